This is an optimization exercise on Yosys and OpenROAD, whose aim is small area, a short achievable clock period and few clock cycles per item, not a production implementation.
Only simulation tests tie the RTL to the original design; equivalence was not proved.
Order is by start time. A run may have started before the one above it ended, and the first run may already hold edits.
Some runs may be left out. An edit can pass the tests and still lose a function that they never use.
Power and IR drop assume default switching activity.

==> design/flow/design.v <==
module wm_enc (
    input  wire       clk,
    input  wire       rst,          
    input  wire       wr_en,
    input  wire [7:0] wr_addr,
    input  wire [7:0] wr_data,
    input  wire       start,
    input  wire [8:0] len,          
    input  wire [7:0] window,       
    input  wire [7:0] min_match,    
    output wire       busy,
    output wire       out_valid,
    output wire [7:0] out_data,
    input  wire       out_ready
);
    localparam [1:0] S_IDLE   = 2'd0,
                     S_SETUP  = 2'd1,
                     S_SEARCH = 2'd2,
                     S_EMIT   = 2'd3;
    reg [7:0] mem [0:255];
    reg [1:0] state;
    reg [8:0] n;           
    reg [7:0] w;           
    reg [7:0] m;           
    reg [8:0] pos;         
    reg [8:0] i;           
    reg [8:0] k;           
    reg [8:0] best_len;
    reg [8:0] best_off;
    reg [1:0] bcnt;        
    always @(posedge clk) begin
        if (wr_en && state == S_IDLE)
            mem[wr_addr] <= wr_data;
    end
    wire [8:0] addr_a = i + k;
    wire [8:0] addr_b = pos + k;
    wire [7:0] byte_a = mem[addr_a[7:0]];
    wire [7:0] byte_b = mem[addr_b[7:0]];
    wire extend = (k < 9'd255) && (addr_b < n) && (addr_a < pos) && (byte_a == byte_b);
    wire is_match = (best_len >= {1'b0, m});
    wire [8:0] win_start = (pos > {1'b0, w}) ? (pos - {1'b0, w}) : 9'd0;
    reg [7:0] tok_byte;
    always @(*) begin
        case (bcnt)
            2'd0:    tok_byte = is_match ? 8'h01 : 8'h00;
            2'd1:    tok_byte = is_match ? best_off[7:0] : byte_b;
            default: tok_byte = best_len[7:0];
        endcase
    end
    wire last_byte = is_match ? (bcnt == 2'd2) : (bcnt == 2'd1);
    always @(posedge clk) begin
        if (rst) begin
            state <= S_IDLE;
        end else begin
            case (state)
                S_IDLE: begin
                    if (start) begin
                        n     <= len;
                        w     <= window;
                        m     <= (min_match < 8'd3) ? 8'd3 : min_match;
                        pos   <= 9'd0;
                        state <= S_SETUP;
                    end
                end
                S_SETUP: begin
                    if (pos >= n) begin
                        state <= S_IDLE;
                    end else begin
                        i        <= win_start;
                        k        <= 9'd0;
                        best_len <= 9'd0;
                        best_off <= 9'd0;
                        bcnt     <= 2'd0;
                        state    <= S_SEARCH;
                    end
                end
                S_SEARCH: begin
                    if (i >= pos) begin
                        k     <= 9'd0;
                        state <= S_EMIT;
                    end else if (extend) begin
                        k <= k + 9'd1;
                    end else begin
                        if (k > best_len) begin
                            best_len <= k;
                            best_off <= pos - i;
                        end
                        i <= i + 9'd1;
                        k <= 9'd0;
                    end
                end
                S_EMIT: begin
                    if (out_ready) begin
                        if (last_byte) begin
                            pos   <= pos + (is_match ? best_len : 9'd1);
                            state <= S_SETUP;
                        end else begin
                            bcnt <= bcnt + 2'd1;
                        end
                    end
                end
            endcase
        end
    end
    assign busy      = (state != S_IDLE);
    assign out_valid = (state == S_EMIT);
    assign out_data  = tok_byte;
endmodule
==> design/flow/run.sh <==
#!/bin/bash
# synth_recipe.tcl (not shown) runs the flow's synth.tcl, then flattens the netlist and writes it again
# the make line also repeats each setting of config.mk as NAME=value (left out here)
make -C /OpenROAD-flow-scripts/flow DESIGN_CONFIG=/design/flow/config.mk WORK_HOME=/design/flow/orfs CLKGATE_MAP_FILE= SYNTH_SCRIPT=/design/flow/synth_recipe.tcl finish
==> design/flow/config.mk <==
export PLATFORM = sky130hd
export DESIGN_NAME = wm_enc
export DESIGN_NICKNAME = wm_enc
export VERILOG_FILES = /design/flow/design.v
export SDC_FILE = /design/flow/constraint.sdc
export NUM_CORES = 4
export LEC_CHECK = 0
export CAP_MARGIN = 20
export CORE_MARGIN = 2
export CORE_UTILIZATION = 40
export SLEW_MARGIN = 20
==> design/flow/constraint.sdc <==
create_clock -name core_clock -period 10.0 [get_ports {clk}]
set_input_delay 2.0000 -clock core_clock [delete_from_list [all_inputs] [get_ports {clk}]]
set_output_delay 2.0000 -clock core_clock [all_outputs]
set_load 0.01 [all_outputs]
==> flow_summary.json, run 1 <==
{
  "status": "complete, no violations",
  "max-cap-violations": 0,
  "yosysWarnings": 1,
  "clk_latency_ns": 0.92,
  "cts_tree": "done",
  "grtUsageMet3": 0.0809,
  "synth_ff_type": "edfxtp_1",
  "first_global_vias": 59270,
  "layout-area-overhead-vs-synth_pct": 12.1,
  "path_clk_slew_ns": 0.06,
  "finalMaxSlewViolations": 0,
  "netlist_area_um2": 103000,
  "synthTopCellsByCount": "edfxtp_1, mux4_2, nand2_1, nor2_1, clkbuf_1",
  "via_per_inst": 6.60,
  "antenna_found_initial": 18,
  "core_um2": 255000,
  "cts_hold_buffers": 0,
  "hpwl_um": 224000,
  "rows": 185,
  "drive_gt1_frac": 0.318,
  "die_y_um": 510,
  "grt-busiest-layer": "met2",
  "period_needed_ns": 9.57,
  "crit_required_ns": 8.00,
  "setup_tns_ns": 0,
  "use_met1": 0.351,
  "critPathLaunch": "pos[1]",
  "worst_slew_pin_slew_ns": 1.41,
  "synth_area_per_cell_um2": 18.5,
  "fmax_mhz": 105,
  "postRouteAntennaNets": 0,
  "wl_um": 349000,
  "layout.cells.non_filler": 9201,
  "grt_first_pass_wirelength_um": 480000,
  "cts_buffer_depth": 3,
  "multi_input_area_um2": 36900,
  "setup_violations": 0,
  "rsz0062_at_grt": "no",
  "initial_core_util": 0.403,
  "r2r_setup_slack_ns": 2.18,
  "ctsHtreeMaxLevel": 4,
  "synth_edf_count": 2119,
  "dieArea_um2": 261000,
  "synthTopCellsByArea": "edfxtp_1, mux4_2, nand2_1",
  "gp_congestion": 0.955,
  "finalCritPeriodShare": 0.957,
  "numCtsBuffers": 218,
  "die_w_um": 510,
  "path_class": "flip-flop to output pin",
  "synth_top_area_share": 0.620,
  "arrival_ns": 7.57,
  "grt_use_met2": 0.401,
  "powerDensity_nw_per_um2": 232,
  "synth.most_common_cell": "edfxtp_1",
  "ys_seq_area_frac": 0.621,
  "drc": 0,
  "cts_resized": 0,
  "seq_area_um2": 63700,
  "cts.root.buffer_cell": "clkbuf_16",
  "synthDistinctLibCells": 81,
  "hold_path.class": "flip-flop to flip-flop",
  "startpoint_type": "flip-flop",
  "min_from": "state[0]",
  "gr-total-overflow": 0,
  "dr.pass1.iters": 6,
  "async_flop_share": 0,
  "worst-path-max-fanout": 29,
  "fin_nets": 5795,
  "endpoint_kind": "output pin",
  "drt-initial-drc-count": 8820,
  "hold_viol": 0,
  "synth_cells": 5557,
  "via_count": 60699,
  "track_usage": 0.266,
  "max_slew_margin": 0.0539,
  "yosysTopAreaCell": "edfxtp_1",
  "numPortBuffers": 55,
  "wire_per_inst_um": 37.9,
  "grt_max_degree": 162,
  "yosys_register_bits": 2121,
  "cts_setup_buffers": 0,
  "peakVddDrop_mv": 0.221,
  "clock-skew-final_ns": 0.0578,
  "num-fill-cells": 21556,
  "dp_cells": 8786,
  "cts_sinks": 2121,
  "p_leak_nw": 36.2,
  "io_pins": 56,
  "r2r_start": "k[0]"
}
==> layout by cell type (no fill, tap or decap), types with 31 or more instances in the layout <==
| cell type | n |
|---|---|
| a31oi_1 | 40 |
| o22ai_1 | 49 |
| nor2_1 | 301 |
| o21ai_0 | 46 |
| mux4_2 | 1127 |
| ha_1 | 97 |
| clkdlybuf4s50_1 | 47 |
| clkbuf_16 | 219 |
| mux2i_1 | 93 |
| buf_4 | 199 |
| mux2_2 | 82 |
| nand3_1 | 161 |
| clkinv_2 | 34 |
| inv_1 | 79 |
| nand2_1 | 349 |
| a21oi_1 | 75 |
| clkinv_1 | 38 |
| nor2_2 | 46 |
| and3_1 | 57 |
| nand4_1 | 44 |
| clkbuf_1 | 46 |
| edfxtp_1 | 2119 |
| a21o_1 | 31 |
==> area by class of cell <==
cell class	count	share of cell area
diodes	18	0.000392
well taps	3366	0.0366
flip-flops and latches	2121	0.554
multi-input cells	2930	0.321
clock inverters	127	0.0135
inverters	89	0.00305
repair buffers	285	0.0232
clock buffers	265	0.0491
==> critical path: stages, from the launching register on <==
cell             delay (ns)
edfxtp_1               0.64
inv_1                  0.23
fa_4                   1.52
buf_4                  0.40
mux4_2                 0.35
mux4_2                 0.50
and2_1                 0.18
a311oi_1               1.09
nand3b_1               0.25
nand3_1                0.34
mux2_2                 0.41
nand2_1                0.07
o31ai_1                0.09
clkdlybuf4s50_1        0.52
==> power breakdown <==
part | switching (mW) | total [mW] | internal [mW]
Combinational | 5.41 | 8.49 | 3.08
Sequential | 0.0414 | 9.87 | 9.82
Clock | 3.61 | 8.36 | 4.75
==> state kept, by name (all words and copies together) (netlist names), 8 cells and up <==
signal / flops
k: 9
w: 8
n: 9
mem: 2048
m: 8
best_off: 8
pos: 9
best_len: 9
i: 9
==> per-stage QoR <==
stage / util / hold WS [ns] / power [mW] / area [um^2] / setup WS (ns)
floorplan: - / 0.518 / 14.8 / 103000 / 3.94
global placement: 0.422 / 0.534 / 18.3 / 108000 / 1.70
detailed placement: 0.423 / 0.548 / 18.3 / 108000 / 1.66
CTS: 0.451 / 0.555 / 26.5 / 115000 / 0.668
global route: 0.452 / 0.604 / 27.2 / 115000 / 0.528
finish: 0.452 / 0.555 / 26.7 / 115000 / 0.434
==> per-layer routing <==
layer	routed length [um]	vias up
li1	-	23543
met1	130000	32402
met2	159000	3979
met3	41400	765
met4	19200	10
met5	66	-
==> worst paths after layout <==
kind	endpoint	cells past startpoint
worst min-delay path	state[0]	2
worst max register to register	best_off[6]	15
worst min register to register	state[0]	2
worst max-delay path	out_data[2]	13
==> logic make-up after synthesis <==
logic type / synth area share
simple gates: 0.0472
flops: 0.621
xor+xnor: 0.00449
mux: 0.266
fa+ha+maj: 0.0131
buf+inv: 0.0227
compound gates: 0.0259
Testbench counts, summed over its fixed seeds: cycles 250,208, items 13,160.
==> inputs of run 2 (changes only) <==
==> design/flow/design.v (replaced) <==
module wm_enc (
    input  wire       clk,
    input  wire       rst,          
    input  wire       wr_en,
    input  wire [7:0] wr_addr,
    input  wire [7:0] wr_data,
    input  wire       start,
    input  wire [8:0] len,          
    input  wire [7:0] window,       
    input  wire [7:0] min_match,    
    output wire       busy,
    output wire       out_valid,
    output wire [7:0] out_data,
    input  wire       out_ready
);
    localparam FD = 3;              
    reg [7:0] mem [0:255];
    reg       wr_q;
    reg [7:0] wa_q;
    reg [7:0] wd_q;
    reg       busy_r;
    always @(posedge clk) begin
        if (rst) wr_q <= 1'b0;
        else     wr_q <= wr_en & ~busy_r;
        wa_q <= wr_addr;
        wd_q <= wr_data;
    end
    always @(posedge clk) begin
        if (wr_q)
            mem[wa_q] <= wd_q;
    end
    reg [8:0] n;           
    reg [7:0] w;           
    reg [7:0] m;           
    reg       srch;        
    reg [8:0] pos;         
    reg [8:0] cur;         
    reg [8:0] ra;          
    reg [7:0] j;           
    reg [8:0] lo;          
    reg       first;       
    reg       cur_lt_n;    
    reg [7:0] b;           
    reg [7:0] lit;         
    reg [7:0] b1;          
    reg [255:0] A;         
    reg [16:0] fq [0:FD-1];    
    reg [1:0]  fcnt;
    reg       ov;
    reg [7:0] od;
    reg [7:0] nb1, nb2;
    reg [1:0] rem;
    wire [7:0] rd = mem[ra[7:0]];
    wire [255:0] eq;
    genvar g;
    generate
        for (g = 0; g < 256; g = g + 1) begin : g_eq
            assign eq[g] = (mem[g] == b);
        end
    endgenerate
    wire [255:0] lt_pos, ge_lo;
    generate
        for (g = 0; g < 256; g = g + 1) begin : g_th
            assign lt_pos[g] = (pos > g);
            assign ge_lo[g]  = (lo <= g);
        end
    endgenerate
    wire [255:0] prev = first ? ge_lo : {A[254:0], 1'b0};
    wire [255:0] acand = eq & lt_pos & prev;
    wire         any = (|acand) & (first | cur_lt_n);
    reg [7:0] amin;
    integer q;
    always @(*) begin
        amin = 8'd0;
        for (q = 255; q >= 0; q = q - 1)
            if (A[q]) amin = q[7:0];
    end
    wire [8:0] off = cur - 9'd1 - {1'b0, amin};
    wire run = srch && (fcnt != FD);
    wire is_m = !first && ({1'b0, j} >= {1'b0, m});
    wire tok = run && !any;
    wire [16:0] tok_d = is_m ? {1'b1, off[7:0], j} : {1'b0, (first ? b : lit), 8'd0};
    wire [8:0] pos1 = pos + 9'd1;
    wire [8:0] lo_p1 = (pos1 > {1'b0, w}) ? pos1 - {1'b0, w} : 9'd0;
    wire [8:0] lo_cur = (cur > {1'b0, w}) ? cur - {1'b0, w} : 9'd0;
    wire take = !ov || out_ready;                
    wire pop = take && (rem == 2'd0) && (fcnt != 0);
    always @(posedge clk) begin
        if (rst) begin
            busy_r <= 1'b0;
            srch   <= 1'b0;
        end else if (!busy_r) begin
            if (start) begin
                busy_r <= 1'b1;
                srch   <= (len != 9'd0);
            end
        end else begin
            if (tok && (is_m ? (cur >= n) : (pos1 >= n)))
                srch <= 1'b0;
            if (!srch && fcnt == 2'd0 && rem == 2'd0 && take)
                busy_r <= 1'b0;
        end
    end
    always @(posedge clk) begin
        if (!busy_r) begin
            n     <= len;
            w     <= window;
            m     <= (min_match < 8'd3) ? 8'd3 : min_match;
            pos   <= 9'd0;
            cur   <= 9'd0;
            ra    <= 9'd1;
            j     <= 8'd0;
            lo    <= 9'd0;
            first <= 1'b1;
            cur_lt_n <= 1'b1;
            b     <= (wr_q && wa_q == 8'd0) ? wd_q : mem[0];
        end else if (run) begin
            A <= acand;
            if (first) begin
                lit <= b;
                b1  <= rd;
            end
            if (any) begin
                first <= 1'b0;
                cur   <= ra;
                ra    <= ra + 9'd1;
                cur_lt_n <= (ra < n);
                j     <= j + 8'd1;
                b     <= rd;
            end else if (is_m) begin
                first <= 1'b1;
                pos   <= cur;
                j     <= 8'd0;
                lo    <= lo_cur;
            end else begin
                first <= 1'b1;
                pos   <= pos1;
                cur   <= pos1;
                ra    <= pos + 9'd2;
                cur_lt_n <= 1'b1;
                j     <= 8'd0;
                lo    <= lo_p1;
                b     <= first ? rd : b1;
            end
        end
    end
    integer e;
    always @(posedge clk) begin
        if (rst || !busy_r) begin
            fcnt <= 2'd0;
        end else begin
            if (pop) begin
                for (e = 0; e < FD - 1; e = e + 1)
                    fq[e] <= fq[e + 1];
            end
            if (tok) begin
                if (pop) fq[fcnt - 2'd1] <= tok_d;
                else     fq[fcnt] <= tok_d;
            end
            fcnt <= fcnt + {1'b0, tok} - {1'b0, pop};
        end
    end
    always @(posedge clk) begin
        if (rst || !busy_r) begin
            ov  <= 1'b0;
            rem <= 2'd0;
        end else if (take) begin
            if (rem != 2'd0) begin
                ov  <= 1'b1;
                od  <= nb1;
                nb1 <= nb2;
                rem <= rem - 2'd1;
            end else if (fcnt != 0) begin
                ov  <= 1'b1;
                od  <= {7'd0, fq[0][16]};
                nb1 <= fq[0][15:8];
                nb2 <= fq[0][7:0];
                rem <= fq[0][16] ? 2'd2 : 2'd1;
            end else begin
                ov  <= 1'b0;
            end
        end
    end
    assign busy      = busy_r;
    assign out_valid = ov;
    assign out_data  = od;
endmodule
==> run 2 against run 1 <==
Sequential power is 19% higher. First-iteration DRC count is 90% higher. Via count is 67% higher. Critical endpoint is now lo[1].
==> flow_summary.json, run 2 <==
{
  "cts_buffer_depth": 4,
  "cts_setup_buffers": 0,
  "endpoint_kind": "flip-flop",
  "powerDensity_nw_per_um2": 174,
  "clock-skew-final_ns": 0.0766,
  "rows": 212,
  "numPortBuffers": 55,
  "core_um2": 333000,
  "power.share.combinational": 0.141,
  "swShare": 0.286,
  "fin_ws_ns": 0.796,
  "p_seq_frac": 0.443,
  "status": "complete, no violations",
  "track_usage": 0.416,
  "via_count": 101124,
  "synth_ff_type": "edfxtp_1",
  "hold_path.class": "flip-flop to flip-flop",
  "yosysTopAreaCell": "edfxtp_1",
  "yosysWarnings": 1,
  "synth_edf_count": 2428,
  "max_slew_margin": 0.0630,
  "cts_tree": "done",
  "crit_required_ns": 10.72,
  "met2_length_um": 300000,
  "rsz0062_at_grt": "no",
  "max_stage_delay_ns": 1.07,
  "cts.root.buffer_cell": "clkbuf_16",
  "crit_top_cell": "buf_4",
  "hpwl_um": 548000,
  "io_pins": 56,
  "dieArea_um2": 340000,
  "first_global_vias": 96112,
  "largest_reg_flops": 2048,
  "synth_top_area_share": 0.544,
  "wire_per_inst_um": 49.1,
  "regMostFlops": "mem",
  "hold_viol": 0,
  "postRouteAntennaNets": 0,
  "worst_slew_pin_slew_ns": 1.39,
  "setup_violations": 0,
  "ctsHtreeMaxLevel": 5,
  "p_switching_mw": 7.58,
  "clk_latency_ns": 1.00,
  "die_w_um": 583,
  "gp_congestion": 1.17,
  "numCtsBuffers": 294,
  "synthDistinctLibCells": 95,
  "crit_slowest_cell": "a221oi_1",
  "worstPathCellList": "inv_1 > ha_1 > buf_4 > nand2b_1 > nand2_1 > a21oi_1 > a2111oi_0 > buf_4 > or4_1 > or4_1 > nor4_1 > nand4_1 > o32ai_4 > nand2_2 > buf_4 > a221oi_1 > a211oi_1",
  "p_int_mw": 18.9,
  "netlist_area_um2": 134000,
  "arrival_ns": 9.92,
  "peakVddDrop_mv": 0.146,
  "finalInstanceArea_um2": 152000,
  "wl_um": 720000,
  "p_leak_nw": 47.5,
  "path_clk_slew_ns": 0.06,
  "setup_tns_ns": 0,
  "cts_hold_buffers": 0,
  "synth_cells": 9813,
  "pwr-share-clk": 0.416,
  "final_common_cell": "edfxtp_1",
  "wl_met3_um": 87200,
  "dp_worst_setup_slack_ns": 1.47,
  "fin_nets": 10116,
  "ys_seq_area_frac": 0.556,
  "grt_max_degree": 133,
  "reg_top3": "mem: 2048 flops, A: 256 flops, fq: 51 flops",
  "placed_area_um2": 142000,
  "gr-total-overflow": 0,
  "synth.most_common_cell": "edfxtp_1",
  "period_needed_ns": 9.20,
  "m1WireLength_um": 273000,
  "finalMaxSlewViolations": 0,
  "synth_area_per_cell_um2": 13.7,
  "antenna_found_initial": 123,
  "die_y_um": 583,
  "startpoint_type": "flip-flop",
  "initial_core_util": 0.402,
  "worst-path-max-fanout": 28,
  "layout-area-overhead-vs-synth_pct": 13.4,
  "dr.pass1.iters": 6,
  "drc": 0,
  "synthTopCellsByArea": "edfxtp_1, mux4_2, xor2_1",
  "path_class": "flip-flop to flip-flop",
  "drt-initial-drc-count": 16749,
  "yosys_register_bits": 2506,
  "fmax_mhz": 109,
  "drive_gt1_frac": 0.185,
  "top_layer_used": "met5",
  "finalCritPeriodShare": 0.920,
  "synthTopCellsByCount": "edfxtp_1, xor2_1, xnor2_1, mux4_2, nor2_1",
  "max-cap-violations": 0,
  "async_flop_share": 0,
  "cts_resized": 0,
  "mostFrequentLayoutCells": "edfxtp_1, xor2_1, xnor2_1, mux4_2, nor2_1",
  "cts_sinks": 2506,
  "via_per_inst": 6.89,
  "grt_first_pass_wirelength_um": 939000
}
[run 2: cell count changes after synthesis, sizes merged, moves of 153 or more]
cell	delta
mux4	-449
o2111ai	+153
nor2	+263
o21ai	+247
xnor2	+1004
nor4	+421
edfxtp	+309
buf	+169
xor2	+1032
a21oi	+234
[run 2: worst paths after layout]
| path | startpoint | end | slack, ns | depth (start not counted) |
|---|---|---|---|---|
| max | pos[1] | lo[1] | 0.80 | 17 |
| min | fq[0][5] | nb2[5] | 0.42 | 0 |
| max reg2reg | pos[1] | lo[1] | 0.80 | 17 |
| min reg2reg | fq[0][5] | nb2[5] | 0.42 | 0 |
[run 2: critical path, delay by kind of cell (launching register included)]
| kind | cells | cell delay [ns] |
|---|---|---|
| simple gates | 7 | 4.32 |
| compound gates | 5 | 2.69 |
| buf+inv | 4 | 1.21 |
| flops | 1 | 0.48 |
| fa+ha+maj | 1 | 0.22 |
[run 2: area by class of cell]
type	count	area [um^2]
clock inverters	177	1930
fillers	29635	181000
well taps	4387	5490
inverters	136	510
multi-input cells	6481	56800
clock buffers	354	7640
diodes	59	148
flip-flops and latches	2506	74600
repair buffers	573	4930
[run 2: cells by family (layout without fill, tap and decap cells)]
family	count (synthesis)	count (layout)	synth area share
AOI/OAI and AO/OA	1303	1303	0.0657
xor gates and xnor gates	2086	2086	0.136
adders and majority gates	78	78	0.00745
buffers and inverters	826	1240	0.0288
DFF	2506	2506	0.556
muxes	738	738	0.119
other	0	59	0
and+or+nand+nor	2276	2276	0.0871
[run 2: power by group through the flow]
stage	logic [mW]	clock network, mW	registers [mW]
5_1_grt	3.76	11.4	11.7
2_1_floorplan	2.03	0	11.9
3_3_place_gp	3.57	0	11.9
3_5_place_dp	3.58	0	11.9
4_1_cts	3.60	11.0	11.7
6_report	3.74	11.0	11.7
[run 2: metal layers]
layer	track usage	vias up
li1	-	38383
met1	0.547	52973
met2	0.592	7936
met3	0.125	1744
met4	0.277	88
met5	0	-
[run 2: through the flow]
step	util	std cells	total power [mW]	hold slack, ns
3_5_place_dp	0.426	14080	15.5	0.405
3_3_place_gp	0.425	14059	15.5	0.405
6_report	0.456	14673	26.5	0.417
2_1_floorplan	-	9813	13.9	0.400
4_1_cts	0.455	14611	26.3	0.418
5_1_grt	0.456	14622	26.9	0.431
Testbench counts for the RTL of run 2, summed over its fixed seeds: cycles 34,977, items 13,160.
==> inputs of run 3 (changes only) <==
==> design/flow/design.v (replaced) <==
module wm_slice (
    input  wire [127:0] mem,       
    input  wire [7:0]   b,
    input  wire [15:0]  prev,      
    input  wire         h_lt_c,    
    input  wire         h_eq_c,    
    input  wire [15:0]  l_lt_c,    
    input  wire         h_lt_l,    
    input  wire         h_eq_l,
    input  wire [15:0]  l_lt_l,
    input  wire         h_eq_p,    
    input  wire [15:0]  l_eq_p,    
    output wire [15:0]  init,
    output wire [15:0]  cont,
    output wire         any_i,
    output wire         any_c
);
    genvar k;
    generate
        for (k = 0; k < 16; k = k + 1) begin : g_a
            wire eq  = (mem[8*k+7:8*k] == b);
            wire lt_c = h_lt_c | (h_eq_c & l_lt_c[k]);
            wire ge_l = ~(h_lt_l | (h_eq_l & l_lt_l[k]));
            wire at_p = h_eq_p & l_eq_p[k];
            assign init[k] = eq & lt_c & ge_l;
            assign cont[k] = eq & prev[k] & ~at_p;
        end
    endgenerate
    assign any_i = |init;
    assign any_c = |cont;
endmodule
module wm_pe256 (
    input  wire [255:0] v,
    output wire [7:0]   idx
);
    wire [127:0] v1;  wire [127:0] i1;
    wire [63:0]  v2;  wire [127:0] i2;
    wire [31:0]  v3;  wire [95:0]  i3;
    wire [15:0]  v4;  wire [63:0]  i4;
    wire [7:0]   v5;  wire [39:0]  i5;
    wire [3:0]   v6;  wire [23:0]  i6;
    wire [1:0]   v7;  wire [13:0]  i7;
    genvar g;
    generate
        for (g = 0; g < 128; g = g + 1) begin : l1
            assign v1[g] = v[2*g] | v[2*g+1];
            assign i1[g] = ~v[2*g];
        end
        for (g = 0; g < 64; g = g + 1) begin : l2
            assign v2[g] = v1[2*g] | v1[2*g+1];
            assign i2[2*g+1:2*g] = v1[2*g] ? {1'b0, i1[2*g]} : {1'b1, i1[2*g+1]};
        end
        for (g = 0; g < 32; g = g + 1) begin : l3
            assign v3[g] = v2[2*g] | v2[2*g+1];
            assign i3[3*g+2:3*g] = v2[2*g] ? {1'b0, i2[4*g+1:4*g]} : {1'b1, i2[4*g+3:4*g+2]};
        end
        for (g = 0; g < 16; g = g + 1) begin : l4
            assign v4[g] = v3[2*g] | v3[2*g+1];
            assign i4[4*g+3:4*g] = v3[2*g] ? {1'b0, i3[6*g+2:6*g]} : {1'b1, i3[6*g+5:6*g+3]};
        end
        for (g = 0; g < 8; g = g + 1) begin : l5
            assign v5[g] = v4[2*g] | v4[2*g+1];
            assign i5[5*g+4:5*g] = v4[2*g] ? {1'b0, i4[8*g+3:8*g]} : {1'b1, i4[8*g+7:8*g+4]};
        end
        for (g = 0; g < 4; g = g + 1) begin : l6
            assign v6[g] = v5[2*g] | v5[2*g+1];
            assign i6[6*g+5:6*g] = v5[2*g] ? {1'b0, i5[10*g+4:10*g]} : {1'b1, i5[10*g+9:10*g+5]};
        end
        for (g = 0; g < 2; g = g + 1) begin : l7
            assign v7[g] = v6[2*g] | v6[2*g+1];
            assign i7[7*g+6:7*g] = v6[2*g] ? {1'b0, i6[12*g+5:12*g]} : {1'b1, i6[12*g+11:12*g+6]};
        end
    endgenerate
    assign idx = v7[0] ? {1'b0, i7[6:0]} : {1'b1, i7[13:7]};
endmodule
module wm_enc (
    input  wire       clk,
    input  wire       rst,          
    input  wire       wr_en,
    input  wire [7:0] wr_addr,
    input  wire [7:0] wr_data,
    input  wire       start,
    input  wire [8:0] len,          
    input  wire [7:0] window,       
    input  wire [7:0] min_match,    
    output wire       busy,
    output wire       out_valid,
    output wire [7:0] out_data,
    input  wire       out_ready
);
    localparam FD = 4;              
    localparam FW = 2;              
    localparam [1:0] P_IDLE  = 2'd0,    
                     P_FIRST = 2'd1,    
                     P_CONT  = 2'd2;    
    reg [7:0] mem [0:255];
    reg       wr_q;
    reg [7:0] wa_q;
    reg [7:0] wd_q;
    reg       busy_r;
    always @(posedge clk) begin
        if (rst) wr_q <= 1'b0;
        else     wr_q <= wr_en & ~busy_r;
        wa_q <= wr_addr;
        wd_q <= wr_data;
    end
    always @(posedge clk) begin
        if (wr_q)
            mem[wa_q] <= wd_q;
    end
    reg [8:0] n;           
    reg [7:0] w;           
    reg [7:0] m;           
    reg       srch;        
    reg [8:0] pos;         
    reg [8:0] cur;         
    reg [8:0] ra;          
    reg [8:0] ra2;         
    reg [7:0] pf;          
    reg [8:0] lo_cur;      
    reg [8:0] lo_ra;       
    reg       cur_lt_n;    
    reg [7:0] b;           
    reg [8:0] cur_p;       
    reg       curp_lt_n;
    reg [7:0] b_p;         
    reg [8:0] lo_cp;       
    reg [8:0] lo_q1;       
    reg [8:0] lo_q2;       
    reg [7:0] lit;         
    reg [7:0] b1;          
    reg [7:0] b2;          
    reg [1:0] pk;          
    reg [7:0] pj;          
    reg       pj_ge_m;     
    reg       pj_ge_2;     
    reg [255:0] A;         
    reg [255:0] I;         
    reg [15:0] any_as;     
    reg [15:0] any_iss;    
    reg [7:0] amin;        
    reg [16:0] fq [0:FD-1];    
    reg [FW-1:0] wp, rp;
    reg [FW:0]   fcnt;
    reg       ov;
    reg [7:0] od;
    reg [7:0] nb1, nb2;
    reg [1:0] rem;
    wire [7:0] rd = mem[ra2[7:0]];
    wire any_a = (|any_as) & curp_lt_n;             
    wire any_i = |any_iss;                           
    wire r_first = srch && (pk == P_FIRST);
    wire r_cont  = srch && (pk == P_CONT);
    wire go_on   = r_cont && any_a;                  
    wire r_end   = (r_first && !any_i) || (r_cont && !any_a);
    wire e_match = r_cont && pj_ge_m;                
    wire e_next  = r_cont && !any_a && (pj_ge_m || !pj_ge_2);
    wire e_back  = r_cont && !any_a && !pj_ge_m && pj_ge_2;
    wire [8:0] pos1 = pos + 9'd1;
    wire done = (r_first && !any_i && !cur_lt_n) || (r_cont && !any_a && !e_back && !curp_lt_n);
    wire room = ({1'b0, fcnt} + {{FW{1'b0}}, r_end}) < FD;
    wire k_first = srch && !done && room && ((r_first && !any_i) || pk == P_IDLE);
    wire k_one   = srch && !done && ((r_first && any_i) || (e_next && room));
    wire k_cont  = go_on;
    wire restart = srch && !done && ((e_next && !room) || e_back);
    wire adv     = k_first || k_one || k_cont;
    wire [8:0] off = cur_p - 9'd1 - {1'b0, amin};
    wire [16:0] tok_d = e_match ? {1'b1, off[7:0], pj} : {1'b0, lit, 8'd0};
    wire use_i = (pk == P_FIRST) ? any_i : !any_a;
    wire clr   = (pk == P_IDLE) || (pk == P_FIRST && !any_i);
    wire [255:0] live = A | (I & {256{use_i}});
    wire [8:0] pos_e = (pk == P_CONT && !any_a) ? cur_p : pos;
    wire [15:0] h_lt_c, h_eq_c, l_lt_c, h_lt_l, h_eq_l, l_lt_l, h_eq_p, l_eq_p;
    genvar g;
    generate
        for (g = 0; g < 16; g = g + 1) begin : g_dec
            assign h_lt_c[g] = cur[8] | (cur[7:4] > g);
            assign h_eq_c[g] = ~cur[8] & (cur[7:4] == g);
            assign l_lt_c[g] = (cur[3:0] > g);
            assign h_lt_l[g] = lo_cur[8] | (lo_cur[7:4] > g);
            assign h_eq_l[g] = ~lo_cur[8] & (lo_cur[7:4] == g);
            assign l_lt_l[g] = (lo_cur[3:0] > g);
            assign h_eq_p[g] = clr | (~pos_e[8] & (pos_e[7:4] == g));
            assign l_eq_p[g] = clr | (pos_e[3:0] == g);
        end
    endgenerate
    wire [255:0] init, cont;
    wire [15:0]  any_is, any_cs;
    generate
        for (g = 0; g < 16; g = g + 1) begin : g_sl
            wire [127:0] mb;
            genvar k;
            for (k = 0; k < 16; k = k + 1) begin : g_m
                assign mb[8*k+7:8*k] = mem[16*g+k];
            end
            wire [15:0] prev;
            if (g == 0) begin : g_p0
                assign prev = {live[14:0], 1'b0};
            end else begin : g_pn
                assign prev = live[16*g+14:16*g-1];
            end
            wm_slice u_sl (
                .mem(mb), .b(b), .prev(prev),
                .h_lt_c(h_lt_c[g]), .h_eq_c(h_eq_c[g]), .l_lt_c(l_lt_c),
                .h_lt_l(h_lt_l[g]), .h_eq_l(h_eq_l[g]), .l_lt_l(l_lt_l),
                .h_eq_p(h_eq_p[g]), .l_eq_p(l_eq_p),
                .init(init[16*g+15:16*g]), .cont(cont[16*g+15:16*g]),
                .any_i(any_is[g]), .any_c(any_cs[g]));
        end
    endgenerate
    wire [7:0] amin_d;
    wm_pe256 u_pe (.v(A), .idx(amin_d));
    wire [7:0] pj1 = pj + 8'd1;
    wire pj1_ge_m = ({1'b0, pj} + 9'd1 >= {1'b0, m});
    wire [7:0] j_now = k_cont ? pj1 : {7'd0, k_one};
    wire [8:0] pos2 = pos + 9'd2;
    wire [8:0] pos3 = pos + 9'd3;
    wire [8:0] ra1  = ra + 9'd1;
    wire [8:0] lo_r1  = (ra1 > {1'b0, w}) ? ra1 - {1'b0, w} : 9'd0;
    wire take = !ov || out_ready;                
    wire pop = take && (rem == 2'd0) && (fcnt != 0);
    wire byp = take && (rem == 2'd0) && (fcnt == 0) && r_end;
    wire push = r_end && !byp;
    always @(posedge clk) begin
        if (rst) begin
            busy_r <= 1'b0;
            srch   <= 1'b0;
        end else if (!busy_r) begin
            if (start) begin
                busy_r <= 1'b1;
                srch   <= (len != 9'd0);
            end
        end else begin
            if (done)
                srch <= 1'b0;
            if (!srch && fcnt == 0 && rem == 2'd0 && take)
                busy_r <= 1'b0;
        end
    end
    always @(posedge clk) begin
        A      <= cont;
        I      <= init;
        any_as <= any_cs;
        any_iss <= any_is;
        amin   <= amin_d;
        pj     <= j_now;
        pj_ge_m <= k_cont && pj1_ge_m;
        pj_ge_2 <= k_cont;
        if (!busy_r) begin
            n      <= len;
            w      <= window;
            m      <= (min_match < 8'd3) ? 8'd3 : min_match;
            pk     <= P_IDLE;
            pos    <= 9'd0;
            cur    <= 9'd0;
            ra     <= 9'd1;
            ra2    <= 9'd2;
            lo_cur <= 9'd0;
            lo_ra  <= (window == 8'd0) ? 9'd1 : 9'd0;
            cur_lt_n <= 1'b1;
            b      <= (wr_q && wa_q == 8'd0) ? wd_q : mem[0];
            pf     <= (wr_q && wa_q == 8'd1) ? wd_q : mem[1];
        end else begin
            pk <= k_first ? P_FIRST : (k_one || k_cont) ? P_CONT : P_IDLE;
            if (k_first) begin
                pos   <= cur;
                lo_q1 <= lo_ra;
                lo_q2 <= lo_r1;
                lit   <= b;
                b1    <= pf;
                b2    <= rd;
            end
            if (k_one && r_cont) begin
                pos   <= cur_p;
                lo_q1 <= lo_cur;
                lo_q2 <= lo_ra;
                lit   <= b_p;
                b1    <= b;
                b2    <= pf;
            end
            if (adv) begin
                cur    <= ra;
                ra     <= ra2;
                ra2    <= ra2 + 9'd1;
                lo_cur <= lo_ra;
                lo_ra  <= lo_r1;
                cur_lt_n <= (ra < n);
                b      <= pf;
                pf     <= rd;
            end else if (restart) begin
                cur    <= e_back ? pos1 : cur_p;
                ra     <= e_back ? pos2 : cur;
                ra2    <= e_back ? pos3 : ra;
                lo_cur <= e_back ? lo_q1 : lo_cp;
                lo_ra  <= e_back ? lo_q2 : lo_cur;
                cur_lt_n <= e_back || curp_lt_n;
                b      <= e_back ? b1 : b_p;
                pf     <= e_back ? b2 : b;
            end
            cur_p     <= cur;
            lo_cp     <= lo_cur;
            curp_lt_n <= cur_lt_n;
            b_p       <= b;
        end
    end
    always @(posedge clk) begin
        if (rst || !busy_r) begin
            fcnt <= 0;
            wp   <= 0;
            rp   <= 0;
        end else begin
            if (push) begin
                fq[wp] <= tok_d;
                wp <= wp + 1'b1;
            end
            if (pop) rp <= rp + 1'b1;
            fcnt <= fcnt + push - pop;
        end
    end
    always @(posedge clk) begin
        if (rst || !busy_r) begin
            ov  <= 1'b0;
            od  <= 8'd0;
            rem <= 2'd0;
        end else if (take) begin
            if (rem != 2'd0) begin
                ov  <= 1'b1;
                od  <= nb1;
                nb1 <= nb2;
                rem <= rem - 2'd1;
            end else if (fcnt != 0) begin
                ov  <= 1'b1;
                od  <= {7'd0, fq[rp][16]};
                nb1 <= fq[rp][15:8];
                nb2 <= fq[rp][7:0];
                rem <= fq[rp][16] ? 2'd2 : 2'd1;
            end else if (r_end) begin
                ov  <= 1'b1;
                od  <= {7'd0, tok_d[16]};
                nb1 <= tok_d[15:8];
                nb2 <= tok_d[7:0];
                rem <= tok_d[16] ? 2'd2 : 2'd1;
            end else begin
                ov  <= 1'b0;
            end
        end
    end
    assign busy      = busy_r;
    assign out_valid = ov;
    assign out_data  = od;
endmodule
==> design/flow/flow/run.sh (new file) <==
#!/bin/bash
# Own layout flow: the standard ORFS flow (standard.sh, its synthesis unchanged), with
#  - clock tree synthesis with larger sink clusters and without dummy loads, which the tree
#    does not need for balance here.
# The clock, the constraints and everything that is measured stay as the standard flow has them.
# make's full output goes to flow_make.log; each ORFS step writes its own log under orfs/logs/.
set -euo pipefail
cd "$(dirname "$0")/.."
bash standard.sh SETUP_SLACK_MARGIN=6.5 \
  "CTS_ARGS=-sink_clustering_enable -repair_clock_nets -sink_clustering_size 25 -sink_clustering_max_diameter 100 -dont_use_dummy_load" \
  finish > flow_make.log 2>&1
==> design/flow/standard.sh (new file) <==
#!/bin/bash
# synth_recipe.tcl (not shown) runs the flow's synth.tcl, then flattens the netlist and writes it again
# the make line also repeats each setting of config.mk as NAME=value (left out here)
make -C /OpenROAD-flow-scripts/flow DESIGN_CONFIG=/design/flow/config.mk WORK_HOME=/design/flow/orfs CLKGATE_MAP_FILE= SYNTH_SCRIPT=/design/flow/synth_recipe.tcl "${@:-finish}"
--- a/design/flow/config.mk
+++ b/design/flow/config.mk
@@ -7,5 +7,5 @@
 export LEC_CHECK = 0
-export CAP_MARGIN = 20
+export CAP_MARGIN = 30
 export CORE_MARGIN = 2
-export CORE_UTILIZATION = 40
+export CORE_UTILIZATION = 55
 export SLEW_MARGIN = 20
removed: design/flow/run.sh
==> run 3 against run 2 <==
Final area rose by 3.6%. Worst hold slack improved by 0.056 ns. Non-clock buffer count rose by 113. Synthesized area rose by 5.0%. Sequential share of layout area rose by 2.2 points. Global-route usage rose by 3.9 points. Clock skew fell by 0.0047 ns. Wire length fell by 15%.
==> flow_summary.json, run 3 <==
{
  "status": "complete, no violations",
  "fin_nets": 11276,
  "r2r_start": "cur[5]",
  "netlist_area_um2": 141000,
  "ctsHtreeMaxLevel": 4,
  "core_um2": 254000,
  "yosysWarnings": 1,
  "gr-total-overflow": 0,
  "hold_viol": 0,
  "pwr-share-clk": 0.286,
  "reg_top3": "mem: 2048 flops, I: 255 flops, A: 254 flops",
  "synth_area_per_cell_um2": 12.7,
  "crit_required_ns": 10.69,
  "synth_fa_ha_area_frac": 0.00443,
  "critPathLaunch": "cur[5]",
  "regMostFlops": "mem",
  "worst_slew_pin_slew_ns": 1.28,
  "largest_reg_flops": 2048,
  "synth_top_area_share": 0.480,
  "synth.most_common_cell": "edfxtp_1",
  "via_count": 106349,
  "wl_um": 612000,
  "power_mw": 22.4,
  "drive_gt1_frac": 0.155,
  "synth-compound-area-share": 0.0822,
  "synthSimpleGateAreaFrac": 0.0953,
  "cts_tree": "done",
  "path_class": "flip-flop to flip-flop",
  "first_global_vias": 97646,
  "via_per_inst": 7.30,
  "dr.pass1.iters": 9,
  "clock-skew-final_ns": 0.0719,
  "yosys_register_bits": 2905,
  "die_y_um": 510,
  "layout-area-overhead-vs-synth_pct": 11.9,
  "synthDistinctLibCells": 95,
  "drt-initial-drc-count": 18737,
  "startpoint_type": "flip-flop",
  "p_seq_frac": 0.586,
  "swShare": 0.263,
  "synth_edf_count": 2251,
  "initial_core_util": 0.554,
  "setup_violations": 0,
  "finalMaxSlewViolations": 0,
  "grt_first_pass_wirelength_um": 815000,
  "fmax_mhz": 261,
  "p_leak_nw": 54.1,
  "multi_input_area_um2": 59200,
  "wire_per_inst_um": 42.0,
  "power.share.combinational": 0.128,
  "die_w_um": 510,
  "period_needed_ns": 3.83,
  "peakVddDrop_mv": 0.188,
  "finalCritPeriodShare": 0.383,
  "numPortBuffers": 55,
  "synth.area.mux_share": 0.0883,
  "gp_congestion": 1.06,
  "dieArea_um2": 260000,
  "cts.root.buffer_cell": "clkbuf_16",
  "synth_ff_type": "edfxtp_1",
  "max-cap-violations": 0,
  "num-fill-cells": 19473,
  "drc": 0,
  "synth_cells": 11087,
  "synth-xor-area-share": 0.130,
  "seq_area_um2": 80800,
  "track_usage": 0.454,
  "p_int_mw": 16.5,
  "hpwl_um": 388000,
  "ys_seq_area_frac": 0.573,
  "antenna_found_initial": 53,
  "p_switching_mw": 5.90,
  "synth_comb_area_leader": "XOR/XNOR gates",
  "max_slew_margin": 0.147,
  "synthTopCellsByCount": "edfxtp_1, xor2_1, nand2_1, nor4_1, dfxtp_1",
  "min_from": "I[0]",
  "final_common_cell": "edfxtp_1",
  "hold_path.class": "flip-flop to flip-flop",
  "cts_hold_buffers": 0,
  "io_pins": 56,
  "cts_sinks": 2905,
  "grt_max_degree": 130,
  "synthTopCellsByArea": "edfxtp_1, xor2_1, dfxtp_1",
  "postRouteAntennaNets": 0,
  "powerDensity_nw_per_um2": 142,
  "numCtsBuffers": 142,
  "cts_buffer_depth": 3,
  "path_clk_slew_ns": 0.10,
  "clk_latency_ns": 0.87,
  "rsz0062_at_grt": "yes",
  "rows": 185,
  "endpoint_kind": "flip-flop",
  "mostFrequentLayoutCells": "edfxtp_1, xor2_1, nand2_1, nor4_1, dfxtp_1",
  "arrival_ns": 4.52,
  "worst-path-max-fanout": 22,
  "r2r_setup_slack_ns": 6.17,
  "setup_tns_ns": 0,
  "yosysTopAreaCell": "edfxtp_1",
  "async_flop_share": 0
}
[run 3: changes by cell type after synthesis, sizes merged, moves of 151 or more]
cell	previous run	this run
mux2i	26	304
a211oi	100	278
edfxtp	2428	2251
xor2	1051	2013
nand2	382	719
dfxtp	78	654
xnor2	1035	83
nor4	430	686
a21oi	309	563
o2111ai	158	7
mux4	680	405
[run 3: repair_timing]
item,in CTS,in global routing
gates resized for setup,564,344
cloned,61,20
pin swaps,86,110
setup buffers,163,109
setup endpoints to repair,1045,523
[run 3: final cells by class]
cell class              count  share of cell area
inverters                 109             0.00269
multi-input cells        7338               0.376
diodes                     28            0.000445
well taps                3366              0.0267
clock buffers             142              0.0226
flip-flops and latches   2905               0.513
repair buffers            686              0.0591
[run 3: cell families after synthesis]
group / count (synthesis)
mux: 732
compound gates: 1769
flops: 2905
fa+ha+maj: 48
xor+xnor: 2096
simple gates: 2685
buf+inv: 852
[run 3: worst paths after layout]
| kind | depth (start not counted) | end |
|---|---|---|
| worst max-delay path | 7 | any_iss[10] |
| worst min-delay path | 2 | A[1] |
| worst max register to register | 7 | any_iss[10] |
| worst min register to register | 2 | A[1] |
[run 3: metal layers]
layer,GRT usage,vias up,routed length [um]
li1,-,41905,-
met3,0.163,1897,94100
met1,0.615,53598,223000
met5,0,-,356
met2,0.637,8901,251000
met4,0.249,48,44400
[run 3: worst max-delay path, stage by stage (launching register included)]
cell and delay, ns:
dfxtp_1 0.33, buf_4 0.40, nand2b_1 0.51, nor2_1 0.89, a21oi_1 0.16, a2111oi_0 0.73, nor4_1 0.21, nand4_1 0.39
[run 3: stage by stage]
step | setup slack [ns] | hold slack, ns | util | cells | instance area [um^2]
2_1_floorplan | 6.12 | 0.406 | - | 11087 | 141000
3_3_place_gp | 3.65 | 0.457 | 0.570 | 14014 | 145000
3_5_place_dp | 4.22 | 0.452 | 0.571 | 14043 | 145000
4_1_cts | 6.35 | 0.465 | 0.608 | 14409 | 154000
5_1_grt | 6.28 | 0.508 | 0.619 | 14553 | 157000
6_report | 6.17 | 0.473 | 0.620 | 14574 | 157000
[run 3: power by group through the flow]
stage | sequential (mW) | clock (mW) | combinational (mW)
after floorplan | 13.4 | 0 | 1.54
after global placement | 13.4 | 0 | 2.36
after detailed placement | 13.4 | 0 | 2.39
after CTS | 13.1 | 6.37 | 2.67
after global routing | 13.1 | 6.74 | 2.93
final | 13.1 | 6.42 | 2.87
Testbench counts for the RTL of run 3, summed over its fixed seeds: cycles 33,539, items 13,160.
==> inputs of run 4 (changes only) <==
--- a/design/flow/design.v
+++ b/design/flow/design.v
@@ -31,45 +31,12 @@
 endmodule
-module wm_pe256 (
-    input  wire [255:0] v,
-    output wire [7:0]   idx
+module wm_pe16 (
+    input  wire [15:0] v,
+    output reg  [3:0]  idx
 );
-    wire [127:0] v1;  wire [127:0] i1;
-    wire [63:0]  v2;  wire [127:0] i2;
-    wire [31:0]  v3;  wire [95:0]  i3;
-    wire [15:0]  v4;  wire [63:0]  i4;
-    wire [7:0]   v5;  wire [39:0]  i5;
-    wire [3:0]   v6;  wire [23:0]  i6;
-    wire [1:0]   v7;  wire [13:0]  i7;
-    genvar g;
-    generate
-        for (g = 0; g < 128; g = g + 1) begin : l1
-            assign v1[g] = v[2*g] | v[2*g+1];
-            assign i1[g] = ~v[2*g];
-        end
-        for (g = 0; g < 64; g = g + 1) begin : l2
-            assign v2[g] = v1[2*g] | v1[2*g+1];
-            assign i2[2*g+1:2*g] = v1[2*g] ? {1'b0, i1[2*g]} : {1'b1, i1[2*g+1]};
-        end
-        for (g = 0; g < 32; g = g + 1) begin : l3
-            assign v3[g] = v2[2*g] | v2[2*g+1];
-            assign i3[3*g+2:3*g] = v2[2*g] ? {1'b0, i2[4*g+1:4*g]} : {1'b1, i2[4*g+3:4*g+2]};
-        end
-        for (g = 0; g < 16; g = g + 1) begin : l4
-            assign v4[g] = v3[2*g] | v3[2*g+1];
-            assign i4[4*g+3:4*g] = v3[2*g] ? {1'b0, i3[6*g+2:6*g]} : {1'b1, i3[6*g+5:6*g+3]};
-        end
-        for (g = 0; g < 8; g = g + 1) begin : l5
-            assign v5[g] = v4[2*g] | v4[2*g+1];
-            assign i5[5*g+4:5*g] = v4[2*g] ? {1'b0, i4[8*g+3:8*g]} : {1'b1, i4[8*g+7:8*g+4]};
-        end
-        for (g = 0; g < 4; g = g + 1) begin : l6
-            assign v6[g] = v5[2*g] | v5[2*g+1];
-            assign i6[6*g+5:6*g] = v5[2*g] ? {1'b0, i5[10*g+4:10*g]} : {1'b1, i5[10*g+9:10*g+5]};
-        end
-        for (g = 0; g < 2; g = g + 1) begin : l7
-            assign v7[g] = v6[2*g] | v6[2*g+1];
-            assign i7[7*g+6:7*g] = v6[2*g] ? {1'b0, i6[12*g+5:12*g]} : {1'b1, i6[12*g+11:12*g+6]};
-        end
-    endgenerate
-    assign idx = v7[0] ? {1'b0, i7[6:0]} : {1'b1, i7[13:7]};
+    integer q;
+    always @(*) begin
+        idx = 4'd0;
+        for (q = 15; q >= 0; q = q - 1)
+            if (v[q]) idx = q[3:0];
+    end
 endmodule
@@ -149,2 +116,5 @@
     wire [7:0] rd = mem[ra2[7:0]];
+    wire [7:0] x0 = (wr_q && wa_q == 8'd0) ? wd_q : mem[0];
+    wire [7:0] x1 = (wr_q && wa_q == 8'd1) ? wd_q : mem[1];
+    wire [7:0] x2 = (wr_q && wa_q == 8'd2) ? wd_q : mem[2];
     wire any_a = (|any_as) & curp_lt_n;             
@@ -210,4 +180,13 @@
     endgenerate
-    wire [7:0] amin_d;
-    wm_pe256 u_pe (.v(A), .idx(amin_d));
+    wire [63:0] blk_i;
+    wire [15:0] blk_v;
+    wire [3:0]  blk;
+    generate
+        for (g = 0; g < 16; g = g + 1) begin : g_pb
+            wm_pe16 u_p (.v(A[16*g+15:16*g]), .idx(blk_i[4*g+3:4*g]));
+            assign blk_v[g] = |A[16*g+15:16*g];
+        end
+    endgenerate
+    wm_pe16 u_pb (.v(blk_v), .idx(blk));
+    wire [7:0] amin_d = {blk, blk_i[4*blk +: 4]};
     wire [7:0] pj1 = pj + 8'd1;
@@ -230,3 +209,3 @@
                 busy_r <= 1'b1;
-                srch   <= (len != 9'd0);
+                srch   <= (len > 9'd1);
             end
@@ -253,11 +232,11 @@
             pk     <= P_IDLE;
-            pos    <= 9'd0;
-            cur    <= 9'd0;
-            ra     <= 9'd1;
-            ra2    <= 9'd2;
-            lo_cur <= 9'd0;
-            lo_ra  <= (window == 8'd0) ? 9'd1 : 9'd0;
+            pos    <= 9'd1;
+            cur    <= 9'd1;
+            ra     <= 9'd2;
+            ra2    <= 9'd3;
+            lo_cur <= (window == 8'd0) ? 9'd1 : 9'd0;
+            lo_ra  <= (window == 8'd0) ? 9'd2 : (window == 8'd1) ? 9'd1 : 9'd0;
             cur_lt_n <= 1'b1;
-            b      <= (wr_q && wa_q == 8'd0) ? wd_q : mem[0];
-            pf     <= (wr_q && wa_q == 8'd1) ? wd_q : mem[1];
+            b      <= x1;
+            pf     <= x2;
         end else begin
@@ -320,3 +299,3 @@
     always @(posedge clk) begin
-        if (rst || !busy_r) begin
+        if (rst) begin
             ov  <= 1'b0;
@@ -324,2 +303,7 @@
             rem <= 2'd0;
+        end else if (!busy_r) begin
+            ov  <= start && (len != 9'd0);
+            od  <= 8'd0;
+            nb1 <= x0;
+            rem <= (start && (len != 9'd0)) ? 2'd1 : 2'd0;
         end else if (take) begin
==> run 4 against run 3 <==
Via count fell by 6.1%. Synthesized cell count fell by 5.9%. Final area is 0.48% higher. Synthesized area is essentially flat. Sequential share of layout area shrank 0.18 points. Utilization up 0.24 points. Clock-buffer cell count fell by 2. First-iteration DRC count down 13%. Worst setup slack got worse by 0.24 ns. Combinational power rose by 36%.
==> flow_summary.json, run 4 <==
{
  "status": "complete, no violations",
  "drive_gt1_frac": 0.194,
  "die_y_um": 510,
  "synthTopCellsByArea": "edfxtp_1, xor2_1, mux4_2",
  "layout.cells.non_filler": 13939,
  "placed_area_um2": 145000,
  "wl_um": 565000,
  "io_pins": 56,
  "track_usage": 0.418,
  "initial_core_util": 0.553,
  "final_common_cell": "edfxtp_1",
  "grtUsageMet3": 0.115,
  "synthDistinctLibCells": 90,
  "numCtsBuffers": 140,
  "fmax_mhz": 245,
  "netlist_area_um2": 141000,
  "hold_viol": 0,
  "yosysWarnings": 2,
  "power.share.combinational": 0.167,
  "cts.root.buffer_cell": "clkbuf_16",
  "path_class": "flip-flop to flip-flop",
  "ys_seq_area_frac": 0.574,
  "drt-initial-drc-count": 16287,
  "mostFrequentLayoutCells": "edfxtp_1, xor2_1, mux4_2, dfxtp_1, nor4_1",
  "wire_per_inst_um": 40.6,
  "antenna_found_initial": 55,
  "synth_area_per_cell_um2": 13.5,
  "regMostFlops": "mem",
  "num-fill-cells": 19065,
  "period_needed_ns": 4.08,
  "synth_edf_count": 2260,
  "synth_top_area_share": 0.482,
  "finalMaxSlewViolations": 0,
  "endpoint_kind": "flip-flop",
  "dp_cells": 13416,
  "rsz0062_at_grt": "yes",
  "synth_cells": 10437,
  "arrival_ns": 4.64,
  "hold_path.class": "flip-flop to flip-flop",
  "fin_nets": 10642,
  "setup_violations": 0,
  "swShare": 0.276,
  "startpoint_type": "flip-flop",
  "dp_worst_setup_slack_ns": 4.71,
  "fin_ws_ns": 5.92,
  "cts_buffer_depth": 3,
  "via_count": 99850,
  "synth_ff_type": "edfxtp_1",
  "synthTopCellsByCount": "edfxtp_1, xor2_1, mux4_2, nor4_1, dfxtp_1",
  "worst-path-max-fanout": 5,
  "core_um2": 254000,
  "postRouteAntennaNets": 0,
  "finalInstanceArea_um2": 158000,
  "die_w_um": 510,
  "max_slew_margin": 0.196,
  "dieArea_um2": 260000,
  "clk_latency_ns": 0.87,
  "largest_reg_flops": 2048,
  "via_per_inst": 7.16,
  "pwr-share-clk": 0.271,
  "crit_top_cell": "mux4_2",
  "async_flop_share": 0,
  "reg_top3": "mem: 2048 flops, A: 255 flops, I: 255 flops",
  "grt_max_degree": 122,
  "first_global_vias": 93667,
  "max_stage_delay_ns": 0.59,
  "synth.most_common_cell": "edfxtp_1",
  "p_seq_frac": 0.562,
  "crit_required_ns": 10.57,
  "p_leak_nw": 51.9,
  "power_mw": 23.4,
  "powerDensity_nw_per_um2": 148,
  "p_switching_mw": 6.46,
  "worstPathCellList": "buf_12 > buf_16 > buf_12 > buf_4 > buf_4 > mux4_2 > mux4_2 > mux4_2 > a22oi_2 > nand2_2 > nor2_2 > a21oi_1",
  "gr-total-overflow": 0,
  "yosysTopAreaCell": "edfxtp_1",
  "finalCritPeriodShare": 0.408,
  "numPortBuffers": 55,
  "worst_slew_pin_slew_ns": 1.20,
  "grt-busiest-layer": "met2",
  "crit_slowest_cell": "mux4_2",
  "max-cap-violations": 0,
  "cts_sinks": 2906,
  "rows": 185,
  "gp_congestion": 1.04,
  "grt_use_met2": 0.605,
  "use_met1": 0.579,
  "hpwl_um": 364000,
  "p_int_mw": 16.9,
  "ctsHtreeMaxLevel": 4,
  "drc": 0,
  "path_clk_slew_ns": 0.11,
  "clock-skew-final_ns": 0.0831,
  "dr.pass1.iters": 8,
  "yosys_register_bits": 2906,
  "setup_tns_ns": 0,
  "peakVddDrop_mv": 0.200,
  "cts_tree": "done",
  "layout-area-overhead-vs-synth_pct": 12.4,
  "grt_first_pass_wirelength_um": 756000
}
-- run 4: cell types whose count changed in the layout (fill, tap and decap cells not counted), moves of 55 or more --
cell     change
mux2i_1    -272
mux4_2     +284
nand2_1    -127
nor4_1      -56
nor4_2      +61
o21ai_0    -126
o22ai_1     -55
xnor2_1     +59
xor2_1      -57
-- run 4: kinds of logic after synthesis --
group,after synthesis,share of synthesized area
adder cells (fa/ha/maj),48,0.00443
flip-flops,2906,0.574
AND/OR/NAND/NOR,2351,0.0830
buffers and inverters,843,0.0242
XOR/XNOR,2099,0.131
AO/OA/AOI/OAI,1456,0.0700
multiplexers,734,0.114
-- run 4: final cells by class --
cell class / count / area [um^2] / area share
diodes: 27 / 67.6 / 0.000427
clock buffers: 140 / 3500 / 0.0221
inverters: 136 / 522 / 0.00330
multi-input cells: 6692 / 60000 / 0.379
flip-flops and latches: 2906 / 80900 / 0.511
well taps: 3366 / 4210 / 0.0266
repair buffers: 672 / 9060 / 0.0573
-- run 4: path summary, 6_finish.rpt --
check             slack (ns)  endpoint  cells past startpoint  startpoint
setup reg to reg        5.92     pf[1]                     12   flip-flop
setup / recovery        5.92     pf[1]                     12   flip-flop
hold / removal          0.44      A[1]                      2        I[0]
hold reg to reg         0.44      A[1]                      2        I[0]
-- run 4: metrics by stage --
stage / utilization / hold slack [ns]
floorplan: - / 0.406
global placement: 0.571 / 0.453
detailed placement: 0.572 / 0.452
CTS: 0.607 / 0.428
global route: 0.622 / 0.450
finish: 0.622 / 0.440
-- run 4: critical path, delay by kind of cell (launching register included) --
family                 cells  cell delay [ns]
multiplexers               3             1.66
buffers and inverters      5             0.74
AO/OA/AOI/OAI              2             0.64
flip-flops                 1             0.40
AND/OR/NAND/NOR            2             0.31
-- run 4: power groups by stage --
| stage | logic (mW) | clock network (mW) | registers (mW) |
|---|---|---|---|
| finish | 3.90 | 6.33 | 13.1 |
| global route | 3.99 | 6.70 | 13.1 |
| CTS | 3.62 | 6.32 | 13.1 |
| detailed placement | 3.27 | 0 | 13.4 |
| global placement | 3.20 | 0 | 13.4 |
| floorplan | 2.06 | 0 | 13.4 |
-- run 4: repair_timing --
action	in CTS	in global routing
setup buffers	161	106
hold buffers	0	0
setup endpoints to repair	836	451
cloned	42	41
gates resized for setup	595	423
pin swaps	135	136
-- run 4: layer usage --
| metal | vias up | wire (um) |
|---|---|---|
| met5 | - | 266 |
| met4 | 40 | 37800 |
| met3 | 1483 | 74800 |
| met2 | 7337 | 241000 |
| met1 | 51179 | 211000 |
| li1 | 39811 | - |
Testbench counts for the RTL of run 4, summed over its fixed seeds: cycles 33,427, items 13,160.
==> inputs of run 5 (changes only) <==
--- a/design/flow/flow/run.sh
+++ b/design/flow/flow/run.sh
@@ -8,3 +8,3 @@
 cd "$(dirname "$0")/.."
-bash standard.sh SETUP_SLACK_MARGIN=6.5 \
+bash standard.sh SETUP_SLACK_MARGIN=6.8 \
   "CTS_ARGS=-sink_clustering_enable -repair_clock_nets -sink_clustering_size 25 -sink_clustering_max_diameter 100 -dont_use_dummy_load" \
--- a/design/flow/config.mk
+++ b/design/flow/config.mk
@@ -9,3 +9,3 @@
 export CORE_MARGIN = 2
-export CORE_UTILIZATION = 55
+export CORE_UTILIZATION = 50
 export SLEW_MARGIN = 20
==> run 5 against run 4 <==
Critical endpoint is now any_as[11]. Largest cell class unchanged. Synthesized area did not move. Sequential cell count did not move. Cell count rose by 5.2%. Clock power rose by 4.1%. Clock-buffer cell count rose by 6. Die area rose by 9.9%. Power rose by 3.0%. Maximum frequency fell by 0.51%. Clock skew rose by 0.021 ns.
==> flow_summary.json, run 5 <==
{
  "status": "complete, no violations",
  "path_delay_family": "simple AND/OR/NAND/NOR gates",
  "path_clk_slew_ns": 0.10,
  "whs_ns": 0.518,
  "ctsHtreeMaxLevel": 4,
  "hold_depth": 2,
  "critPathLaunch": "any_as[12]",
  "core_um2": 280000,
  "netlist_area_um2": 141000,
  "layout-area-overhead-vs-synth_pct": 19.6,
  "antenna_found_initial": 54,
  "drc": 0,
  "arrival_ns": 4.70,
  "synth_top_area_share": 0.482,
  "grt_max_degree": 102,
  "fin_ws_ns": 5.90,
  "hpwl_um": 371000,
  "dieArea_um2": 286000,
  "clk_latency_ns": 0.94,
  "dr.pass1.iters": 8,
  "powerDensity_nw_per_um2": 143,
  "grt_first_pass_wirelength_um": 805000,
  "regMostFlops": "mem",
  "via_count": 103647,
  "cp_num_buf_inv": 3,
  "p_leak_nw": 55.1,
  "r2r-end": "any_as[11]",
  "reg_top3": "mem: 2048 flops, A: 255 flops, I: 255 flops",
  "finalMaxSlewViolations": 0,
  "numPortBuffers": 55,
  "first_global_vias": 97599,
  "io_pins": 56,
  "fin_nets": 11009,
  "track_usage": 0.404,
  "synth_cells": 10437,
  "r2r_setup_slack_ns": 5.90,
  "drive_gt1_frac": 0.264,
  "numCtsBuffers": 146,
  "yosysTopAreaCell": "edfxtp_1",
  "worst_slew_pin_slew_ns": 1.26,
  "synth_edf_count": 2260,
  "setup_tns_ns": 0,
  "rsz0062_at_grt": "yes",
  "synth.most_common_cell": "edfxtp_1",
  "postRouteAntennaNets": 0,
  "synth_ff_type": "edfxtp_1",
  "cts.root.buffer_cell": "clkbuf_16",
  "hold_viol": 0,
  "rows": 194,
  "gr-total-overflow": 0,
  "cts_buffer_depth": 4,
  "wire_per_inst_um": 41.4,
  "endpoint_kind": "flip-flop",
  "cts_sinks": 2906,
  "die_w_um": 535,
  "drt-initial-drc-count": 17154,
  "hold_path.class": "flip-flop to flip-flop",
  "fmax_mhz": 244,
  "via_per_inst": 7.07,
  "max-cap-violations": 0,
  "synthTopCellsByCount": "edfxtp_1, xor2_1, mux4_2, nor4_1, dfxtp_1",
  "yosysWarnings": 2,
  "wl_um": 608000,
  "largest_reg_flops": 2048,
  "power_mw": 24.1,
  "gp_congestion": 1.04,
  "r2r_start": "any_as[12]",
  "path_class": "flip-flop to flip-flop",
  "crit_slowest_cell": "o41a_4",
  "hold_path_end": "od[6]",
  "max_stage_delay_ns": 0.60,
  "min_from": "nb1[6]",
  "finalCritPeriodShare": 0.410,
  "worst-path-max-fanout": 16,
  "initial_core_util": 0.503,
  "worstPathCellList": "or4_4 > o41a_4 > nor2_4 > buf_12 > buf_16 > nand4b_1 > o31a_4 > o21ai_4 > buf_12 > a211oi_2 > nor4_2 > nand4_1",
  "synth_area_per_cell_um2": 13.5,
  "final_common_cell": "edfxtp_1",
  "synthTopCellsByArea": "edfxtp_1, xor2_1, mux4_2",
  "max_slew_margin": 0.163,
  "mostFrequentLayoutCells": "edfxtp_1, xor2_1, mux4_2, dfxtp_1, nor4_1",
  "startpoint_type": "flip-flop",
  "cts_tree": "done",
  "peakVddDrop_mv": 0.177,
  "setup_violations": 0,
  "synthDistinctLibCells": 90,
  "crit_required_ns": 10.60,
  "async_flop_share": 0,
  "period_needed_ns": 4.10,
  "dp_worst_setup_slack_ns": 4.69,
  "crit_top_cell": "buf_12",
  "die_y_um": 535,
  "ys_seq_area_frac": 0.574,
  "ff2ff_path_depth": 12,
  "clock-skew-final_ns": 0.104,
  "yosys_register_bits": 2906
}
[run 5: final cells by class]
class                      count  area, um^2
fill                       21129      111000
sequential                  2906       80900
clock buffer                 146        3650
multi-input combinational   6698       64100
inverter                     136         531
tap                         3724        4660
timing repair buffer        1027       14400
antenna                       31        77.6
[run 5: timing repair]
item,in CTS,in global routing
pin swaps,252,251
hold endpoints to repair,0,0
hold buffers,0,0
gates cloned,101,33
gates resized for setup,1242,849
setup buffers,353,211
setup endpoints to repair,2100,786
[run 5: through the flow]
stage	instances	util	area, um^2
final	14668	0.602	168000
after global routing	14644	0.602	168000
after CTS	14388	0.576	161000
after detailed placement	13788	0.522	146000
after global placement	13761	0.521	146000
after floorplan	10437	-	141000
[run 5: how the worst max path moves through the flow]
stage | end | cells past startpoint
after floorplan | fcnt[1] | 9
after global placement | flip-flop | 10
after detailed placement | pf[3] | 9
after CTS | pf[4] | 11
after global routing | any_as[13] | 12
final | any_as[11] | 12
[run 5: worst min-delay path, delay by kind of cell (launching register included)]
family | cells | cell delay (ns)
AND/OR/NAND/NOR | 1 | 0.07
AO/OA/AOI/OAI | 1 | 0.07
flip-flops | 1 | 0.35
[run 5: routing by layer]
metal,wire length (um),share of wire,GRT usage,up-vias
li1,-,-,-,40436
met1,220000,0.36,0.538,53323
met2,255000,0.42,0.583,7953
met3,88000,0.14,0.136,1893
met4,44300,0.073,0.218,42
met5,304,0.00050,0,-
[run 5: power by group]
| group | switching [mW] | internal (mW) | total, mW |
|---|---|---|---|
| Clock | 3.96 | 2.63 | 6.59 |
| Sequential | 0.101 | 13.0 | 13.2 |
| Combinational | 2.79 | 1.56 | 4.35 |
[run 5: cell families (layout without fill, tap and decap cells)]
kind of cell               count (synthesis)  after routing  share of synthesized area
AOI/OAI and AO/OA                       1456           1457                     0.0700
and+or+nand+nor                         2351           2360                     0.0830
buffers and inverters                    843           1309                     0.0242
other                                      0             31                          0
muxes                                    734            734                      0.114
adders and majority gates                 48             48                    0.00443
DFF                                     2906           2906                      0.574
xor gates and xnor gates                2099           2099                      0.131
==> inputs of run 6 (changes only) <==
--- a/design/flow/design.v
+++ b/design/flow/design.v
@@ -28,15 +28,71 @@
     endgenerate
-    assign any_i = |init;
-    assign any_c = |cont;
+    wm_any16 u_oi (.x(init), .y(any_i));
+    wm_any16 u_oc (.x(cont), .y(any_c));
 endmodule
-module wm_pe16 (
-    input  wire [15:0] v,
-    output reg  [3:0]  idx
+module wm_nor4 (
+    input  wire [3:0] x,
+    output wire       y
 );
-    integer q;
-    always @(*) begin
-        idx = 4'd0;
-        for (q = 15; q >= 0; q = q - 1)
-            if (v[q]) idx = q[3:0];
-    end
+    assign y = ~|x;
+endmodule
+module wm_nand4 (
+    input  wire [3:0] x,
+    output wire       y
+);
+    assign y = ~&x;
+endmodule
+module wm_any16 (
+    input  wire [15:0] x,
+    output wire        y
+);
+    wire [3:0] n;
+    wm_nor4  u_n0 (.x(x[3:0]),   .y(n[0]));
+    wm_nor4  u_n1 (.x(x[7:4]),   .y(n[1]));
+    wm_nor4  u_n2 (.x(x[11:8]),  .y(n[2]));
+    wm_nor4  u_n3 (.x(x[15:12]), .y(n[3]));
+    wm_nand4 u_o  (.x(n),        .y(y));
+endmodule
+module wm_pe256 (
+    input  wire [255:0] v,
+    output wire [7:0]   idx
+);
+    wire [127:0] v1;  wire [127:0] i1;
+    wire [63:0]  v2;  wire [127:0] i2;
+    wire [31:0]  v3;  wire [95:0]  i3;
+    wire [15:0]  v4;  wire [63:0]  i4;
+    wire [7:0]   v5;  wire [39:0]  i5;
+    wire [3:0]   v6;  wire [23:0]  i6;
+    wire [1:0]   v7;  wire [13:0]  i7;
+    genvar g;
+    generate
+        for (g = 0; g < 128; g = g + 1) begin : l1
+            assign v1[g] = v[2*g] | v[2*g+1];
+            assign i1[g] = ~v[2*g];
+        end
+        for (g = 0; g < 64; g = g + 1) begin : l2
+            assign v2[g] = v1[2*g] | v1[2*g+1];
+            assign i2[2*g+1:2*g] = v1[2*g] ? {1'b0, i1[2*g]} : {1'b1, i1[2*g+1]};
+        end
+        for (g = 0; g < 32; g = g + 1) begin : l3
+            assign v3[g] = v2[2*g] | v2[2*g+1];
+            assign i3[3*g+2:3*g] = v2[2*g] ? {1'b0, i2[4*g+1:4*g]} : {1'b1, i2[4*g+3:4*g+2]};
+        end
+        for (g = 0; g < 16; g = g + 1) begin : l4
+            assign v4[g] = v3[2*g] | v3[2*g+1];
+            assign i4[4*g+3:4*g] = v3[2*g] ? {1'b0, i3[6*g+2:6*g]} : {1'b1, i3[6*g+5:6*g+3]};
+        end
+        for (g = 0; g < 8; g = g + 1) begin : l5
+            assign v5[g] = v4[2*g] | v4[2*g+1];
+            assign i5[5*g+4:5*g] = v4[2*g] ? {1'b0, i4[8*g+3:8*g]} : {1'b1, i4[8*g+7:8*g+4]};
+        end
+        for (g = 0; g < 4; g = g + 1) begin : l6
+            assign v6[g] = v5[2*g] | v5[2*g+1];
+            assign i6[6*g+5:6*g] = v5[2*g] ? {1'b0, i5[10*g+4:10*g]} : {1'b1, i5[10*g+9:10*g+5]};
+        end
+        for (g = 0; g < 2; g = g + 1) begin : l7
+            assign v7[g] = v6[2*g] | v6[2*g+1];
+            assign i7[7*g+6:7*g] = v6[2*g] ? {1'b0, i6[12*g+5:12*g]} : {1'b1, i6[12*g+11:12*g+6]};
+        end
+    endgenerate
+    assign idx = v7[0] ? {1'b0, i7[6:0]} : {1'b1, i7[13:7]};
 endmodule
@@ -116,7 +172,7 @@
     wire [7:0] rd = mem[ra2[7:0]];
-    wire [7:0] x0 = (wr_q && wa_q == 8'd0) ? wd_q : mem[0];
-    wire [7:0] x1 = (wr_q && wa_q == 8'd1) ? wd_q : mem[1];
-    wire [7:0] x2 = (wr_q && wa_q == 8'd2) ? wd_q : mem[2];
-    wire any_a = (|any_as) & curp_lt_n;             
-    wire any_i = |any_iss;                           
+    wire any_as_o, any_iss_o;
+    wm_any16 u_oa (.x(any_as),  .y(any_as_o));
+    wm_any16 u_oi (.x(any_iss), .y(any_iss_o));
+    wire any_a = any_as_o & curp_lt_n;              
+    wire any_i = any_iss_o;                          
     wire r_first = srch && (pk == P_FIRST);
@@ -180,13 +236,4 @@
     endgenerate
-    wire [63:0] blk_i;
-    wire [15:0] blk_v;
-    wire [3:0]  blk;
-    generate
-        for (g = 0; g < 16; g = g + 1) begin : g_pb
-            wm_pe16 u_p (.v(A[16*g+15:16*g]), .idx(blk_i[4*g+3:4*g]));
-            assign blk_v[g] = |A[16*g+15:16*g];
-        end
-    endgenerate
-    wm_pe16 u_pb (.v(blk_v), .idx(blk));
-    wire [7:0] amin_d = {blk, blk_i[4*blk +: 4]};
+    wire [7:0] amin_d;
+    wm_pe256 u_pe (.v(A), .idx(amin_d));
     wire [7:0] pj1 = pj + 8'd1;
@@ -209,3 +256,3 @@
                 busy_r <= 1'b1;
-                srch   <= (len > 9'd1);
+                srch   <= (len != 9'd0);
             end
@@ -232,11 +279,11 @@
             pk     <= P_IDLE;
-            pos    <= 9'd1;
-            cur    <= 9'd1;
-            ra     <= 9'd2;
-            ra2    <= 9'd3;
-            lo_cur <= (window == 8'd0) ? 9'd1 : 9'd0;
-            lo_ra  <= (window == 8'd0) ? 9'd2 : (window == 8'd1) ? 9'd1 : 9'd0;
+            pos    <= 9'd0;
+            cur    <= 9'd0;
+            ra     <= 9'd1;
+            ra2    <= 9'd2;
+            lo_cur <= 9'd0;
+            lo_ra  <= (window == 8'd0) ? 9'd1 : 9'd0;
             cur_lt_n <= 1'b1;
-            b      <= x1;
-            pf     <= x2;
+            b      <= (wr_q && wa_q == 8'd0) ? wd_q : mem[0];
+            pf     <= (wr_q && wa_q == 8'd1) ? wd_q : mem[1];
         end else begin
@@ -299,3 +346,3 @@
     always @(posedge clk) begin
-        if (rst) begin
+        if (rst || !busy_r) begin
             ov  <= 1'b0;
@@ -303,7 +350,2 @@
             rem <= 2'd0;
-        end else if (!busy_r) begin
-            ov  <= start && (len != 9'd0);
-            od  <= 8'd0;
-            nb1 <= x0;
-            rem <= (start && (len != 9'd0)) ? 2'd1 : 2'd0;
         end else if (take) begin
--- a/design/flow/flow/run.sh
+++ b/design/flow/flow/run.sh
@@ -8,3 +8,3 @@
 cd "$(dirname "$0")/.."
-bash standard.sh SETUP_SLACK_MARGIN=6.8 \
+bash standard.sh SETUP_SLACK_MARGIN=6.5 \
   "CTS_ARGS=-sink_clustering_enable -repair_clock_nets -sink_clustering_size 25 -sink_clustering_max_diameter 100 -dont_use_dummy_load" \
--- a/design/flow/config.mk
+++ b/design/flow/config.mk
@@ -9,3 +9,5 @@
 export CORE_MARGIN = 2
-export CORE_UTILIZATION = 50
+export CORE_UTILIZATION = 55
 export SLEW_MARGIN = 20
+export SYNTH_HIERARCHICAL = 1
+export SYNTH_MINIMUM_KEEP_SIZE = 0
==> run 6 against run 5 <==
Clock power decreased by 3%. Highest routed layer unchanged. Cell count is 1.6% higher. Worst setup slack improved by 0.044 ns. Global-route usage rose by 2.5 points. Register-to-register slack improved by 0.04 ns. Still clean. Sequential cell count did not move. Clock skew decreased by 0.028 ns.
==> flow_summary.json, run 6 <==
{
  "rsz0062_at_grt": "yes",
  "synth_area_per_cell_um2": 13.1,
  "fmax_mhz": 247,
  "cts_sinks": 2906,
  "grt_max_degree": 120,
  "drc": 0,
  "startpoint_type": "flip-flop",
  "reg_top3": "mem: 2048 flops, A: 255 flops, I: 255 flops",
  "rows": 189,
  "numPortBuffers": 55,
  "p_int_mw": 16.7,
  "crit_required_ns": 10.61,
  "setup_tns_ns": 0,
  "fin_nets": 11433,
  "hold_viol": 0,
  "finalMaxSlewViolations": 0,
  "layout-area-overhead-vs-synth_pct": 10.2,
  "cts.root.buffer_cell": "clkbuf_16",
  "worstPathCellList": "nor4_4 > nand4_1 > buf_6 > nand2_8 > and2_4 > mux2i_4 > o21ai_4 > o21ai_4 > buf_8 > buf_6 > nand2_2 > nand2_2 > nor3_2 > nor4_2 > nand4_1",
  "crit_slowest_cell": "nor4_4",
  "dr.pass1.iters": 7,
  "worst-path-max-fanout": 6,
  "via_count": 105208,
  "whs_ns": 0.494,
  "powerDensity_nw_per_um2": 141,
  "period_needed_ns": 4.05,
  "worst_slew_pin_slew_ns": 1.23,
  "antenna_found_initial": 50,
  "regMostFlops": "mem",
  "numCtsBuffers": 140,
  "io_pins": 56,
  "path_class": "flip-flop to flip-flop",
  "clock-skew-final_ns": 0.0757,
  "setup_violations": 0,
  "core_um2": 265000,
  "arrival_ns": 4.67,
  "hpwl_um": 383000,
  "cts_tree": "done",
  "max_slew_margin": 0.179,
  "synth_cells": 11172,
  "cts_hold_buffers": 0,
  "grt_first_pass_wirelength_um": 804000,
  "postRouteAntennaNets": 0,
  "gp_congestion": 0.995,
  "die_y_um": 520,
  "ctsHtreeMaxLevel": 4,
  "wire_per_inst_um": 40.6,
  "wl_um": 605000,
  "swShare": 0.265,
  "gr-total-overflow": 0,
  "finalCritPeriodShare": 0.405,
  "mostFrequentLayoutCells": "edfxtp_1, xnor2_1, nand2_1, dfxtp_1, nand4_1",
  "dieArea_um2": 270000,
  "peakVddDrop_mv": 0.203,
  "die_w_um": 520,
  "first_global_vias": 97406,
  "track_usage": 0.429,
  "initial_core_util": 0.552,
  "pwr-share-clk": 0.281,
  "max-cap-violations": 0,
  "p_switching_mw": 6.02,
  "max_stage_delay_ns": 0.77,
  "p_leak_nw": 52.6,
  "p_seq_frac": 0.576,
  "status": "complete, no violations",
  "endpoint_kind": "flip-flop",
  "cts_buffer_depth": 3,
  "largest_reg_flops": 2048,
  "final_common_cell": "edfxtp_1",
  "drive_gt1_frac": 0.187,
  "yosysWarnings": 7,
  "path_clk_slew_ns": 0.11,
  "clk_latency_ns": 0.92,
  "drt-initial-drc-count": 16905,
  "power.share.combinational": 0.142,
  "via_per_inst": 7.06,
  "hold_path.class": "flip-flop to flip-flop",
  "netlist_area_um2": 146000
}
==> run 6: critical path: cells and delay by family (launching register included) <==
kind	cells	cell delay [ns]
compound gates	2	0.43
simple gates	9	2.11
flops	1	0.34
buf+inv	3	0.53
mux	1	0.35
==> run 6: power by group through the flow <==
stage,sequential [mW],combinational (mW),clock (mW)
after detailed placement,13.4,2.80,0
after global routing,13.1,3.33,6.73
after global placement,13.4,2.77,0
after CTS,13.1,3.00,6.38
after floorplan,13.4,2.11,0
final,13.1,3.24,6.41
==> run 6: what timing repair did <==
action | 4_1_cts | 5_1_grt
endpoints found under the hold margin | 0 | 0
resized for setup | 492 | 391
setup buffers | 164 | 171
setup endpoints to repair | 1278 | 581
pin swaps | 54 | 142
cloned | 38 | 34
==> run 6: worst paths after layout <==
path | startpoint | endpoint | slack, ns | cells after the start
worst min register to register | nb1[3] | od[3] | 0.49 | 2
worst max-delay path | any_as[15] | any_as[6] | 5.95 | 15
worst min-delay path | nb1[3] | od[3] | 0.49 | 2
worst max register to register | any_as[15] | any_as[6] | 5.95 | 15
==> run 6: layout make-up <==
class / count / area (um^2)
timing repair inverter: 1 / 5.00
sequential: 2906 / 80800
multi-input combinational: 7410 / 62500
clock buffer: 140 / 3500
timing repair buffer: 757 / 9550
fill: 20588 / 104000
antenna: 40 / 100
tap: 3533 / 4420
inverter: 123 / 507
==> run 6: metrics by stage <==
step                      cells  setup slack [ns]  utilization  area, um^2  power, mW
after floorplan           11204              6.36            -      146000       15.5
after global placement    14278              4.23        0.560      148000       16.2
after detailed placement  14314              4.68        0.562      149000       16.2
after CTS                 14656              6.13        0.593      157000       22.5
after global routing      14872              6.03        0.609      161000       23.2
final                     14910              5.95        0.609      161000       22.8
==> run 6: layer usage <==
| layer | vias to the layer above | GRT usage | part of all wire |
|---|---|---|---|
| met5 | - | 0.00140 | 0.00031 |
| met4 | 32 | 0.252 | 0.075 |
| met3 | 1744 | 0.125 | 0.14 |
| met2 | 8197 | 0.620 | 0.43 |
| met1 | 53259 | 0.576 | 0.36 |
| li1 | 41976 | - | - |
Testbench counts for the RTL of run 6, summed over its fixed seeds: cycles 33,539, items 13,160.
==> inputs of run 7 (changes only) <==
--- a/design/flow/design.v
+++ b/design/flow/design.v
@@ -3,3 +3,6 @@
     input  wire [7:0]   b,
-    input  wire [15:0]  prev,      
+    input  wire [15:0]  prev_a,    
+    input  wire [15:0]  prev_i,    
+    input  wire         use_i,     
+    input  wire         clr,       
     input  wire         h_lt_c,    
@@ -12,2 +15,4 @@
     input  wire [15:0]  l_eq_p,    
+    input  wire         h_eq_q,    
+    input  wire [15:0]  l_eq_q,
     output wire [15:0]  init,
@@ -17,2 +22,3 @@
 );
+    wire [15:0] ca, ci;
     genvar k;
@@ -24,75 +30,22 @@
             wire at_p = h_eq_p & l_eq_p[k];
+            wire at_q = h_eq_q & l_eq_q[k];
             assign init[k] = eq & lt_c & ge_l;
-            assign cont[k] = eq & prev[k] & ~at_p;
+            assign ca[k] = eq & prev_a[k] & ~at_p;
+            assign ci[k] = eq & prev_i[k] & ~at_q;
+            assign cont[k] = (ca[k] & ~clr) | (ci[k] & use_i);
         end
     endgenerate
-    wm_any16 u_oi (.x(init), .y(any_i));
-    wm_any16 u_oc (.x(cont), .y(any_c));
+    assign any_i = |init;
+    assign any_c = ((|ca) & ~clr) | ((|ci) & use_i);
 endmodule
-module wm_nor4 (
-    input  wire [3:0] x,
-    output wire       y
-);
-    assign y = ~|x;
-endmodule
-module wm_nand4 (
-    input  wire [3:0] x,
-    output wire       y
-);
-    assign y = ~&x;
-endmodule
-module wm_any16 (
-    input  wire [15:0] x,
-    output wire        y
-);
-    wire [3:0] n;
-    wm_nor4  u_n0 (.x(x[3:0]),   .y(n[0]));
-    wm_nor4  u_n1 (.x(x[7:4]),   .y(n[1]));
-    wm_nor4  u_n2 (.x(x[11:8]),  .y(n[2]));
-    wm_nor4  u_n3 (.x(x[15:12]), .y(n[3]));
-    wm_nand4 u_o  (.x(n),        .y(y));
-endmodule
-module wm_pe256 (
-    input  wire [255:0] v,
-    output wire [7:0]   idx
-);
-    wire [127:0] v1;  wire [127:0] i1;
-    wire [63:0]  v2;  wire [127:0] i2;
-    wire [31:0]  v3;  wire [95:0]  i3;
-    wire [15:0]  v4;  wire [63:0]  i4;
-    wire [7:0]   v5;  wire [39:0]  i5;
-    wire [3:0]   v6;  wire [23:0]  i6;
-    wire [1:0]   v7;  wire [13:0]  i7;
-    genvar g;
-    generate
-        for (g = 0; g < 128; g = g + 1) begin : l1
-            assign v1[g] = v[2*g] | v[2*g+1];
-            assign i1[g] = ~v[2*g];
-        end
-        for (g = 0; g < 64; g = g + 1) begin : l2
-            assign v2[g] = v1[2*g] | v1[2*g+1];
-            assign i2[2*g+1:2*g] = v1[2*g] ? {1'b0, i1[2*g]} : {1'b1, i1[2*g+1]};
-        end
-        for (g = 0; g < 32; g = g + 1) begin : l3
-            assign v3[g] = v2[2*g] | v2[2*g+1];
-            assign i3[3*g+2:3*g] = v2[2*g] ? {1'b0, i2[4*g+1:4*g]} : {1'b1, i2[4*g+3:4*g+2]};
-        end
-        for (g = 0; g < 16; g = g + 1) begin : l4
-            assign v4[g] = v3[2*g] | v3[2*g+1];
-            assign i4[4*g+3:4*g] = v3[2*g] ? {1'b0, i3[6*g+2:6*g]} : {1'b1, i3[6*g+5:6*g+3]};
-        end
-        for (g = 0; g < 8; g = g + 1) begin : l5
-            assign v5[g] = v4[2*g] | v4[2*g+1];
-            assign i5[5*g+4:5*g] = v4[2*g] ? {1'b0, i4[8*g+3:8*g]} : {1'b1, i4[8*g+7:8*g+4]};
-        end
-        for (g = 0; g < 4; g = g + 1) begin : l6
-            assign v6[g] = v5[2*g] | v5[2*g+1];
-            assign i6[6*g+5:6*g] = v5[2*g] ? {1'b0, i5[10*g+4:10*g]} : {1'b1, i5[10*g+9:10*g+5]};
-        end
-        for (g = 0; g < 2; g = g + 1) begin : l7
-            assign v7[g] = v6[2*g] | v6[2*g+1];
-            assign i7[7*g+6:7*g] = v6[2*g] ? {1'b0, i6[12*g+5:12*g]} : {1'b1, i6[12*g+11:12*g+6]};
-        end
-    endgenerate
-    assign idx = v7[0] ? {1'b0, i7[6:0]} : {1'b1, i7[13:7]};
+module wm_pe16 (
+    input  wire [15:0] v,
+    output reg  [3:0]  idx
+);
+    integer q;
+    always @(*) begin
+        idx = 4'd0;
+        for (q = 15; q >= 0; q = q - 1)
+            if (v[q]) idx = q[3:0];
+    end
 endmodule
@@ -172,7 +125,4 @@
     wire [7:0] rd = mem[ra2[7:0]];
-    wire any_as_o, any_iss_o;
-    wm_any16 u_oa (.x(any_as),  .y(any_as_o));
-    wm_any16 u_oi (.x(any_iss), .y(any_iss_o));
-    wire any_a = any_as_o & curp_lt_n;              
-    wire any_i = any_iss_o;                          
+    wire any_a = (|any_as) & curp_lt_n;             
+    wire any_i = |any_iss;                           
     wire r_first = srch && (pk == P_FIRST);
@@ -194,7 +144,5 @@
     wire [16:0] tok_d = e_match ? {1'b1, off[7:0], pj} : {1'b0, lit, 8'd0};
-    wire use_i = (pk == P_FIRST) ? any_i : !any_a;
+    wire use_i = (pk == P_FIRST && any_i) || (pk == P_CONT && !any_a);
     wire clr   = (pk == P_IDLE) || (pk == P_FIRST && !any_i);
-    wire [255:0] live = A | (I & {256{use_i}});
-    wire [8:0] pos_e = (pk == P_CONT && !any_a) ? cur_p : pos;
-    wire [15:0] h_lt_c, h_eq_c, l_lt_c, h_lt_l, h_eq_l, l_lt_l, h_eq_p, l_eq_p;
+    wire [15:0] h_lt_c, h_eq_c, l_lt_c, h_lt_l, h_eq_l, l_lt_l, h_eq_p, l_eq_p, h_eq_q, l_eq_q;
     genvar g;
@@ -208,4 +156,6 @@
             assign l_lt_l[g] = (lo_cur[3:0] > g);
-            assign h_eq_p[g] = clr | (~pos_e[8] & (pos_e[7:4] == g));
-            assign l_eq_p[g] = clr | (pos_e[3:0] == g);
+            assign h_eq_p[g] = ~pos[8] & (pos[7:4] == g);
+            assign l_eq_p[g] = (pos[3:0] == g);
+            assign h_eq_q[g] = ~cur_p[8] & (cur_p[7:4] == g);
+            assign l_eq_q[g] = (cur_p[3:0] == g);
         end
@@ -221,10 +171,12 @@
             end
-            wire [15:0] prev;
+            wire [15:0] prev_a, prev_i;
             if (g == 0) begin : g_p0
-                assign prev = {live[14:0], 1'b0};
+                assign prev_a = {A[14:0], 1'b0};
+                assign prev_i = {I[14:0], 1'b0};
             end else begin : g_pn
-                assign prev = live[16*g+14:16*g-1];
+                assign prev_a = A[16*g+14:16*g-1];
+                assign prev_i = I[16*g+14:16*g-1];
             end
             wm_slice u_sl (
-                .mem(mb), .b(b), .prev(prev),
+                .mem(mb), .b(b), .prev_a(prev_a), .prev_i(prev_i), .use_i(use_i), .clr(clr),
                 .h_lt_c(h_lt_c[g]), .h_eq_c(h_eq_c[g]), .l_lt_c(l_lt_c),
@@ -232,2 +184,3 @@
                 .h_eq_p(h_eq_p[g]), .l_eq_p(l_eq_p),
+                .h_eq_q(h_eq_q[g]), .l_eq_q(l_eq_q),
                 .init(init[16*g+15:16*g]), .cont(cont[16*g+15:16*g]),
@@ -236,4 +189,13 @@
     endgenerate
-    wire [7:0] amin_d;
-    wm_pe256 u_pe (.v(A), .idx(amin_d));
+    wire [63:0] blk_i;
+    wire [15:0] blk_v;
+    wire [3:0]  blk;
+    generate
+        for (g = 0; g < 16; g = g + 1) begin : g_pb
+            wm_pe16 u_p (.v(A[16*g+15:16*g]), .idx(blk_i[4*g+3:4*g]));
+            assign blk_v[g] = |A[16*g+15:16*g];
+        end
+    endgenerate
+    wm_pe16 u_pb (.v(blk_v), .idx(blk));
+    wire [7:0] amin_d = {blk, blk_i[4*blk +: 4]};
     wire [7:0] pj1 = pj + 8'd1;
--- a/design/flow/config.mk
+++ b/design/flow/config.mk
@@ -11,3 +11 @@
 export SLEW_MARGIN = 20
-export SYNTH_HIERARCHICAL = 1
-export SYNTH_MINIMUM_KEEP_SIZE = 0
==> run 7 against run 6 <==
First-iteration DRC count is 9.3% higher. Via count is 3.3% higher. Wire length rose by 1.6%. Largest power group unchanged. Still clean on timing, DRC and antenna.
==> flow_summary.json, run 7 <==
{
  "largest_reg_flops": 2048,
  "postRouteAntennaNets": 0,
  "cts_buffer_depth": 3,
  "dp_worst_setup_slack_ns": 4.49,
  "multi_input_area_um2": 62200,
  "cts_sinks": 2906,
  "setup_tns_ns": 0,
  "yosysTopAreaCell": "edfxtp_1",
  "synth_ff_type": "edfxtp_1",
  "grt_first_pass_wirelength_um": 834000,
  "power_mw": 22.8,
  "yosys_register_bits": 2906,
  "async_flop_share": 0,
  "r2r-end": "b2[7]",
  "startpoint_type": "flip-flop",
  "endpoint_kind": "flip-flop",
  "dr.pass1.iters": 9,
  "synth_area_per_cell_um2": 12.5,
  "core_um2": 262000,
  "die_y_um": 517,
  "r2r_setup_slack_ns": 6.15,
  "hpwl_um": 417000,
  "worst-path-max-fanout": 5,
  "grt_use_met2": 0.643,
  "wire_per_inst_um": 40.6,
  "layout-area-overhead-vs-synth_pct": 9.78,
  "clock-skew-final_ns": 0.0877,
  "ys_seq_area_frac": 0.557,
  "num-fill-cells": 20392,
  "via_per_inst": 7.18,
  "synth_cells": 11589,
  "gr-total-overflow": 0,
  "worst_slew_pin_slew_ns": 1.32,
  "max_slew_margin": 0.120,
  "rsz0062_at_grt": "yes",
  "grt-busiest-layer": "met2",
  "synthTopCellsByCount": "edfxtp_1, xnor2_1, nand2_1, nor2_1, mux4_2",
  "hold_viol": 0,
  "fin_nets": 11679,
  "p_leak_nw": 48.2,
  "fmax_mhz": 260,
  "hold_depth": 2,
  "placed_area_um2": 150000,
  "rows": 188,
  "hold_path_end": "A[1]",
  "arrival_ns": 4.44,
  "antenna_found_initial": 57,
  "period_needed_ns": 3.85,
  "min_from": "I[0]",
  "use_met1": 0.596,
  "cts_tree": "done",
  "cts.root.buffer_cell": "clkbuf_16",
  "max-cap-violations": 0,
  "powerDensity_nw_per_um2": 143,
  "finalInstanceArea_um2": 159000,
  "fin_ws_ns": 6.15,
  "numPortBuffers": 55,
  "die_w_um": 517,
  "synth_edf_count": 2251,
  "grtUsageMet3": 0.166,
  "final_common_cell": "edfxtp_1",
  "track_usage": 0.452,
  "peakVddDrop_mv": 0.201,
  "synth_top_area_share": 0.466,
  "ff2ff_path_depth": 14,
  "hold_path.class": "flip-flop to flip-flop",
  "netlist_area_um2": 145000,
  "drive_gt1_frac": 0.152,
  "yosysWarnings": 2,
  "crit_required_ns": 10.59,
  "finalCritPeriodShare": 0.385,
  "via_count": 108714,
  "drt-initial-drc-count": 18471,
  "grt_max_degree": 130,
  "wl_um": 615000,
  "regMostFlops": "mem",
  "io_pins": 56,
  "initial_core_util": 0.553,
  "synthDistinctLibCells": 97,
  "numCtsBuffers": 144,
  "setup_violations": 0,
  "dieArea_um2": 268000,
  "mostFrequentLayoutCells": "edfxtp_1, xnor2_1, nand2_1, nor2_1, mux4_2",
  "finalMaxSlewViolations": 0,
  "first_global_vias": 102074,
  "drc": 0,
  "path_class": "flip-flop to flip-flop",
  "ctsHtreeMaxLevel": 4,
  "synthTopCellsByArea": "edfxtp_1, xnor2_1, mux4_2",
  "reg_top3": "mem: 2048 flops, A: 255 flops, I: 255 flops",
  "path_clk_slew_ns": 0.10,
  "status": "complete, no violations",
  "clk_latency_ns": 0.87,
  "seq_area_um2": 80800,
  "synth.most_common_cell": "edfxtp_1",
  "gp_congestion": 1.14
}
[run 7: layout make-up]
class / instances / area share
Sequential cell: 2906 / 0.507
Multi-Input combinational cell: 7804 / 0.391
Timing Repair Buffer: 613 / 0.0484
Tap cell: 3515 / 0.0276
Clock buffer: 144 / 0.0226
Inverter: 113 / 0.00270
Antenna cell: 39 / 0.000613
[run 7: worst max-delay path: stages, from the launching register on]
cell and delay [ns]:
dfxtp_4 0.41, buf_6 0.13, buf_16 0.14, buf_12 0.15, buf_8 0.12, buf_16 0.12, mux4_2 0.55, mux4_2 0.57
a22oi_2 0.46, nand2_4 0.20, a22oi_2 0.25, o221ai_2 0.16, buf_4 0.20, nand2_2 0.06, nand2_1 0.05
[run 7: logic make-up after synthesis]
logic type	synth area share
mux	0.108
fa+ha+maj	0.00456
buf+inv	0.0262
flops	0.557
compound gates	0.0556
xor+xnor	0.127
simple gates	0.123
[run 7: worst max path at each step]
stage,from,slack [ns],to,depth (start not counted)
3_5_place_dp,flip-flop,4.49,pf[2],10
6_report,flip-flop,6.15,b2[7],14
5_1_grt,flip-flop,6.19,pf[2],14
3_3_place_gp,A[4],4.26,amin[1],9
4_1_cts,flip-flop,6.30,pf[6],12
2_1_floorplan,out_ready,6.33,fcnt[1],9
[run 7: routing by layer]
layer / share of wire / wire length (um)
met5: 0.00099 / 608
met3: 0.15 / 90700
met1: 0.36 / 223000
met2: 0.42 / 257000
met4: 0.072 / 44000
[run 7: power by group]
group	internal [mW]	total [mW]	leakage (nW)	switching, mW
clock	2.58	6.43	1.77	3.84
sequential	13.0	13.1	25.7	0.0739
combinational	1.24	3.28	20.8	2.04
[run 7: what timing repair did]
action | in CTS | in global routing
pin swaps | 28 | 44
setup buffers | 77 | 38
hold buffers | 0 | 0
gates cloned | 47 | 7
resized for setup | 426 | 163
endpoints found under the setup margin | 680 | 250
[run 7: per-stage QoR]
stage | hold slack, ns | cells | utilization
5_1_grt | 0.467 | 15100 | 0.607
4_1_cts | 0.451 | 15038 | 0.602
3_3_place_gp | 0.460 | 14727 | 0.571
2_1_floorplan | 0.403 | 11589 | -
6_report | 0.462 | 15134 | 0.607
3_5_place_dp | 0.458 | 14770 | 0.573
Testbench counts for the RTL of run 7, summed over its fixed seeds: cycles 33,539, items 13,160.
==> inputs of run 8 (changes only) <==
--- a/design/flow/design.v
+++ b/design/flow/design.v
@@ -124,3 +124,16 @@
     reg [1:0] rem;
-    wire [7:0] rd = mem[ra2[7:0]];
+    reg  [15:0] rl;
+    wire [7:0]  rrow [0:15];
+    genvar gr, gk;
+    generate
+        for (gr = 0; gr < 16; gr = gr + 1) begin : g_rr
+            wire [7:0] t [0:16];
+            assign t[0] = 8'd0;
+            for (gk = 0; gk < 16; gk = gk + 1) begin : g_rk
+                assign t[gk+1] = t[gk] | (mem[16*gr+gk] & {8{rl[gk]}});
+            end
+            assign rrow[gr] = t[16];
+        end
+    endgenerate
+    wire [7:0] rd = rrow[ra2[7:4]];
     wire any_a = (|any_as) & curp_lt_n;             
@@ -205,2 +218,10 @@
     wire [8:0] pos3 = pos + 9'd3;
+    wire [15:0] rl_p3, rl_ra;
+    genvar gd;
+    generate
+        for (gd = 0; gd < 16; gd = gd + 1) begin : g_rl
+            assign rl_p3[gd] = (pos3[3:0] == gd);
+            assign rl_ra[gd] = (ra[3:0] == gd);
+        end
+    endgenerate
     wire [8:0] ra1  = ra + 9'd1;
@@ -245,2 +266,3 @@
             ra2    <= 9'd2;
+            rl     <= 16'd4;
             lo_cur <= 9'd0;
@@ -272,2 +294,3 @@
                 ra2    <= ra2 + 9'd1;
+                rl     <= {rl[14:0], rl[15]};
                 lo_cur <= lo_ra;
@@ -281,2 +304,3 @@
                 ra2    <= e_back ? pos3 : ra;
+                rl     <= e_back ? rl_p3 : rl_ra;
                 lo_cur <= e_back ? lo_q1 : lo_cp;
==> run 8 against run 7 <==
Still clean on timing, DRC and antenna. Die area fell by 2.4%. Global-route usage is 8.1 points higher. First-iteration DRC count is 46% higher. Final area is 1.5% lower.
==> flow_summary.json, run 8 <==
{
  "num-fill-cells": 19927,
  "reg_top3": "mem: 2048 flops, A: 255 flops, I: 255 flops",
  "synth_fa_ha_area_frac": 0.00485,
  "antenna_found_initial": 91,
  "yosys_register_bits": 2914,
  "numPortBuffers": 55,
  "synth.most_common_cell": "edfxtp_1",
  "endpoint_kind": "flip-flop",
  "clk_latency_ns": 0.90,
  "finalMaxSlewViolations": 0,
  "hpwl_um": 473000,
  "cts.root.buffer_cell": "clkbuf_16",
  "r2r_setup_slack_ns": 6.25,
  "crit_top_cell": "nand2_1",
  "yosysTopAreaCell": "edfxtp_1",
  "synth_area_per_cell_um2": 11.3,
  "yosysWarnings": 2,
  "synth_ff_type": "edfxtp_1",
  "powerDensity_nw_per_um2": 145,
  "hold_viol": 0,
  "multi_input_area_um2": 59400,
  "synth_top_area_share": 0.478,
  "synth_cells": 12511,
  "dp_cells": 15489,
  "synth-compound-area-share": 0.116,
  "status": "complete, no violations",
  "synth_edf_count": 2251,
  "grt_first_pass_wirelength_um": 959000,
  "die_y_um": 511,
  "r2r_start": "lo_cur[3]",
  "hold_path_end": "A[162]",
  "rows": 186,
  "regMostFlops": "mem",
  "final_core_util": 0.612,
  "ctsHtreeMaxLevel": 4,
  "netlist_area_um2": 141000,
  "setup_tns_ns": 0,
  "mostFrequentLayoutCells": "edfxtp_1, xnor2_1, nand2_1, nor2_1, nand4_1",
  "finalCritPeriodShare": 0.375,
  "fin_nets": 12573,
  "crit_required_ns": 10.53,
  "initial_core_util": 0.552,
  "r2r-end": "any_iss[15]",
  "layout.cells.non_filler": 15929,
  "via_count": 123268,
  "numCtsBuffers": 146,
  "gp_congestion": 1.15,
  "final_common_cell": "edfxtp_1",
  "synthTopCellsByArea": "edfxtp_1, xnor2_1, dfxtp_1",
  "p_leak_nw": 47.8,
  "postRouteAntennaNets": 0,
  "path_clk_slew_ns": 0.10,
  "drt-initial-drc-count": 26999,
  "drc": 0,
  "dr.pass1.iters": 14,
  "dieArea_um2": 261000,
  "hold_depth": 2,
  "die_w_um": 511,
  "wl_um": 726000,
  "synth-xor-area-share": 0.130,
  "peakVddDrop_mv": 0.205,
  "path_class": "flip-flop to flip-flop",
  "cts_sinks": 2914,
  "drive_gt1_frac": 0.110,
  "fmax_mhz": 267,
  "max_slew_margin": 0.194,
  "arrival_ns": 4.28,
  "seq_area_um2": 81000,
  "crit_slowest_cell": "nand2_1",
  "hold_path.class": "flip-flop to flip-flop",
  "via_per_inst": 7.74,
  "synthDistinctLibCells": 102,
  "max-cap-violations": 0,
  "synthTopCellsByCount": "edfxtp_1, xnor2_1, nand2_1, nor2_1, nand4_1",
  "startpoint_type": "flip-flop",
  "worst-path-max-fanout": 36,
  "worst_slew_pin_slew_ns": 1.20,
  "setup_violations": 0,
  "max_stage_delay_ns": 0.63,
  "cts_tree": "done",
  "rsz0062_at_grt": "yes",
  "synth.area.mux_share": 0.00549,
  "min_from": "I[161]",
  "grt_max_degree": 122,
  "period_needed_ns": 3.75,
  "largest_reg_flops": 2048,
  "core_um2": 256000,
  "clock-skew-final_ns": 0.125,
  "track_usage": 0.533,
  "first_global_vias": 112474,
  "worstPathCellList": "buf_8 > nand2_1 > nor2_4 > buf_4 > nand2_1 > o2111a_1 > nor2_1 > nor4b_1 > nand4_1",
  "ff2ff_path_depth": 9,
  "wire_per_inst_um": 45.6,
  "layout-area-overhead-vs-synth_pct": 10.8,
  "ys_seq_area_frac": 0.572,
  "async_flop_share": 0,
  "cts_buffer_depth": 3,
  "gr-total-overflow": 0,
  "synth_comb_area_leader": "simple AND/OR/NAND/NOR gates",
  "synthSimpleGateAreaFrac": 0.143,
  "io_pins": 56
}
==> run 8: area by class of cell <==
class | count | share of cell area
Antenna cell | 73 | 0.00117
Sequential cell | 2914 | 0.517
Multi-Input combinational cell | 8641 | 0.379
Clock buffer | 146 | 0.0233
Timing Repair Buffer | 668 | 0.0506
Tap cell | 3384 | 0.0270
Inverter | 103 | 0.00247
==> run 8: per-layer routing <==
metal | vias up | wire (um) | GRT usage
met2 | 13544 | 284000 | 0.725
met5 | - | 754 | 0.000548
met1 | 59412 | 239000 | 0.662
li1 | 46708 | - | -
met4 | 71 | 72700 | 0.400
met3 | 3533 | 129000 | 0.238
==> run 8: repair_timing <==
item	CTS	global route
setup endpoints to repair	1369	497
pin swaps	47	49
hold buffers	0	0
resized for setup	509	248
setup buffers	106	57
gates cloned	27	14
==> run 8: worst max-delay path by stage <==
stage	startpoint	to	depth (start not counted)
floorplan	out_ready	fcnt[1]	10
global placement	A[177]	amin[1]	9
detailed placement	any_iss[4]	ra2[8]	10
CTS	wa_q[3]	mem[24][0]	3
global route	rl[15]	pf[2]	12
finish	lo_cur[3]	any_iss[15]	9
==> run 8: logic make-up (layout without fill, tap and decap cells) <==
| group | count (synthesis) | after routing |
|---|---|---|
| and+or+nand+nor | 4134 | 4135 |
| DFF | 2914 | 2914 |
| AOI/OAI and AO/OA | 2299 | 2301 |
| xor gates and xnor gates | 2097 | 2097 |
| buffers and inverters | 959 | 917 |
| muxes | 55 | 55 |
| adders and majority gates | 53 | 53 |
| other | 0 | 73 |
==> run 8: critical path, delay by kind of cell (launching register included) <==
| family | cells | cell delay (ns) |
|---|---|---|
| AND/OR/NAND/NOR | 6 | 2.02 |
| buffers and inverters | 2 | 0.70 |
| flip-flops | 1 | 0.48 |
| AO/OA/AOI/OAI | 1 | 0.16 |
==> run 8: metrics by stage <==
stage               total power, mW  worst slack (ns)  cell area, um^2  hold slack (ns)
finish                         22.7              6.25           157000            0.443
global route                   23.0              6.40           157000            0.459
CTS                            22.4              6.29           154000            0.440
detailed placement             15.9              5.34           147000            0.474
global placement               15.9              3.25           146000            0.468
floorplan                      15.0              6.31           142000            0.403
==> run 8: where the power goes <==
group	switching (mW)	internal, mW
logic	2.01	0.996
registers	0.0870	13.1
clock network	3.97	2.62
total	6.06	16.7
Testbench counts for the RTL of run 8, summed over its fixed seeds: cycles 33,539, items 13,160.
==> inputs of run 9 (changes only) <==
--- a/design/flow/flow/run.sh
+++ b/design/flow/flow/run.sh
@@ -8,3 +8,3 @@
 cd "$(dirname "$0")/.."
-bash standard.sh SETUP_SLACK_MARGIN=6.5 \
+bash standard.sh SETUP_SLACK_MARGIN=6.7 \
   "CTS_ARGS=-sink_clustering_enable -repair_clock_nets -sink_clustering_size 25 -sink_clustering_max_diameter 100 -dont_use_dummy_load" \
==> run 9 against run 8 <==
Clock-buffer cell count did not move. Die area did not move. Worst hold slack got worse by 0.0031 ns. Non-clock buffer count rose by 127. Utilization rose by 1.6 points. Clock skew rose by 0.018 ns. Critical path type unchanged. Largest cell class unchanged. Synthesized cell count did not move. Global-route usage barely moved. Highest routed layer unchanged. Power rose by 1.2%. Critical path depth fell by 1. Via count rose by 1.5%. Still clean on timing, DRC and antenna.
==> flow_summary.json, run 9 <==
{
  "clk_latency_ns": 0.94,
  "regMostFlops": "mem",
  "dr.pass1.iters": 10,
  "critPathLaunch": "rl[9]",
  "cts_buffer_depth": 3,
  "max-cap-violations": 0,
  "setup_violations": 0,
  "p_leak_nw": 49.5,
  "synthDistinctLibCells": 102,
  "dp_worst_setup_slack_ns": 5.11,
  "via_count": 125064,
  "io_pins": 56,
  "fin_nets": 12702,
  "powerDensity_nw_per_um2": 143,
  "synth_comb_area_leader": "simple AND/OR/NAND/NOR gates",
  "arrival_ns": 4.30,
  "fmax_mhz": 268,
  "synth.area.mux_share": 0.00549,
  "min_from": "I[221]",
  "synth-xor-area-share": 0.130,
  "crit_required_ns": 10.56,
  "r2r_start": "rl[9]",
  "fin_ws_ns": 6.27,
  "synthSimpleGateAreaFrac": 0.143,
  "yosys_register_bits": 2914,
  "synth_top_area_share": 0.478,
  "power_mw": 23.0,
  "ctsHtreeMaxLevel": 4,
  "hold_path.class": "flip-flop to flip-flop",
  "synth_fa_ha_area_frac": 0.00485,
  "worst_slew_pin_slew_ns": 1.22,
  "endpoint_kind": "flip-flop",
  "finalCritPeriodShare": 0.373,
  "path_clk_slew_ns": 0.11,
  "grt_first_pass_wirelength_um": 958000,
  "max_slew_margin": 0.182,
  "netlist_area_um2": 141000,
  "startpoint_type": "flip-flop",
  "async_flop_share": 0,
  "synth_area_per_cell_um2": 11.3,
  "gp_congestion": 1.15,
  "core_um2": 256000,
  "synth_cells": 12511,
  "via_per_inst": 7.78,
  "synth_ff_type": "edfxtp_1",
  "rsz0062_at_grt": "yes",
  "wire_per_inst_um": 46.2,
  "final_core_util": 0.628,
  "synthTopCellsByCount": "edfxtp_1, xnor2_1, nand2_1, nor2_1, nand4_1",
  "grt_max_degree": 146,
  "setup_tns_ns": 0,
  "placed_area_um2": 147000,
  "drt-initial-drc-count": 25804,
  "clock-skew-final_ns": 0.142,
  "reg_top3": "mem: 2048 flops, A: 255 flops, I: 255 flops",
  "antenna_found_initial": 87,
  "ys_seq_area_frac": 0.572,
  "synth_edf_count": 2251,
  "drc": 0,
  "layout.cells.non_filler": 16083,
  "cts.root.buffer_cell": "clkbuf_16",
  "r2r_setup_slack_ns": 6.27,
  "die_y_um": 511,
  "synthTopCellsByArea": "edfxtp_1, xnor2_1, dfxtp_1",
  "largest_reg_flops": 2048,
  "whs_ns": 0.440,
  "path_class": "flip-flop to flip-flop",
  "dp_cells": 15479,
  "status": "complete, no violations",
  "final_common_cell": "edfxtp_1",
  "first_global_vias": 112618,
  "cts_sinks": 2914,
  "peakVddDrop_mv": 0.198,
  "numPortBuffers": 55,
  "numCtsBuffers": 146,
  "postRouteAntennaNets": 0,
  "drive_gt1_frac": 0.138,
  "yosysWarnings": 2,
  "yosysTopAreaCell": "edfxtp_1",
  "cts_tree": "done",
  "gr-total-overflow": 0,
  "mostFrequentLayoutCells": "edfxtp_1, xnor2_1, nand2_1, nand4_1, nor2_1",
  "layout-area-overhead-vs-synth_pct": 13.7,
  "dieArea_um2": 261000,
  "synth-compound-area-share": 0.116,
  "initial_core_util": 0.552,
  "period_needed_ns": 3.73,
  "rows": 186,
  "wl_um": 744000,
  "track_usage": 0.533,
  "hpwl_um": 468000,
  "die_w_um": 511,
  "worst-path-max-fanout": 64,
  "finalInstanceArea_um2": 161000,
  "finalMaxSlewViolations": 0,
  "synth.most_common_cell": "edfxtp_1",
  "hold_viol": 0
}
## run 9: changes by cell type in the layout (fill, tap and decap cells not counted), sizes merged
cell and change:
buf +103, clkbuf +25, a31oi -1, clkdlybuf4s18 -1
a41oi +1, dlymetal6s2s +1, bufbuf +7, nand3 +1
diode +25, clkdlybuf4s15 -7, clkdlybuf4s50 -1, o21a +1
## run 9: cell type report
type / instances / area, um^2
multi-input cells: 8643 / 61200
fillers: 19517 / 95400
well taps: 3384 / 4230
clock buffers: 146 / 3650
diodes: 98 / 245
flip-flops and latches: 2914 / 81000
repair buffers: 795 / 10200
inverters: 103 / 393
## run 9: worst max-delay path, cell delays in order, from the launching register on
cell and delay (ns):
dfxtp_4 0.45, buf_12 0.21, a22oi_2 0.43, and3_4 0.24, a31oi_4 0.16, nor4_4 0.96, a31oi_4 0.29, o211ai_1 0.26
o21ai_1 0.09
## run 9: cell families (layout without fill, tap and decap cells)
| group | after synthesis | in the layout |
|---|---|---|
| buffers and inverters | 959 | 1044 |
| XOR/XNOR | 2097 | 2097 |
| multiplexers | 55 | 55 |
| AO/OA/AOI/OAI | 2299 | 2302 |
| flip-flops | 2914 | 2914 |
| adder cells (fa/ha/maj) | 53 | 53 |
| AND/OR/NAND/NOR | 4134 | 4136 |
| other | 0 | 98 |
## run 9: final timing paths
kind	to	depth (start not counted)
worst min-delay path	A[222]	2
worst min register to register	A[222]	2
worst max-delay path	pf[2]	8
worst max register to register	pf[2]	8
## run 9: report_power, final
part	switching [mW]	internal [mW]	leakage (nW)	total (mW)
Combinational	2.11	1.12	22.0	3.24
Clock	3.99	2.62	1.80	6.61
Sequential	0.0998	13.1	25.7	13.2
Total	6.20	16.8	49.5	23.0
## run 9: per-layer routing
| layer | global-route usage | vias to the layer above | part of all wire |
|---|---|---|---|
| met5 | 0.00621 | - | 0.00095 |
| met4 | 0.425 | 60 | 0.11 |
| met3 | 0.241 | 3869 | 0.18 |
| met2 | 0.723 | 13693 | 0.39 |
| met1 | 0.653 | 60441 | 0.32 |
| li1 | - | 47001 | - |
## run 9: repair_timing
action                                 in CTS  in global routing
pin swaps                                  80                137
endpoints found under the hold margin       0                  0
hold buffers                                0                  0
setup endpoints to repair                2028                751
gates cloned                               43                 40
setup buffers                             133                133
gates resized for setup                   796                496

-- static timing again, ports no longer ideal --
The flow's constraints put no driver on any port. The routed layouts listed below were extracted and timed again, unchanged, in two steps. Step 1 (the two cells are an assumption about what drives the block):
set clk [get_ports {clk}]
set_driving_cell -lib_cell sky130_fd_sc_hd__clkbuf_16 $clk
set_driving_cell -lib_cell sky130_fd_sc_hd__buf_2 [delete_from_list [all_inputs] $clk]
Step 2 moves the port delays by t, midway between the first and last clock arrival at a register: inputs arrive t later, outputs are due t later. That takes back most of the time a late clock gives input paths. a / b / c = ideal / step 1 / step 2; a / b = the first two.
| run | shift t [ns] | setup slack, ns | slew at the worst register clock pin (ns) |
|---|---|---|---|
| run 1 | 0.978 | 0.434 / 0.343 / 1.322 | 0.07 / 0.07 |
| run 2 | 1.067 | 0.796 / 0.796 / 0.796 | 0.07 / 0.07 |
| run 3 | 0.939 | 6.165 / 6.165 / 5.812 | 0.11 / 0.11 |
| run 4 | 0.919 | 5.923 / 5.923 / 5.782 | 0.11 / 0.11 |
| run 5 | 0.988 | 5.902 / 5.902 / 5.746 | 0.12 / 0.12 |
| run 6 | 0.969 | 5.946 / 5.946 / 5.629 | 0.11 / 0.11 |
| run 7 | 0.926 | 6.148 / 6.148 / 5.789 | 0.11 / 0.11 |
| run 8 | 0.947 | 6.250 / 6.250 / 5.682 | 0.12 / 0.12 |
| run 9 | 0.976 | 6.266 / 6.266 / 5.932 | 0.11 / 0.11 |
After both steps every run listed still meets setup and hold. For run 8, which loses most, drivers alone change the setup slack by 0.000 ns; drivers and shift together by -0.568 ns.
